This is an optimization exercise on Yosys and OpenROAD, whose aim is a short achievable clock period and few clock cycles per item, not a production implementation. Only simulation tests tie the RTL to the original design; equivalence was not proved. The runs stand in the order in which they began. Some may have run side by side, so a run need not build on the results above it, and the first need not be the original design. Not every run is shown, and edits may drop behaviour that the tests do not exercise. In runs 4 and 5 the design's own scripts or RTL, not TritonCTS, make the clock network. No driver is modelled on the clock port, so clock power and skew are understated where the tree is cut down; a real chip needs a root buffer or a tree. Power is estimated from default activity; no workload was simulated.

$ cat flow/run.sh
#!/bin/bash
# synth_recipe.tcl (not shown) runs the flow's synth.tcl, then flattens the netlist and writes it again
# the make line also repeats each setting of config.mk as NAME=value (left out here)
make -C /OpenROAD-flow-scripts/flow DESIGN_CONFIG=/design/flow/config.mk WORK_HOME=/design/flow/orfs CLKGATE_MAP_FILE= SYNTH_SCRIPT=/design/flow/synth_recipe.tcl finish
$ cat flow/design.v
module gbr_engine (
    input  wire        clk,
    input  wire        rst,
    input  wire        start,
    input  wire [23:0] resume_lin,    
    input  wire [8:0]  resume_bank,   
    output reg         busy,
    output reg         done,
    output reg  [2:0]  err_code,
    output reg  [1:0]  err_ctx,
    output reg  [2:0]  variant,
    output reg         out_valid,
    output reg  [7:0]  out_data,
    output reg  [8:0]  out_bank,
    output reg  [15:0] addr,
    output reg         rd_n,
    output reg         wr_n,
    output reg         cs_n,
    output wire        rst_n,
    output reg         xfer_req,
    output reg  [23:0] xfer_tx,
    input  wire        xfer_ack,
    input  wire        xfer_fail,
    input  wire [7:0]  xfer_rdata
);
    assign rst_n = 1'b1;
    localparam [23:0] F_IOCON  = 24'h400520;    
    localparam [23:0] F_DIRIN  = 24'h4000FF;    
    localparam [23:0] F_DIROUT = 24'h400000;    
    localparam [23:0] F_READ   = 24'h410900;    
    localparam [15:0] F_WRITE  = 16'h4009;      
    localparam [2:0]  V_NONE = 3'd0, V_ROM = 3'd1, V_MBC1 = 3'd2,
                      V_MBC2 = 3'd3, V_MBC3 = 3'd4, V_MBC5 = 3'd5;
    localparam [2:0]  E_OK = 3'd0, E_BUS = 3'd1, E_UNSUP = 3'd3, E_HDR = 3'd4;
    localparam [1:0]  C_INIT = 2'd0, C_HDR = 2'd1, C_BSEL = 2'd2, C_DATA = 2'd3;
    reg        s_i0, s_i1w, s_i1p, s_i2w, s_i2p;         
    reg [11:0] s_r;                                       
    reg        s_x0, s_x1, s_x2;                          
    reg        s_rdw, s_rdp, s_wdw, s_wdp;                
    reg [10:0] s_w;                                       
    reg        s_fd;                                      
    reg        s_d0, s_d1, s_d2;                          
    reg        op_h0, op_h1, op_rd, op_w1, op_w2;
    reg        nx_done, nx_disp, nx_h1, nx_rd, nx_w1, nx_w2;
    reg        dir_in;            
    reg        failed;            
    reg        failq;
    reg  [7:0] rdq;
    reg [23:0] rlq;
    reg  [8:0] rbq;
    reg  [7:0] hdr_t, hdr_z;
    reg  [2:0] var_d;
    reg        zbad;
    reg        is_rom, is_mbc1, is_mbc2, is_mbc5, two;
    reg  [8:0] hm;                
    reg [13:0] lin_lo;
    reg  [9:0] lin_hi;
    reg        c14;
    reg  [8:0] bank, nb;
    reg  [7:0] wd1, wd2;
    reg        f_inrange, f_trig, f_low;
    wire [23:0] lin = {lin_hi, lin_lo};
    wire fin_x   = s_x2 & nx_done;
    wire fin_i   = (s_i1p | s_i2p | s_rdp | s_wdp) & failq;
    wire fin_d   = s_d1 & (zbad | (var_d == V_NONE));
    wire fin     = fin_x | fin_i | fin_d | s_fd;
    wire x_rd    = s_x2 & (nx_h1 | nx_rd);
    wire x_wr    = s_x2 & (nx_w1 | nx_w2);
    reg  [2:0] dec_variant;
    always @(*) begin
        case (hdr_t)
            8'h00:                                    dec_variant = V_ROM;
            8'h01, 8'h02, 8'h03:                      dec_variant = V_MBC1;
            8'h05, 8'h06:                             dec_variant = V_MBC2;
            8'h0F, 8'h10, 8'h11, 8'h12, 8'h13:        dec_variant = V_MBC3;
            8'h19, 8'h1A, 8'h1B, 8'h1C, 8'h1D, 8'h1E: dec_variant = V_MBC5;
            default:                                  dec_variant = V_NONE;
        endcase
    end
    wire [7:0] inc8 = bank[7:0] + 8'd1;
    reg  [8:0] next_bank;
    always @(*) begin
        if (is_mbc5)
            next_bank = bank + 9'd1;
        else if (is_mbc1)
            next_bank = {1'b0, inc8[7:1],
                         inc8[0] | ((inc8[4:0] == 5'd0) & ~inc8[7] & (inc8[6] | inc8[5]))};
        else
            next_bank = {1'b0, inc8};
    end
    always @(posedge clk) begin
        if (rst) begin
            busy     <= 1'b0;
            done     <= 1'b0;
            out_valid <= 1'b0;
            xfer_req <= 1'b0;
            rd_n     <= 1'b1;
            wr_n     <= 1'b1;
            cs_n     <= 1'b1;
            s_i0 <= 1'b0; s_i1w <= 1'b0; s_i1p <= 1'b0; s_i2w <= 1'b0; s_i2p <= 1'b0;
            s_r  <= 12'd0;
            s_x0 <= 1'b0; s_x1 <= 1'b0; s_x2 <= 1'b0;
            s_rdw <= 1'b0; s_rdp <= 1'b0; s_wdw <= 1'b0; s_wdp <= 1'b0;
            s_w  <= 11'd0;
            s_fd <= 1'b0;
            s_d0 <= 1'b0; s_d1 <= 1'b0; s_d2 <= 1'b0;
        end else begin
            busy      <= busy ? ~fin : start;
            done      <= fin;
            out_valid <= s_r[11] & op_rd & ~failed;
            s_i0  <= ~busy & start;
            s_i1w <= s_i0 | (s_i1w & ~xfer_ack);
            s_i1p <= s_i1w & xfer_ack;
            s_i2w <= (s_i1p & ~failq) | (s_i2w & ~xfer_ack);
            s_i2p <= s_i2w & xfer_ack;
            s_r[0]  <= (s_i2p & ~failq) | (x_rd & dir_in) | (s_rdp & ~failq);
            s_r[6:1] <= s_r[5:0];
            s_r[7]  <= s_r[6] | (s_r[7] & ~xfer_ack);
            s_r[8]  <= s_r[7] & xfer_ack;
            s_r[11:9] <= s_r[10:8];
            s_x0 <= s_r[11] | s_w[10] | s_d2;
            s_x1 <= s_x0;
            s_x2 <= s_x1;
            s_rdw <= (x_rd & ~dir_in) | (s_rdw & ~xfer_ack);
            s_rdp <= s_rdw & xfer_ack;
            s_wdw <= (x_wr & dir_in) | (s_wdw & ~xfer_ack);
            s_wdp <= s_wdw & xfer_ack;
            s_w[0]  <= (x_wr & ~dir_in) | (s_wdp & ~failq);
            s_w[2:1] <= s_w[1:0];
            s_w[3]  <= s_w[2] | (s_w[3] & ~xfer_ack);
            s_w[4]  <= s_w[3] & xfer_ack;
            s_w[5]  <= s_w[4] & ~failq;
            s_w[10:6] <= s_w[9:5];
            s_fd    <= s_w[4] & failq;
            s_d0 <= s_x2 & nx_disp;
            s_d1 <= s_d0;
            s_d2 <= s_d1 & ~fin_d;
            xfer_req <= s_i0 | (s_i1p & ~failq) | (x_rd & ~dir_in) |
                        (x_wr & dir_in) | s_r[6] | s_w[2] |
                        (xfer_req & ~xfer_ack);
            if ((s_i2p & ~failq) | (x_rd & dir_in) | (s_rdp & ~failq))
                rd_n <= 1'b0;
            else if (s_r[7] & xfer_ack)
                rd_n <= 1'b1;
            if (s_r[3] | (x_wr & ~dir_in) | (s_wdp & ~failq))
                cs_n <= 1'b0;
            else if (s_r[11] | s_w[10] | (s_w[4] & failq))
                cs_n <= 1'b1;
            if (s_w[4] & ~failq)
                wr_n <= 1'b0;
            else if (s_w[5])
                wr_n <= 1'b1;
        end
    end
    always @(posedge clk) begin
        failq <= xfer_fail;
        rdq   <= xfer_rdata;
        rlq   <= resume_lin;
        rbq   <= resume_bank;
        if (s_i0)
            xfer_tx <= F_IOCON;
        else if ((s_i1p & ~failq) | (x_rd & ~dir_in))
            xfer_tx <= F_DIRIN;
        else if (x_wr & dir_in)
            xfer_tx <= F_DIROUT;
        else if (s_r[6])
            xfer_tx <= F_READ;
        else if (s_w[2])
            xfer_tx <= {F_WRITE, op_w1 ? wd1 : wd2};
        if (s_i0) begin
            err_code <= E_OK;
            err_ctx  <= C_INIT;
            variant  <= V_NONE;
            addr     <= 16'h0147;
            failed   <= 1'b0;
            op_h0    <= 1'b1;
            op_h1    <= 1'b0;
            op_rd    <= 1'b0;
            op_w1    <= 1'b0;
            op_w2    <= 1'b0;
        end
        if ((s_i1p | s_i2p) & failq) begin
            err_code <= E_BUS;
            err_ctx  <= C_INIT;
        end
        if ((s_r[8] | s_rdp) & failq) begin
            err_code <= E_BUS;
            err_ctx  <= op_rd ? C_DATA : C_HDR;
        end
        if ((s_w[4] | s_wdp) & failq) begin
            err_code <= E_BUS;
            err_ctx  <= C_BSEL;
        end
        if (s_i2p | s_rdp)
            dir_in <= 1'b1;
        if (s_wdp)
            dir_in <= 1'b0;
        if (s_r[8]) begin
            failed   <= failq;
            out_data <= rdq;
            if (op_h0) hdr_t <= rdq;
            if (op_h1) hdr_z <= rdq;
        end
        if (s_r[11])
            out_bank <= bank;
        if (s_x0) begin
            nx_done <= failed | (op_rd & ~f_inrange);
            nx_disp <= op_h1 & ~failed;
            nx_h1   <= op_h0 & ~failed;
            nx_rd   <= (op_rd & f_inrange & ~f_trig & ~failed) | (op_w1 & ~two) | op_w2;
            nx_w1   <= op_rd & f_inrange & f_trig & ~failed;
            nx_w2   <= op_w1 & two;
        end
        if (s_x1) begin
            op_h0 <= 1'b0;
            op_h1 <= nx_h1;
            op_rd <= nx_rd;
            op_w1 <= nx_w1;
            op_w2 <= nx_w2;
            if (nx_h1)
                addr <= 16'h0148;
            else if (nx_w1)
                addr <= is_mbc2 ? 16'h2100 : 16'h2000;
            else if (nx_w2)
                addr <= is_mbc1 ? 16'h4000 : 16'h3000;
            else
                addr <= {1'b0, ~f_low, lin_lo};
            if (nx_w1)
                bank <= nb;
        end
        if (s_d0) begin
            var_d <= dec_variant;
            zbad  <= (hdr_z > 8'd8);
        end
        if (s_d1) begin
            if (zbad) begin
                err_code <= E_HDR;
                err_ctx  <= C_HDR;
            end else if (var_d == V_NONE) begin
                err_code <= E_UNSUP;
                err_ctx  <= C_HDR;
            end else begin
                variant <= var_d;
            end
            is_rom  <= (var_d == V_ROM);
            is_mbc1 <= (var_d == V_MBC1);
            is_mbc2 <= (var_d == V_MBC2);
            is_mbc5 <= (var_d == V_MBC5);
            two     <= (var_d == V_MBC1) | (var_d == V_MBC5);
            hm[0] <= (var_d == V_ROM) | (hdr_z[3:0] == 4'd0);
            hm[1] <= (var_d == V_ROM) | (hdr_z[3:0] <= 4'd1);
            hm[2] <= (var_d == V_ROM) | (hdr_z[3:0] <= 4'd2);
            hm[3] <= (var_d == V_ROM) | (hdr_z[3:0] <= 4'd3);
            hm[4] <= (var_d == V_ROM) | (hdr_z[3:0] <= 4'd4);
            hm[5] <= (var_d == V_ROM) | (hdr_z[3:0] <= 4'd5);
            hm[6] <= (var_d == V_ROM) | (hdr_z[3:0] <= 4'd6);
            hm[7] <= (var_d == V_ROM) | (hdr_z[3:0] <= 4'd7);
            hm[8] <= (var_d == V_ROM) | (hdr_z[3:0] <= 4'd8);
            case (var_d)
                V_ROM:   bank <= 9'd0;
                V_MBC5:  bank <= rbq;
                default: bank <= {1'b0, rbq[7:0]};
            endcase
            op_h1 <= 1'b0;
            op_rd <= 1'b1;
            failed <= 1'b0;
        end
        if (s_d1) begin
            lin_lo <= rlq[13:0];
            lin_hi <= rlq[23:14];
        end else begin
            if (s_r[8] & op_rd) begin
                lin_lo <= lin_lo + 14'd1;
                c14    <= &lin_lo;
            end
            if (s_r[9] & op_rd & c14)
                lin_hi <= lin_hi + 10'd1;
        end
        f_inrange <= ~|(lin[23:15] & hm);
        f_trig    <= ~is_rom & (lin_lo == 14'd0) & (lin_hi != 10'd0);
        f_low     <= (lin_hi == 10'd0);
        nb        <= next_bank;
        wd1       <= is_mbc1 ? {3'b000, bank[4:0]} :
                     is_mbc2 ? {4'b0000, bank[3:0]} : bank[7:0];
        wd2       <= is_mbc1 ? {6'b000000, bank[6:5]} : {7'b0000000, bank[8]};
    end
endmodule
$ cat flow/config.mk
export PLATFORM = sky130hd
export DESIGN_NAME = gbr_engine
export DESIGN_NICKNAME = gbr_engine
export VERILOG_FILES = /design/flow/design.v
export SDC_FILE = /design/flow/constraint.sdc
export NUM_CORES = 4
export LEC_CHECK = 0
export CAP_MARGIN = 20
export CORE_MARGIN = 2
export CORE_UTILIZATION = 40
export PLACE_DENSITY = 0.6
export SLEW_MARGIN = 20
$ cat flow/constraint.sdc
create_clock -name core_clock -period 10.0 [get_ports {clk}]
set_input_delay 2.0000 -clock core_clock [delete_from_list [all_inputs] [get_ports {clk}]]
set_output_delay 2.0000 -clock core_clock [all_outputs]
set_load 0.01 [all_outputs]
==> notes.md, run 1 <==
* Number of flops mapped to enable cells by yosys at 108
* Sw Share at 0.194
* Part of the power in registers at 0.509
* Crit Path Class: reg -> out
* Standard-cell row count at 54
* Post-synthesis cell area at 8760 um^2
* Total negative slack for setup checks at 0 ns
* Final count of hold timing violations at 0
* Number of antenna violations at the first check in global routing at 0
* Total power divided by cell area at 191 nW/um^2
* DRT Pass-1 Iters at 4
* Worst Reg2Reg Path Length in Cells at 2
* Worst rel slew slack at 0.455
* CTS HTree Levels at 1
* DR vias/cell at 4.94
* Layout overhead on the synthesized area at 24.3%
* CTS hold repair buffers at 0
* Routed wire length per instance at 15.1 um
* Relative contribution of the clock network to total power at 0.469
* Fraction of registers with async set or reset after synthesis at 0
* Synthesized area divided by synthesized cell count at 12.2 um^2
* Overall global routing resource usage at 0.145
* Post-Synthesis Cells at 718
* Maximum number of pins on one net before global-route repair at 86
* Root Driver: sky130_fd_sc_hd__clkbuf_16
* Part of the cycle the worst path needs at 0.346
* Sequence of cells on the critical path: clkdlybuf4s50_1
* Share of the core filled with cells in the final layout at 0.502
* Maximum single-stage delay on the critical path at 0.56 ns
* Register-to-register setup slack at 7.88 ns
* Overall via count from detail_route at 5554
* Height of the die at 152 um
* Number of diodes at 0
* Setup repair after global routing missed its margin: no
* Number of global-route vias before repair at 5344
* Detailed-placement wirelength estimate at 11500 um
* Cell accounting for the most synthesized area: sky130_fd_sc_hd__edfxtp_1
* Top post-synthesis cells by count: sky130_fd_sc_hd__dfxtp_1 (135), sky130_fd_sc_hd__edfxtp_1 (108), sky130_fd_sc_hd__nand2_1 (52)
* Count of yosys warnings during synthesis at 1
* Post-CTS Setup Repair Bufs at 0
* Critical path data arrival time at 1.46 ns
* Required time at the endpoint of the critical path at 8.00 ns
* Setup Skew at 0.0120 ns
* Overall die width at 152 um
* Clock buffer depth at 3
* Detailed router's first-iteration violation count at 340
* Reg-to-reg critical path startpoint: s_d1
* Top-count cell post-synth: sky130_fd_sc_hd__dfxtp_1
* Worst Tran Pin Value at 0.818 ns
* Count of distinct cell types in the synthesized netlist at 63
* Internal power summed over all cells at 1.67 mW
* FF-to-FF End: lin_lo[11]
* Capture point of the worst path: variant[2]
* Wire length of the first global-routing pass at 27600 um
* Count of filler cells inserted in the layout at 1918
* Register area at 5950 um^2
* Total core area at 21700 um^2
* Fraction of layout cells with a size suffix above 1 at 0.0769
* Count of max-cap constraint violations at 0
* Outcome: timing/DRC/antenna clean
* Global route total overflow at 0
* Critical path buffer and inverter count at 1
* Final estimated routing congestion in global placement at 0.821
* Synth area leaders: sky130_fd_sc_hd__edfxtp_1 (37%), sky130_fd_sc_hd__dfxtp_1 (31%), sky130_fd_sc_hd__o21ai_0 (2.4%)
* Number of cells upsized or downsized after cts at 0
* Category of the worst setup path launch point: register
* Number of synthesized register bits at 243
* Inserted Clock Buffers at 26
* Sequential share of the synthesized area at 0.679
* Most common flop cell mapped by yosys: sky130_fd_sc_hd__dfxtp_1
* Highest-delay cell along the critical path: sky130_fd_sc_hd__clkdlybuf4s50_1
* Total wire length at 16900 um
* Worst hold path type: reg -> reg
* Critical-path maximum fanout at 2
* Die area at 23100 um^2
* Synth top area share at 0.370
* Critical Path Source: variant[2]
* Multi-input gate area in the final layout at 2520 um^2
* Worst-skew pair later-pin latency at 0.52 ns
* Fmax at 289 MHz
* Port bufs at 104
* Static leakage at 3.96 nW
* Time the final worst path needs with I/O delays and setup at 3.46 ns
* Nets at 881
* Family with the most delay on the worst path: buffers and inverters
* Type of destination of the critical path: primary output
* Post-detailed-route DRC marker count at 0
* Final ANT Viol Nets at 0
* Pins over their slew limit at 0
* TritonCTS clock tree: done
* Number of failing setup endpoints in the final timing report at 0
* Net switching power figure at 0.403 mW
* Worst vdd rail ir drop at 0.0000956 V
* Depth of the critical timing path with buffers and inverters included at 1
* Power share of the combinational group at 0.022
* Clock-pin slew of the registers on the worst-case setup and hold paths at 0.06 ns
* Boundary pin count at 119
* Effective utilization at floorplan at 0.404
* Number of sinks driven by the clock tree at 243
==> layer usage <==
metal / wire length, um / global-route usage / vias to the layer above
li1: - / - / 2747
met1: 7510 / 0.192 / 2637
met2: 8120 / 0.241 / 135
met3: 942 / 0.0308 / 35
met4: 372 / 0.0454 / 0
met5: 0 / 0 / -
==> power by group through the flow <==
stage | registers (mW) | clock network [mW] | logic (mW)
after floorplan | 1.08 | 0 | 0.0182
after global placement | 1.08 | 0 | 0.0457
after detailed placement | 1.08 | 0 | 0.0461
after CTS | 1.06 | 0.996 | 0.0463
after global routing | 1.06 | 1.04 | 0.0500
final | 1.06 | 0.973 | 0.0458
==> flip-flops by register name, indices dropped and copies added (netlist names), 2 cells and up <==
| register | cells |
|---|---|
| variant | 3 |
| rlq | 24 |
| addr | 15 |
| nb | 9 |
| lin_lo | 14 |
| bank | 9 |
| out_bank | 9 |
| err_code | 3 |
| xfer_tx | 12 |
| wd2 | 2 |
| rdq | 8 |
| wd1 | 8 |
| err_ctx | 2 |
| hdr_z | 8 |
| hm | 9 |
| lin_hi | 10 |
| s_r | 12 |
| var_d | 3 |
| s_w | 11 |
| out_data | 8 |
| rbq | 9 |
| hdr_t | 8 |
==> cell type report <==
cell class,count,share of cell area
clock buffer,37,0.0721
clock inverter,11,0.00989
inverter,32,0.0110
multi-input combinational,416,0.231
sequential,243,0.546
tap,280,0.0322
timing repair buffer,106,0.0970
==> stage by stage <==
stage | total power [mW] | std cells | hold slack (ns) | cell area, um^2 | setup slack [ns]
floorplan | 1.09 | 730 | 0.411 | 8800 | 7.45
global placement | 1.12 | 1077 | 0.417 | 9990 | 6.62
detailed placement | 1.12 | 1077 | 0.422 | 9990 | 6.60
CTS | 2.10 | 1125 | 0.435 | 10900 | 6.52
global route | 2.15 | 1125 | 0.457 | 10900 | 6.48
finish | 2.08 | 1125 | 0.434 | 10900 | 6.54
==> logic make-up after synthesis <==
| kind of cell | share of synthesized area |
|---|---|
| flip-flops | 0.679 |
| AND/OR/NAND/NOR | 0.145 |
| AO/OA/AOI/OAI | 0.0920 |
| buffers and inverters | 0.0389 |
| XOR/XNOR | 0.0240 |
| adder cells (fa/ha/maj) | 0.0143 |
| multiplexers | 0.00643 |
| other | 0.000857 |
==> cell usage in the layout, fill, tap and decap left out, types with 13 or more instances in the layout <==
cell / Yosys / routed
sky130_fd_sc_hd__nand2_1: 52 / 52
sky130_fd_sc_hd__dfxtp_1: 135 / 134
sky130_fd_sc_hd__and2_1: 17 / 17
sky130_fd_sc_hd__xnor2_1: 13 / 13
sky130_fd_sc_hd__nor2_1: 41 / 41
sky130_fd_sc_hd__inv_1: 32 / 32
sky130_fd_sc_hd__and3_1: 15 / 15
sky130_fd_sc_hd__a21oi_1: 22 / 22
sky130_fd_sc_hd__nand3_1: 24 / 24
sky130_fd_sc_hd__nor2b_1: 26 / 26
sky130_fd_sc_hd__conb_1: 2 / 14
sky130_fd_sc_hd__clkbuf_16: 0 / 28
sky130_fd_sc_hd__o21ai_0: 42 / 42
sky130_fd_sc_hd__edfxtp_1: 108 / 108
sky130_fd_sc_hd__nor3_1: 18 / 18
sky130_fd_sc_hd__clkdlybuf4s50_1: 0 / 104
==> worst min path at each step <==
| stage | from | to | depth (start not counted) |
|---|---|---|---|
| global placement | s_r[0] | s_r[1] | 1 |
| finish | s_r[10] | s_r[11] | 1 |
| detailed placement | s_r[10] | s_r[11] | 1 |
| floorplan | hm[5] | f_inrange | 1 |
| CTS | s_r[10] | s_r[11] | 1 |
| global route | s_r[2] | s_r[3] | 1 |
Testbench counts, summed over its fixed seeds: cycles 19,663,340, bytes 1,310,720.
==> run 2: changes to the inputs <==
--- a/flow/config.mk
+++ b/flow/config.mk
@@ -5,8 +5,10 @@
 export SDC_FILE = /design/flow/constraint.sdc
 export NUM_CORES = 4
 export LEC_CHECK = 0
+export ABC_CLOCK_PERIOD_IN_PS = 2000
 export CAP_MARGIN = 20
 export CORE_MARGIN = 2
-export CORE_UTILIZATION = 40
-export PLACE_DENSITY = 0.6
+export CORE_UTILIZATION = 60
+export PLACE_DENSITY = 0.7
+export SETUP_SLACK_MARGIN = 5
 export SLEW_MARGIN = 20
==> run 2 against run 1 <==
Sequential cell count stayed put. Count of clock-buffer cells in the layout is 4 lower. Worst setup slack improved by 0.036 ns. Global-route usage rose by 6.5 points. Area after synthesis stayed put. Final cell count decreased by 8.9%. Final area shrank 1.7%. Die area fell by 33%. Utilization is 24 points higher. Critical path type unchanged. Critical endpoint is now variant[0].
==> notes.md, run 2 <==
* Worst hold path type: reg -> reg
* Final ANT Viol Nets at 0 (unchanged)
* Maximum single-stage delay on the critical path at 0.54 ns (-0.02 ns)
* Static leakage at 3.93 nW (-0.99%)
* Part of the cycle the worst path needs at 0.342 (-0.00358)
* Sequence of cells on the critical path: clkdlybuf4s50_1
* Maximum number of pins on one net before global-route repair at 92 (+7.0%)
* Highest-delay cell along the critical path: sky130_fd_sc_hd__clkdlybuf4s50_1
* Crit Path Class: reg -> out
* Pins over their slew limit at 0 (unchanged)
* Required time at the endpoint of the critical path at 8.00 ns (about the same)
* Synthesized area divided by synthesized cell count at 12.2 um^2 (unchanged)
* Routed wire length per instance at 16.1 um (+6.7%)
* Number of sinks driven by the clock tree at 243 (unchanged)
* Sequential share of the synthesized area at 0.679 (unchanged)
* Setup Skew at 0.0178 ns (+0.00581 ns)
* Mux share of post-synthesis cell area at 0.00643 (unchanged)
* XOR/XNOR share of the synthesized area at 0.0240 (unchanged)
* Number of global-route vias before repair at 5484 (+2.6%)
* Number of synthesized register bits at 243 (unchanged)
* Adder and majority gate portion of the synthesized area at 0.0143 (unchanged)
* Type of destination of the critical path: primary output
* Wire length of the first global-routing pass at 26800 um (-2.6%)
* Clock-pin slew of the registers on the worst-case setup and hold paths at 0.06 ns (about the same)
* Critical Path Source: variant[0]
* Count of filler cells inserted in the layout at 1015 (-47%)
* Number of antenna violations at the first check in global routing at 0 (unchanged)
* Overall global routing resource usage at 0.210 (+0.0645)
* Final count of hold timing violations at 0 (unchanged)
* Total core area at 14400 um^2 (-33%)
* Layout overhead on the synthesized area at 22.1%
* Critical path buffer and inverter count at 1 (unchanged)
* Worst-skew pair later-pin latency at 0.52 ns (about the same)
* Overall die width at 125 um (-18%)
* Overall via count from detail_route at 5607 (+0.95%)
* Top post-synthesis cells by count: sky130_fd_sc_hd__dfxtp_1 (135), sky130_fd_sc_hd__edfxtp_1 (108), sky130_fd_sc_hd__nand2_1 (52)
* Critical path data arrival time at 1.42 ns (-0.04 ns)
* Multi-input gate area in the final layout at 2520 um^2 (unchanged)
* Total negative slack for setup checks at 0 ns (unchanged)
* Standard-cell row count at 44 (-19%)
* Category of the worst setup path launch point: register
* Top metal layer carrying routed signals: met4
* Count of yosys warnings during synthesis at 1 (unchanged)
* Nets at 879 (-0.23%)
* Post-detailed-route DRC marker count at 0 (unchanged)
* Number of diodes at 0 (unchanged)
* Register containing the most flip-flops in the final layout: rlq
* Most common flop cell mapped by yosys: sky130_fd_sc_hd__dfxtp_1
* Area fraction in compound gates after synthesis at 0.0920 (unchanged)
* Port bufs at 104 (unchanged)
* Outcome: timing/DRC/antenna clean
* Post-synthesis cell area at 8760 um^2 (unchanged)
* Post-Synthesis Cells at 718 (unchanged)
* Sum of met2 wire segment lengths after detailed routing at 8120 um (about the same)
* Fraction of layout cells with a size suffix above 1 at 0.0737 (-0.00320)
* Number of failing setup endpoints in the final timing report at 0 (unchanged)
* Worst rel slew slack at 0.415 (-0.0395)
* Fraction of registers with async set or reset after synthesis at 0 (unchanged)
* Registers with the highest flip-flop counts: rlq (24), addr (15), lin_lo (14)
* Critical-path maximum fanout at 2 (unchanged)
* Hold-critical path depth at 1 (unchanged)
* Family with the most delay on the worst path: buffers and inverters
* Number of cells upsized or downsized after cts at 0 (unchanged)
* Count of distinct cell types in the synthesized netlist at 63 (unchanged)
* Main combinational cell family by area after synthesis: simple AND/OR/NAND/NOR gates
* TritonCTS clock tree: done
* Boundary pin count at 119 (unchanged)
* Global route total overflow at 0 (unchanged)
* Post-CTS Setup Repair Bufs at 0 (unchanged)
* Final estimated routing congestion in global placement at 0.823 (+0.29%)
* Time the final worst path needs with I/O delays and setup at 3.42 ns (-0.0358 ns)
* Leading cell types in the layout, fill and taps excluded: sky130_fd_sc_hd__dfxtp_1 (134), sky130_fd_sc_hd__edfxtp_1 (108), sky130_fd_sc_hd__clkdlybuf4s50_1 (104), sky130_fd_sc_hd__nand2_1 (52), sky130_fd_sc_hd__o21ai_0 (42)
* Detailed-placement wirelength estimate at 11200 um (-3.4%)
* Post-layout power at 2.01 mW (-3.0%)
* Met3 wire len at 775 um (-18%)
* Die area at 15600 um^2 (-33%)
* Height of the die at 125 um (-18%)
* Total power divided by cell area at 188 nW/um^2 (-1.3%)
* Register area at 5950 um^2 (unchanged)
* Synth area leaders: sky130_fd_sc_hd__edfxtp_1 (37%), sky130_fd_sc_hd__dfxtp_1 (31%), sky130_fd_sc_hd__o21ai_0 (2.4%)
* FF-to-FF End: lin_lo[1]
* Routed metal-1 wire length at 7190 um (-4.3%)
* Cell accounting for the most synthesized area: sky130_fd_sc_hd__edfxtp_1
* End point of the most critical hold path: s_w[7]
* Smallest hold slack at 0.439 ns (+0.00477 ns)
* Inserted Clock Buffers at 24 (-7.7%)
* Setup repair after global routing missed its margin: no
* Synth top area share at 0.370 (unchanged)
* DR vias/cell at 5.47 (+11%)
* Most frequent standard cell in the layout excluding fill and tap cells: sky130_fd_sc_hd__dfxtp_1
* Reg-to-reg critical path startpoint: s_d1
* Hold path startpoint: s_w[6]
* Number of flops mapped to enable cells by yosys at 108 (unchanged)
* Root Driver: sky130_fd_sc_hd__clkbuf_16
* Fmax at 292 MHz (+1.0%)
* CTS hold repair buffers at 0 (unchanged)
* Clock buffer depth at 3 (unchanged)
* Max reg flops at 24 (unchanged)
* DRT Pass-1 Iters at 5 (+1)
* Detailed router's first-iteration violation count at 361 (+6.2%)
* Count of max-cap constraint violations at 0 (unchanged)
* Total wire length at 16500 um (-2.8%)
* Top-count cell post-synth: sky130_fd_sc_hd__dfxtp_1
* Register-to-register setup slack at 7.94 ns (+0.06 ns)
* Area share of and/or/nand/nor cells after synthesis at 0.145 (unchanged)
* Worst vdd rail ir drop at 0.000183 V (+91%)
* Worst Tran Pin Value at 0.877 ns (+0.0593 ns)
* Worst Reg2Reg Path Length in Cells at 2 (unchanged)
* CTS HTree Levels at 1 (unchanged)
* Effective utilization at floorplan at 0.607 (+0.203)
## run 2: cell counts after synthesis
No cell type changed its count.
## run 2: report_power, final
| group | internal [mW] | switching, mW | total [mW] | leakage (nW) |
|---|---|---|---|---|
| sequential | 1.05 | 0.00934 | 1.06 | 2.08 |
| clock | 0.556 | 0.355 | 0.910 | 0.406 |
| combinational | 0.0284 | 0.0177 | 0.0461 | 1.44 |
| total | 1.63 | 0.382 | 2.01 | 3.93 |
## run 2: how the worst max path moves through the flow
stage,cells past startpoint,end
global placement,4,s_i1p
CTS,1,addr[14]
global route,1,variant[0]
finish,1,variant[0]
floorplan,3,rd_n
detailed placement,4,s_r[8]
## run 2: final cells by class
class                           instances  share of cell area
Clock buffer                           33              0.0636
Multi-Input combinational cell        416               0.235
Sequential cell                       243               0.556
Timing Repair Buffer                  106              0.0987
Clock inverter                         11              0.0133
Tap cell                              184              0.0215
Inverter                               32              0.0112
## run 2: cell families (layout without fill, tap and decap cells)
family                     after synthesis  in the layout
DFF                                    243            243
xor gates and xnor gates                24             24
other                                    2             14
adders and majority gates               10             10
and+or+nand+nor                        241            241
buffers and inverters                   71            182
AOI/OAI and AO/OA                      122            122
muxes                                    5              5
## run 2: through the flow
stage                util  setup slack (ns)  instance area [um^2]  std cells
floorplan               -              7.45                  8800        730
global placement    0.684              6.65                  9870        981
detailed placement  0.684              6.61                  9870        981
CTS                 0.741              6.55                 10700       1025
global route        0.741              6.54                 10700       1025
finish              0.741              6.58                 10700       1025
## run 2: routing by layer
| layer | up-vias | global-route usage |
|---|---|---|
| li1 | 2746 | - |
| met1 | 2673 | 0.276 |
| met2 | 160 | 0.358 |
| met3 | 28 | 0.0326 |
| met4 | 0 | 0.0712 |
| met5 | - | 0 |
==> run 3: changes to the inputs <==
==> flow/flow/run.sh (new file) <==
#!/bin/bash
set -euo pipefail
bash standard.sh \
  SETUP_SLACK_MARGIN=7.6 \
  "BUFFER_PORTS_ARGS=-buffer_cell sky130_fd_sc_hd__buf_4" \
  finish > standard_flow.log 2>&1
==> flow/standard.sh (new file) <==
#!/bin/bash
# synth_recipe.tcl (not shown) runs the flow's synth.tcl, then flattens the netlist and writes it again
# the make line also repeats each setting of config.mk as NAME=value (left out here)
make -C /OpenROAD-flow-scripts/flow DESIGN_CONFIG=/design/flow/config.mk WORK_HOME=/design/flow/orfs CLKGATE_MAP_FILE= SYNTH_SCRIPT=/design/flow/synth_recipe.tcl "${@:-finish}"
--- a/flow/config.mk
+++ b/flow/config.mk
@@ -10,5 +10,4 @@
 export CORE_MARGIN = 2
 export CORE_UTILIZATION = 60
 export PLACE_DENSITY = 0.7
-export SETUP_SLACK_MARGIN = 5
 export SLEW_MARGIN = 20
removed: flow/run.sh
==> run 3 against run 2 <==
Still clean. Via count is 0.70% higher. Final cell count is 1.1% higher. Combinational power hardly changed. Sequential cell count stayed put. Final area is 0.69% higher. Area after synthesis stayed put. Clock power is 0.7% lower. Wire length is 2.0% higher. Global-route usage is 0.80 points higher. Non-clock buffer count is 11 higher. Synthesized cell count stayed put. Critical endpoint is now addr[11]. Largest power group unchanged. Highest routed layer unchanged.
==> notes.md, run 3 <==
* Outcome: timing/DRC/antenna clean
* Total power divided by cell area at 186 nW/um^2 (-0.93%)
* Clock-pin slew of the registers on the worst-case setup and hold paths at 0.06 ns (about the same)
* Internal power summed over all cells at 1.61 mW (-0.98%)
* Required time at the endpoint of the critical path at 8.00 ns (about the same)
* Met3 usage at 0.0382 (+0.00558)
* Register-to-register setup slack at 7.96 ns (+0.02 ns)
* Number of global-route vias before repair at 5589 (+1.9%)
* Global route total overflow at 0 (unchanged)
* Global-route track usage on met1 at 0.290 (+0.0133)
* Final estimated routing congestion in global placement at 0.859 (+4.3%)
* Number of diodes at 0 (unchanged)
* Setup Skew at 0.0139 ns (-0.00389 ns)
* Maximum number of pins on one net before global-route repair at 92 (unchanged)
* Total wire length at 16800 um (+2.0%)
* Setup repair after global routing missed its margin: yes
* Worst vdd rail ir drop at 0.000175 V (-4.3%)
* Total instance count after detailed placement at 980 (-0.10%)
* Maximum single-stage delay on the critical path at 0.41 ns (-0.13 ns)
* Overall via count from detail_route at 5646 (+0.70%)
* Crit Path Class: reg -> out
* Leading cell types in the layout, fill and taps excluded: sky130_fd_sc_hd__edfxtp_1 (108), sky130_fd_sc_hd__dfxtp_1 (107), sky130_fd_sc_hd__buf_4 (62), sky130_fd_sc_hd__buf_6 (55), sky130_fd_sc_hd__nand2_1 (52)
* Worst hold path type: reg -> reg
* Number of synthesized register bits at 243 (unchanged)
* Worst Tran Pin Value at 0.855 ns (-0.0218 ns)
* Net switching power figure at 0.393 mW (+2.9%)
* Most frequent standard cell in the layout excluding fill and tap cells: sky130_fd_sc_hd__edfxtp_1
* Critical-path maximum fanout at 1 (-1)
* CTS HTree Levels at 1 (unchanged)
* Boundary pin count at 119 (unchanged)
* Registers with the highest flip-flop counts: rlq (24), addr (15), lin_lo (14)
* Global-route met2 utilization at 0.375 (+0.0167)
* Finished Layout Cells at 1036 (+1.1%)
* Worst-skew pair later-pin latency at 0.51 ns (about the same)
* Grt peak-use layer: met2
* Inserted Clock Buffers at 24 (unchanged)
* Number of failing setup endpoints in the final timing report at 0 (unchanged)
* Count of max-cap constraint violations at 0 (unchanged)
* Clock buffer depth at 3 (unchanged)
* Count of yosys warnings during synthesis at 1 (unchanged)
* Part of the cycle the worst path needs at 0.306 (-0.0358)
* Static leakage at 4.16 nW (+5.9%)
* Most common flop cell mapped by yosys: sky130_fd_sc_hd__dfxtp_1
* Power share of the combinational group at 0.023 (about the same)
* Post-synthesis cell area at 8760 um^2 (unchanged)
* Time the final worst path needs with I/O delays and setup at 3.06 ns (-0.358 ns)
* Fraction of layout cells with a size suffix above 1 at 0.242 (+0.168)
* Top post-synthesis cells by count: sky130_fd_sc_hd__dfxtp_1 (135), sky130_fd_sc_hd__edfxtp_1 (108), sky130_fd_sc_hd__nand2_1 (52)
* Standard-cell row count at 44 (unchanged)
* Detailed-placement wirelength estimate at 11200 um (+0.55%)
* Type of destination of the critical path: primary output
* Wire length of the first global-routing pass at 27700 um (+3.1%)
* Die area at 15600 um^2 (unchanged)
* Worst rel slew slack at 0.430 (+0.0145)
* Sw Share at 0.196 (+0.00596)
* TritonCTS clock tree: done
* Overall die width at 125 um (unchanged)
* Critical path data arrival time at 1.06 ns (-0.36 ns)
* Routed wire length per instance at 16.2 um (+0.96%)
* Port bufs at 104 (unchanged)
* Final ANT Viol Nets at 0 (unchanged)
* Synthesized area divided by synthesized cell count at 12.2 um^2 (unchanged)
* Number of sinks driven by the clock tree at 243 (unchanged)
* DR vias/cell at 5.45 (-0.37%)
* Nets at 890 (+1.3%)
* Detailed router's first-iteration violation count at 403 (+12%)
* Total negative slack for setup checks at 0 ns (unchanged)
* Family with the most delay on the worst path: flip-flops
* Category of the worst setup path launch point: register
* Synth top area share at 0.370 (unchanged)
* Sequential share of the synthesized area at 0.679 (unchanged)
* Register containing the most flip-flops in the final layout: rlq
* Sequence of cells on the critical path: buf_6
* Root Driver: sky130_fd_sc_hd__clkbuf_16
* Number of flops mapped to enable cells by yosys at 108 (unchanged)
* Critical path buffer and inverter count at 1 (unchanged)
* Post-Synthesis Cells at 718 (unchanged)
* Max reg flops at 24 (unchanged)
* Cell accounting for the most synthesized area: sky130_fd_sc_hd__edfxtp_1
* Number of antenna violations at the first check in global routing at 0 (unchanged)
* Total core area at 14400 um^2 (unchanged)
* Pins over their slew limit at 0 (unchanged)
* Top-count cell post-synth: sky130_fd_sc_hd__dfxtp_1
* Highest-delay cell along the critical path: sky130_fd_sc_hd__edfxtp_1
* Fraction of registers with async set or reset after synthesis at 0 (unchanged)
* Height of the die at 125 um (unchanged)
* Part of the power in registers at 0.527 (+0.002)
* Effective utilization at floorplan at 0.607 (unchanged)
* Count of distinct cell types in the synthesized netlist at 63 (unchanged)
* Synth area leaders: sky130_fd_sc_hd__edfxtp_1 (37%), sky130_fd_sc_hd__dfxtp_1 (31%), sky130_fd_sc_hd__o21ai_0 (2.4%)
* Layout overhead on the synthesized area at 22.9%
* Overall global routing resource usage at 0.218 (+0.00801)
* Fmax at 327 MHz (+12%)
* Final count of hold timing violations at 0 (unchanged)
* Relative contribution of the clock network to total power at 0.450 (-0.002)
* CTS hold repair buffers at 0 (unchanged)
* DRT Pass-1 Iters at 5 (unchanged)
* Post-detailed-route DRC marker count at 0 (unchanged)
==> run 3: per-stage QoR <==
stage	area (um^2)	hold WS, ns	util	setup WS, ns	total power [mW]
detailed placement	9630	0.428	0.667	7.23	1.12
global route	10800	0.457	0.747	6.90	2.07
finish	10800	0.430	0.747	6.94	2.01
CTS	10700	0.437	0.743	6.91	2.03
floorplan	8860	0.411	-	7.58	1.10
global placement	9630	0.419	0.667	7.26	1.12
==> run 3: kinds of logic (layout without fill, tap and decap cells) <==
group	Yosys count	after routing	synth area share
mux	5	5	0.00643
simple gates	241	241	0.145
xor+xnor	24	24	0.0240
other cells	2	14	0.000857
buf+inv	71	193	0.0389
fa+ha+maj	10	10	0.0143
flops	243	243	0.679
compound gates	122	122	0.0920
==> run 3: power groups by stage <==
stage               logic (mW)  clock network [mW]  registers, mW
detailed placement      0.0399                   0           1.08
global route            0.0495               0.960           1.06
global placement        0.0390                   0           1.08
CTS                     0.0454               0.922           1.06
finish                  0.0459               0.904           1.06
floorplan               0.0197                   0           1.08
==> run 3: final cells by class <==
| cell class | instances | area (um^2) |
|---|---|---|
| Sequential cell | 243 | 5980 |
| Fill cell | 947 | 3650 |
| Multi-Input combinational cell | 416 | 2530 |
| Timing Repair Buffer | 117 | 1080 |
| Clock buffer | 31 | 689 |
| Tap cell | 184 | 230 |
| Inverter | 32 | 133 |
| Clock inverter | 13 | 123 |
==> run 3: path summary, 6_finish.rpt <==
kind | start | depth (start not counted) | to
setup / recovery | addr[11] | 1 | addr[11]
hold / removal | hm[5] | 1 | f_inrange
setup reg to reg | s_d1 | 2 | lin_lo[11]
hold reg to reg | hm[5] | 1 | f_inrange
==> run 3: repair_timing <==
action,CTS,global route
resized for setup,74,8
cloned,0,0
endpoints found under the setup margin,59,59
setup buffers,10,2
==> run 3: layer usage <==
layer / vias to the layer above / part of all wire
li1: 2762 / -
met1: 2706 / 0.43
met2: 157 / 0.51
met3: 21 / 0.054
met4: 0 / 0.012
met5: - / 0
==> run 4: changes to the inputs <==
==> flow/design.v (replaced) <==
module gbr_engine (
    input  wire        clk,
    input  wire        rst,
    input  wire        start,
    input  wire [23:0] resume_lin,    
    input  wire [8:0]  resume_bank,   
    output reg         busy,
    output reg         done,
    output reg  [2:0]  err_code,
    output reg  [1:0]  err_ctx,
    output reg  [2:0]  variant,
    output reg         out_valid,
    output reg  [7:0]  out_data,
    output reg  [8:0]  out_bank,
    output reg  [15:0] addr,
    output reg         rd_n,
    output reg         wr_n,
    output reg         cs_n,
    output wire        rst_n,
    output reg         xfer_req,
    output reg  [23:0] xfer_tx,
    input  wire        xfer_ack,
    input  wire        xfer_fail,
    input  wire [7:0]  xfer_rdata
);
    assign rst_n = 1'b1;
    localparam [23:0] F_IOCON  = 24'h400520;    
    localparam [23:0] F_DIRIN  = 24'h4000FF;    
    localparam [23:0] F_DIROUT = 24'h400000;    
    localparam [23:0] F_READ   = 24'h410900;    
    localparam [15:0] F_WRITE  = 16'h4009;      
    localparam [2:0]  V_NONE = 3'd0, V_ROM = 3'd1, V_MBC1 = 3'd2,
                      V_MBC2 = 3'd3, V_MBC3 = 3'd4, V_MBC5 = 3'd5;
    localparam [2:0]  E_OK = 3'd0, E_BUS = 3'd1, E_UNSUP = 3'd3, E_HDR = 3'd4;
    localparam [1:0]  C_INIT = 2'd0, C_HDR = 2'd1, C_BSEL = 2'd2, C_DATA = 2'd3;
    reg        s_i0, s_i1w, s_i2w;                        
    reg [10:0] s_r;                                       
    reg        s_x0, s_x1, s_x2;                          
    reg        s_rdw, s_wdw;                              
    reg  [9:0] s_w;                                       
    reg        s_fd;                                      
    reg        s_d0, s_d1, s_d2, s_d3;                    
    reg        finq;                                      
    reg        rstq;                                      
    reg        op_h0, op_h1, op_rd, op_w1, op_w2;
    reg        nx_done, nx_disp, nx_h1, nx_rd, nx_w1, nx_w2;
    reg        dir_in;            
    reg        failed;            
    reg        ackq;
    reg        failq;
    reg  [7:0] rdq;
    reg [23:0] rlq;
    reg  [8:0] rbq;
    reg  [2:0] e_code;
    reg  [1:0] e_ctx;
    reg  [2:0] e_var;
    reg  [7:0] rbyte;             
    reg [15:0] naddr;             
    reg  [7:0] hdr_t, hdr_z;
    reg  [2:0] var_d;
    reg        zbad;
    reg        is_rom, is_mbc1, is_mbc2, is_mbc5, two;
    reg  [8:0] hm;                
    reg [13:0] lin_lo;
    reg  [9:0] lin_hi;
    reg        c14;
    reg  [8:0] bank, nb;
    reg  [7:0] wd1, wd2;
    reg        f_inrange, f_trig, f_low;
    wire [23:0] lin = {lin_hi, lin_lo};
    wire fin_x   = s_x2 & nx_done;
    wire fr_end  = ackq & ~failq;                         
    wire fr_fail = ackq & failq;                          
    wire fin_i   = (s_i1w | s_i2w | s_rdw | s_wdw) & fr_fail;
    wire fin_d   = s_d1 & (zbad | (var_d == V_NONE));
    wire fin     = fin_x | fin_i | fin_d | s_fd;
    wire x_rd    = s_x2 & (nx_h1 | nx_rd);
    wire x_wr    = s_x2 & (nx_w1 | nx_w2);
    wire pre_x   = s_r[10] | s_w[9] | s_d3;
    wire go_r0   = (s_i2w & fr_end) | (x_rd & dir_in) | (s_rdw & fr_end);
    wire go_w0   = (x_wr & ~dir_in) | (s_wdw & fr_end);
    wire go_i2w  = s_i1w & fr_end;
    wire go_rdw  = x_rd & ~dir_in;
    wire go_wdw  = x_wr & dir_in;
    wire k_i1    = s_i0 | (s_i1w & ~ackq);
    wire k_in    = go_i2w | s_i2w | go_rdw | s_rdw;
    wire k_rd    = s_r[6] | s_r[7];
    wire k_wr    = s_w[2] | s_w[3];
    reg  [2:0] dec_variant;
    always @(*) begin
        case (hdr_t)
            8'h00:                                    dec_variant = V_ROM;
            8'h01, 8'h02, 8'h03:                      dec_variant = V_MBC1;
            8'h05, 8'h06:                             dec_variant = V_MBC2;
            8'h0F, 8'h10, 8'h11, 8'h12, 8'h13:        dec_variant = V_MBC3;
            8'h19, 8'h1A, 8'h1B, 8'h1C, 8'h1D, 8'h1E: dec_variant = V_MBC5;
            default:                                  dec_variant = V_NONE;
        endcase
    end
    wire [7:0] inc8 = bank[7:0] + 8'd1;
    reg  [8:0] next_bank;
    always @(*) begin
        if (is_mbc5)
            next_bank = bank + 9'd1;
        else if (is_mbc1)
            next_bank = {1'b0, inc8[7:1],
                         inc8[0] | ((inc8[4:0] == 5'd0) & ~inc8[7] & (inc8[6] | inc8[5]))};
        else
            next_bank = {1'b0, inc8};
    end
    always @(posedge clk) begin
        rstq <= rst;
        ackq <= xfer_ack;
        busy      <= ~rst & (busy ? ~finq : start);
        done      <= ~rst & ~rstq & finq;
        out_valid <= ~rst & ~rstq & s_r[10] & op_rd & ~failed;
        xfer_req  <= ~rst & ~rstq &
                     (s_i0 | go_i2w | go_rdw | go_wdw | s_r[6] | s_w[2] |
                      ((s_i1w | s_i2w | s_rdw | s_wdw | s_r[7] | s_w[3]) &
                       ~xfer_ack & ~ackq));
        rd_n <= rst | rstq | ~(go_r0 | (|s_r[6:0]) | (s_r[7] & ~xfer_ack & ~ackq));
        cs_n <= rst | rstq | ~((|s_r[9:3]) | go_w0 | (|s_w[2:0]) |
                               (s_w[3] & ~fr_fail) | (|s_w[8:4]));
        wr_n <= rst | rstq | ~(s_w[3] & fr_end);
        s_i0 <= ~rst & ~busy & start;
        if (rstq) begin
            finq <= 1'b0;
            s_i1w <= 1'b0; s_i2w <= 1'b0;
            s_r  <= 11'd0;
            s_x0 <= 1'b0; s_x1 <= 1'b0; s_x2 <= 1'b0;
            s_rdw <= 1'b0; s_wdw <= 1'b0;
            s_w  <= 10'd0;
            s_fd <= 1'b0;
            s_d0 <= 1'b0; s_d1 <= 1'b0; s_d2 <= 1'b0; s_d3 <= 1'b0;
        end else begin
            finq <= fin;
            s_i1w <= s_i0 | (s_i1w & ~ackq);
            s_i2w <= go_i2w | (s_i2w & ~ackq);
            s_r[0]  <= go_r0;
            s_r[6:1] <= s_r[5:0];
            s_r[7]  <= s_r[6] | (s_r[7] & ~ackq);
            s_r[8]  <= s_r[7] & ackq;
            s_r[10:9] <= s_r[9:8];
            s_x0 <= pre_x;
            s_x1 <= s_x0;
            s_x2 <= s_x1;
            s_rdw <= go_rdw | (s_rdw & ~ackq);
            s_wdw <= go_wdw | (s_wdw & ~ackq);
            s_w[0]  <= go_w0;
            s_w[2:1] <= s_w[1:0];
            s_w[3]  <= s_w[2] | (s_w[3] & ~ackq);
            s_w[4]  <= s_w[3] & fr_end;
            s_w[9:5] <= s_w[8:4];
            s_fd    <= s_w[3] & fr_fail;
            s_d0 <= s_x2 & nx_disp;
            s_d1 <= s_d0;
            s_d2 <= s_d1 & ~fin_d;
            s_d3 <= s_d2;
        end
    end
    always @(posedge clk) begin
        failq <= xfer_fail;
        rdq   <= xfer_rdata;
        rlq   <= resume_lin;
        rbq   <= resume_bank;
        err_code <= e_code;
        err_ctx  <= e_ctx;
        variant  <= e_var;
        out_data <= rbyte;
        out_bank <= bank;
        addr     <= naddr;
        xfer_tx[23:16] <= {7'b0100000, k_rd};
        xfer_tx[15:8]  <= k_i1 ? 8'h05 : (k_rd | k_wr) ? 8'h09 : 8'h00;
        xfer_tx[7:0]   <= k_i1 ? 8'h20 : k_in ? 8'hFF :
                          k_wr ? (op_w1 ? wd1 : wd2) : 8'h00;
        if (s_i0) begin
            e_code <= E_OK;
            e_ctx  <= C_INIT;
            e_var  <= V_NONE;
            naddr  <= 16'h0147;
            failed <= 1'b0;
            op_h0  <= 1'b1;
            op_h1  <= 1'b0;
            op_rd  <= 1'b0;
            op_w1  <= 1'b0;
            op_w2  <= 1'b0;
        end
        if ((s_i1w | s_i2w) & fr_fail) begin
            e_code <= E_BUS;
            e_ctx  <= C_INIT;
        end
        if ((s_r[7] | s_rdw) & fr_fail) begin
            e_code <= E_BUS;
            e_ctx  <= op_rd ? C_DATA : C_HDR;
        end
        if ((s_w[3] | s_wdw) & fr_fail) begin
            e_code <= E_BUS;
            e_ctx  <= C_BSEL;
        end
        if ((s_i2w | s_rdw) & ackq)
            dir_in <= 1'b1;
        if (s_wdw & ackq)
            dir_in <= 1'b0;
        if (s_r[7] & ackq) begin
            failed <= failq;
            rbyte  <= rdq;
            if (op_h0) hdr_t <= rdq;
            if (op_h1) hdr_z <= rdq;
        end
        if (pre_x) begin
            nx_done <= failed | (op_rd & ~f_inrange);
            nx_disp <= op_h1 & ~failed;
            nx_h1   <= op_h0 & ~failed;
            nx_rd   <= (op_rd & f_inrange & ~f_trig & ~failed) | (op_w1 & ~two) | op_w2;
            nx_w1   <= op_rd & f_inrange & f_trig & ~failed;
            nx_w2   <= op_w1 & two;
        end
        if (s_x0) begin
            if (nx_h1)
                naddr <= 16'h0148;
            else if (nx_w1)
                naddr <= is_mbc2 ? 16'h2100 : 16'h2000;
            else if (nx_w2)
                naddr <= is_mbc1 ? 16'h4000 : 16'h3000;
            else if (nx_rd)
                naddr <= {1'b0, ~f_low, lin_lo};
        end
        if (s_x1) begin
            op_h0 <= 1'b0;
            op_h1 <= nx_h1;
            op_rd <= nx_rd;
            op_w1 <= nx_w1;
            op_w2 <= nx_w2;
            if (nx_w1)
                bank <= nb;
        end
        if (s_d0) begin
            var_d <= dec_variant;
            zbad  <= (hdr_z > 8'd8);
        end
        if (s_d1) begin
            if (zbad) begin
                e_code <= E_HDR;
                e_ctx  <= C_HDR;
            end else if (var_d == V_NONE) begin
                e_code <= E_UNSUP;
                e_ctx  <= C_HDR;
            end else begin
                e_var  <= var_d;
            end
            is_rom  <= (var_d == V_ROM);
            is_mbc1 <= (var_d == V_MBC1);
            is_mbc2 <= (var_d == V_MBC2);
            is_mbc5 <= (var_d == V_MBC5);
            two     <= (var_d == V_MBC1) | (var_d == V_MBC5);
            hm[0] <= (var_d == V_ROM) | (hdr_z[3:0] == 4'd0);
            hm[1] <= (var_d == V_ROM) | (hdr_z[3:0] <= 4'd1);
            hm[2] <= (var_d == V_ROM) | (hdr_z[3:0] <= 4'd2);
            hm[3] <= (var_d == V_ROM) | (hdr_z[3:0] <= 4'd3);
            hm[4] <= (var_d == V_ROM) | (hdr_z[3:0] <= 4'd4);
            hm[5] <= (var_d == V_ROM) | (hdr_z[3:0] <= 4'd5);
            hm[6] <= (var_d == V_ROM) | (hdr_z[3:0] <= 4'd6);
            hm[7] <= (var_d == V_ROM) | (hdr_z[3:0] <= 4'd7);
            hm[8] <= (var_d == V_ROM) | (hdr_z[3:0] <= 4'd8);
            case (var_d)
                V_ROM:   bank <= 9'd0;
                V_MBC5:  bank <= rbq;
                default: bank <= {1'b0, rbq[7:0]};
            endcase
            op_h1  <= 1'b0;
            op_rd  <= 1'b1;
            failed <= 1'b0;
        end
        if (s_d1) begin
            lin_lo <= rlq[13:0];
            lin_hi <= rlq[23:14];
        end else begin
            if (s_r[7] & ackq & op_rd) begin
                lin_lo <= lin_lo + 14'd1;
                c14    <= &lin_lo;
            end
            if (s_r[8] & op_rd & c14)
                lin_hi <= lin_hi + 10'd1;
        end
        f_inrange <= ~|(lin[23:15] & hm);
        f_trig    <= ~is_rom & (lin_lo == 14'd0) & (lin_hi != 10'd0);
        f_low     <= (lin_hi == 10'd0);
        nb        <= next_bank;
        wd1       <= is_mbc1 ? {3'b000, bank[4:0]} :
                     is_mbc2 ? {4'b0000, bank[3:0]} : bank[7:0];
        wd2       <= is_mbc1 ? {6'b000000, bank[6:5]} : {7'b0000000, bank[8]};
    end
endmodule
==> flow/flow/run.sh (replaced) <==
#!/bin/bash
# The standard layout (standard.sh, unchanged synthesis and SDC) with:
#  - port buffers of a fixed strong type (buf_4) instead of the default pick;
#  - repair_timing aiming further below the clock period (setup margin 7.6 ns);
#  - the CTS tree replaced after CTS by a shallow balanced tree
#    (flow/clock_tree.tcl, run as ORFS's POST_CTS_TCL hook).
# Each make/openroad run logs to standard_flow.log in this folder; ORFS's
# per-step logs stay under orfs/logs.
set -euo pipefail
here=$(pwd)
bash standard.sh \
  SETUP_SLACK_MARGIN=7.6 \
  "BUFFER_PORTS_ARGS=-buffer_cell sky130_fd_sc_hd__buf_4" \
  "POST_CTS_TCL=$here/flow/clock_tree.tcl" \
  finish > standard_flow.log 2>&1
==> flow/flow/clock_tree.tcl (new file) <==
# Replace TritonCTS's three-level clock tree with a shallow one: the flip-flops
# are split into clusters of nearby sinks, each driven by one clkbuf_16 placed
# at its centroid. With at most MAX_ROOT clusters the clock port drives the
# cluster buffers directly; otherwise a first level of clkbuf_16s (at most
# MAX_ROOT of them) drives them. Every register gets its clock through
# buffers, the tree is balanced by construction (one buffer type per level,
# clusters of equal size), and the port drives at most MAX_ROOT cell pins.

set max_sinks  [expr {[info exists ::env(CLK_LEAF_SINKS)] ? $::env(CLK_LEAF_SINKS) : 32}]
set max_root   4
set buf_master_name sky130_fd_sc_hd__clkbuf_16

set db    [ord::get_db]
set block [ord::get_db_block]
set buf_master [$db findMaster $buf_master_name]

# clock port net
set clk_port_net [[$block findBTerm clk] getNet]

# 1. remove the CTS tree: every instance driven (transitively) from the clock
#    port that is not a flip-flop
proc is_reg {inst} {
  return [[$inst getMaster] isSequential]
}

set sinks {}
set tree_insts {}
set tree_nets {}
set todo [list $clk_port_net]
while {[llength $todo] > 0} {
  set net [lindex $todo 0]
  set todo [lrange $todo 1 end]
  foreach it [$net getITerms] {
    if {[$it getIoType] ne "INPUT"} { continue }
    set inst [$it getInst]
    if {[is_reg $inst]} {
      lappend sinks $it
    } else {
      lappend tree_insts $inst
      foreach ot [$inst getITerms] {
        if {[$ot getIoType] eq "OUTPUT" && [$ot getNet] ne "NULL"} {
          set onet [$ot getNet]
          lappend tree_nets $onet
          lappend todo $onet
        }
      }
    }
  }
}
puts "clock_tree: [llength $sinks] register clock pins, removing [llength $tree_insts] tree cells"

foreach it $sinks { $it disconnect }
foreach inst $tree_insts { odb::dbInst_destroy $inst }
foreach net [lsort -unique $tree_nets] {
  if {$net ne $clk_port_net} { odb::dbNet_destroy $net }
}

# sink locations (clock pin = instance centre is close enough)
set pts {}
foreach it $sinks {
  set box [[$it getInst] getBBox]
  lappend pts [list [expr {([$box xMin] + [$box xMax]) / 2.0}] [expr {([$box yMin] + [$box yMax]) / 2.0}]]
}
set n [llength $sinks]

# 2. balanced clustering: recursive bisection along the longer side, so
#    every cluster has nearly the same number of sinks
proc bisect {idxs pts max} {
  if {[llength $idxs] <= $max} { return [list $idxs] }
  set xs {}; set ys {}
  foreach i $idxs { lappend xs [lindex $pts $i 0]; lappend ys [lindex $pts $i 1] }
  set xs [lsort -real $xs]; set ys [lsort -real $ys]
  set dx [expr {[lindex $xs end] - [lindex $xs 0]}]
  set dy [expr {[lindex $ys end] - [lindex $ys 0]}]
  set axis [expr {$dx >= $dy ? 0 : 1}]
  set k [expr {int(ceil([llength $idxs] / double($max)))}]
  set k1 [expr {$k / 2}]
  set n1 [expr {int(round([llength $idxs] * double($k1) / $k))}]
  set sorted [lsort -command [list cmp_axis $pts $axis] $idxs]
  return [concat [bisect [lrange $sorted 0 [expr {$n1 - 1}]] $pts $max] \
                 [bisect [lrange $sorted $n1 end] $pts $max]]
}
proc cmp_axis {pts axis a b} {
  set va [lindex $pts $a $axis]; set vb [lindex $pts $b $axis]
  if {$va < $vb} { return -1 } elseif {$va > $vb} { return 1 } else { return 0 }
}
set all {}
for {set i 0} {$i < $n} {incr i} { lappend all $i }
set clusters [bisect $all $pts $max_sinks]
puts "clock_tree: [llength $clusters] clusters of [lmap c $clusters {llength $c}] sinks"

proc centroid {idxs pts} {
  set sx 0.0; set sy 0.0
  foreach i $idxs { set sx [expr {$sx + [lindex $pts $i 0]}]; set sy [expr {$sy + [lindex $pts $i 1]}] }
  return [list [expr {int($sx / [llength $idxs])}] [expr {int($sy / [llength $idxs])}]]
}

# 3. leaf buffers
set leaves {}
set leaf_pts {}
set li 0
foreach c $clusters {
  set name "clkbuf_leaf_${li}_clk"
  set inst [odb::dbInst_create $block $buf_master $name]
  set net  [odb::dbNet_create $block "clknet_leaf_${li}_clk"]
  $net setSigType CLOCK
  set xy [centroid $c $pts]
  $inst setLocation [lindex $xy 0] [lindex $xy 1]
  $inst setPlacementStatus PLACED
  [$inst findITerm X] connect $net
  foreach i $c { [lindex $sinks $i] connect $net }
  lappend leaves $inst
  lappend leaf_pts $xy
  incr li
}

# 4. root level when the port would drive too many cells
if {[llength $leaves] <= $max_root} {
  foreach inst $leaves { [$inst findITerm A] connect $clk_port_net }
} else {
  set lidx {}
  for {set i 0} {$i < [llength $leaves]} {incr i} { lappend lidx $i }
  set per [expr {int(ceil([llength $leaves] / double($max_root)))}]
  set groups [bisect $lidx $leaf_pts $per]
  set ri 0
  foreach g $groups {
    set inst [odb::dbInst_create $block $buf_master "clkbuf_root_${ri}_clk"]
    set net  [odb::dbNet_create $block "clknet_root_${ri}_clk"]
    $net setSigType CLOCK
    set xy [centroid $g $leaf_pts]
    $inst setLocation [lindex $xy 0] [lindex $xy 1]
    $inst setPlacementStatus PLACED
    [$inst findITerm A] connect $clk_port_net
    [$inst findITerm X] connect $net
    foreach i $g { [[lindex $leaves $i] findITerm A] connect $net }
    incr ri
  }
  puts "clock_tree: [llength $groups] root buffers"
}
$clk_port_net setSigType CLOCK

# 5. legalize the new cells
detailed_placement
check_placement -verbose
estimate_parasitics -placement
report_clock_latency
==> run 4 against run 3 <==
Clock skew is essentially flat. Combinational power is 22% lower. Maximum frequency increased by 10%. Sequential power up 8%. Final cell count is 2.2% higher. Wire length grew 8.6%. Sequential share of layout area up 3.6 points. First-iteration DRC count is 1.2% higher. Die area increased by 5.0%. Largest power group unchanged. Highest routed layer unchanged.
==> notes.md, run 4 <==
* Final ANT Viol Nets at 0 (unchanged)
* Boundary pin count at 119 (unchanged)
* Worst rel slew slack at 0.503 (+0.0729)
* Worst hold path type: reg -> reg
* Part of the power in registers at 0.678 (+0.151)
* Synth area leaders: sky130_fd_sc_hd__dfxtp_1 (40%), sky130_fd_sc_hd__edfxtp_1 (27%), sky130_fd_sc_hd__o21ai_0 (2.8%)
* Worst-skew pair later-pin latency at 0.32 ns (-0.19 ns)
* Worst Reg2Reg Path Length in Cells at 4 (+2)
* Reg-to-reg critical path startpoint: s_d1
* Synthesized area divided by synthesized cell count at 11.7 um^2 (-4.1%)
* Register containing the most flip-flops in the final layout: rlq
* Internal power summed over all cells at 1.38 mW (-15%)
* Sequence of cells on the critical path: buf_6
* Crit Path Class: reg -> out
* Post-detailed-route DRC marker count at 0 (unchanged)
* Clock-pin slew of the registers on the worst-case setup and hold paths at 0.11 ns (+0.05 ns)
* Number of flops mapped to enable cells by yosys at 84 (-22%)
* Effective utilization at floorplan at 0.610 (+0.00298)
* Max reg flops at 24 (unchanged)
* Height of the die at 128 um (+2.4%)
* Standard-cell row count at 45 (+2.3%)
* Post-layout worst setup margin at 7.23 ns (+0.289 ns)
* Outcome: timing/DRC/antenna clean
* Detailed router's first-iteration violation count at 408 (+1.2%)
* Required time at the endpoint of the critical path at 8.00 ns (about the same)
* Sequential share of the synthesized area at 0.678 (about the same)
* Maximum single-stage delay on the critical path at 0.35 ns (-0.06 ns)
* Critical-path maximum fanout at 2 (+1)
* Number of synthesized register bits at 270 (+11%)
* Number of antenna violations at the first check in global routing at 0 (unchanged)
* Final count of hold timing violations at 0 (unchanged)
* Register area at 6320 um^2 (+5.7%)
* Port bufs at 105 (+0.96%)
* FF-to-FF End: e_code[2]
* Post-synthesis cell area at 9210 um^2 (+5.1%)
* Highest-delay cell along the critical path: sky130_fd_sc_hd__dfxtp_2
* Type of destination of the critical path: primary output
* Top post-synthesis cells by count: sky130_fd_sc_hd__dfxtp_1 (186), sky130_fd_sc_hd__edfxtp_1 (84), sky130_fd_sc_hd__nand2_1 (64)
* Final estimated routing congestion in global placement at 0.877 (+2.1%)
* DR vias/cell at 5.65 (+3.8%)
* Synth top area share at 0.404 (+0.0341)
* Count of filler cells inserted in the layout at 1067 (+13%)
* Multi-input gate area in the final layout at 2670 um^2 (+5.4%)
* Count of yosys warnings during synthesis at 1 (unchanged)
* Area of placed instances at 10100 um^2 (+4.5%)
* Overall via count from detail_route at 5988 (+6.1%)
* Register-to-register setup slack at 7.75 ns (-0.21 ns)
* Fraction of registers with async set or reset after synthesis at 0 (unchanged)
* Wire length of the first global-routing pass at 29300 um (+5.8%)
* Time the final worst path needs with I/O delays and setup at 2.77 ns (-0.289 ns)
* Cell accounting for the most synthesized area: sky130_fd_sc_hd__dfxtp_1
* Maximum number of pins on one net before global-route repair at 73 (-21%)
* Number of diodes at 0 (unchanged)
* Pins over their slew limit at 0 (unchanged)
* Final standard cell area without fillers at 10700 um^2 (-0.81%)
* Sw Share at 0.187 (-0.00850)
* Detailed-placement wirelength estimate at 12400 um (+11%)
* End point of the most critical hold path: addr[9]
* Most frequent standard cell in the layout excluding fill and tap cells: sky130_fd_sc_hd__dfxtp_1
* Routed wire length per instance at 17.2 um (+6.2%)
* Fmax at 361 MHz (+10%)
* Global route total overflow at 0 (unchanged)
* DRT Pass-1 Iters at 4 (-1)
* Setup repair after global routing missed its margin: yes
* Critical path buffer and inverter count at 1 (unchanged)
* Total power divided by cell area at 159 nW/um^2 (-15%)
* Number of global-route vias before repair at 5874 (+5.1%)
* Static leakage at 4.11 nW (-1.2%)
* Registers with the highest flip-flop counts: rlq (24), addr (16), naddr (16)
* Overall die width at 128 um (+2.4%)
* Worst vdd rail ir drop at 0.0000933 V (-47%)
* Leading cell types in the layout, fill and taps excluded: sky130_fd_sc_hd__dfxtp_1 (127), sky130_fd_sc_hd__edfxtp_1 (84), sky130_fd_sc_hd__nand2_1 (64), sky130_fd_sc_hd__buf_6 (61), sky130_fd_sc_hd__dfxtp_2 (59)
* Layout overhead on the synthesized area at 16.0%
* Part of the cycle the worst path needs at 0.277 (-0.0289)
* Critical path data arrival time at 0.77 ns (-0.29 ns)
* Net switching power figure at 0.317 mW (-19%)
* Setup Skew at 0.0141 ns (+0.000190 ns)
* Overall global routing resource usage at 0.225 (+0.00673)
* Count of distinct cell types in the synthesized netlist at 58 (-7.9%)
* Power share of the combinational group at 0.021 (-0.002)
* Number of failing setup endpoints in the final timing report at 0 (unchanged)
* Fraction of layout cells with a size suffix above 1 at 0.230 (-0.0122)
* Total wire length at 18200 um (+8.6%)
* Total core area at 15100 um^2 (+4.6%)
* Nets at 929 (+4.4%)
* Family with the most delay on the worst path: flip-flops
* Pre-CTS setup slack at 7.22 ns (-0.00587 ns)
* Most common flop cell mapped by yosys: sky130_fd_sc_hd__dfxtp_1
* Total negative slack for setup checks at 0 ns (unchanged)
* Category of the worst setup path launch point: register
* Worst Tran Pin Value at 0.735 ns (-0.120 ns)
* Top-count cell post-synth: sky130_fd_sc_hd__dfxtp_1
* Hold path startpoint: naddr[9]
* Count of max-cap constraint violations at 0 (unchanged)
* Die area at 16400 um^2 (+5.0%)
* Hold-critical path depth at 0 (-1)
* Post-Synthesis Cells at 787 (+9.6%)
* Number of sinks driven by the clock tree at 270 (+11%)
* Relative contribution of the clock network to total power at 0.301 (-0.149)
run 4: changes by cell type in the layout (fill, tap and decap cells not counted), moves of 8 or more:
| cell | previous run | this run |
|---|---|---|
| sky130_fd_sc_hd__dfxtp_2 | 28 | 59 |
| sky130_fd_sc_hd__edfxtp_1 | 108 | 84 |
| sky130_fd_sc_hd__dfxtp_1 | 107 | 127 |
| sky130_fd_sc_hd__buf_4 | 62 | 46 |
| sky130_fd_sc_hd__a21oi_1 | 22 | 37 |
| sky130_fd_sc_hd__clkbuf_16 | 26 | 12 |
| sky130_fd_sc_hd__nand2_1 | 52 | 64 |
| sky130_fd_sc_hd__nand3_1 | 24 | 33 |
| sky130_fd_sc_hd__o21ai_0 | 42 | 51 |
| sky130_fd_sc_hd__and3_1 | 15 | 7 |
run 4: cell type report:
cell class / count / area share
multi-input combinational: 448 / 0.250
tap: 188 / 0.0220
inverter: 34 / 0.0119
sequential: 270 / 0.592
timing repair buffer: 107 / 0.0966
buffer: 12 / 0.0281
run 4: cells by family (layout without fill, tap and decap cells):
kind of cell | count (synthesis) | after routing | synth area share
AOI/OAI and AO/OA | 143 | 143 | 0.0962
xor gates and xnor gates | 24 | 24 | 0.0228
adders and majority gates | 10 | 10 | 0.0136
buffers and inverters | 80 | 153 | 0.0398
DFF | 270 | 270 | 0.678
muxes | 5 | 5 | 0.00611
other | 2 | 13 | 0.000816
and+or+nand+nor | 253 | 253 | 0.142
run 4: how the worst max path moves through the flow:
stage	start	end	slack (ns)	cells after the start
after floorplan	xfer_ack	rd_n	7.45	4
after global placement	xfer_ack	rd_n	7.29	5
after detailed placement	xfer_ack	rd_n	7.22	5
final	out_bank[0]	out_bank[0]	7.23	1
after global routing	out_bank[0]	out_bank[0]	7.19	1
run 4: layer usage:
| metal | share of wire | up-vias | track usage | wire length (um) |
|---|---|---|---|---|
| li1 | - | 2878 | - | - |
| met1 | 0.45 | 2915 | 0.318 | 8280 |
| met2 | 0.48 | 170 | 0.364 | 8760 |
| met3 | 0.043 | 25 | 0.0275 | 791 |
| met4 | 0.023 | 0 | 0.0743 | 414 |
| met5 | 0 | - | 0 | 0 |
run 4: power groups by stage:
stage / logic, mW / registers [mW] / clock network, mW
after floorplan: 0.0175 / 1.17 / 0
after global placement: 0.0322 / 1.17 / 0
after detailed placement: 0.0333 / 1.17 / 0
after global routing: 0.0389 / 1.15 / 0.555
final: 0.0359 / 1.15 / 0.510
run 4: metrics by stage:
step / power (mW) / utilization / cells / hold slack [ns]
3_5_place_dp: 1.21 / 0.667 / 1046 / 0.329
6_report: 1.70 / 0.708 / 1059 / 0.352
2_1_floorplan: 1.19 / - / 798 / 0.323
3_3_place_gp: 1.21 / 0.667 / 1046 / 0.324
5_1_grt: 1.75 / 0.708 / 1059 / 0.360
Testbench counts for the RTL of run 4, summed over its fixed seeds: cycles 19,663,400, bytes 1,310,720.
==> run 5: changes to the inputs <==
--- a/flow/design.v
+++ b/flow/design.v
@@ -82,6 +82,9 @@
     wire go_i2w  = s_i1w & fr_end;
     wire go_rdw  = x_rd & ~dir_in;
     wire go_wdw  = x_wr & dir_in;
+    wire req_keep = s_i0 | go_i2w | go_rdw | go_wdw | s_r[6] | s_w[2] |
+                    ((s_i1w | s_i2w | s_rdw | s_wdw | s_r[7] | s_w[3]) & ~ackq);
+    wire rd_low   = go_r0 | (|s_r[6:0]) | (s_r[7] & ~ackq);
     wire k_i1    = s_i0 | (s_i1w & ~ackq);
     wire k_in    = go_i2w | s_i2w | go_rdw | s_rdw;
     wire k_rd    = s_r[6] | s_r[7];
@@ -114,11 +117,8 @@
         busy      <= ~rst & (busy ? ~finq : start);
         done      <= ~rst & ~rstq & finq;
         out_valid <= ~rst & ~rstq & s_r[10] & op_rd & ~failed;
-        xfer_req  <= ~rst & ~rstq &
-                     (s_i0 | go_i2w | go_rdw | go_wdw | s_r[6] | s_w[2] |
-                      ((s_i1w | s_i2w | s_rdw | s_wdw | s_r[7] | s_w[3]) &
-                       ~xfer_ack & ~ackq));
-        rd_n <= rst | rstq | ~(go_r0 | (|s_r[6:0]) | (s_r[7] & ~xfer_ack & ~ackq));
+        xfer_req  <= ~rst & ~rstq & ~xfer_ack & req_keep;
+        rd_n <= rst | rstq | ~rd_low | xfer_ack;
         cs_n <= rst | rstq | ~((|s_r[9:3]) | go_w0 | (|s_w[2:0]) |
                                (s_w[3] & ~fr_fail) | (|s_w[8:4]));
         wr_n <= rst | rstq | ~(s_w[3] & fr_end);
==> flow/flow/run.sh (replaced) <==
#!/bin/bash
# The standard layout (standard.sh, unchanged synthesis and SDC) with:
#  - port buffers of a fixed strong type (buf_4) instead of the default pick;
#  - repair_timing aiming further below the clock period (setup margin 7.6 ns);
#  - the CTS tree replaced after CTS by a shallow balanced two-level tree
#    (flow/clock_tree.tcl, run as ORFS's POST_CTS_TCL hook).
# make's and the tools' output goes to standard_flow.log in this folder; ORFS's
# per-step logs stay under orfs/logs.
set -euo pipefail
here=$(pwd)
export CLK_CELL=sky130_fd_sc_hd__inv_16
export CLK_LEAF_SINKS=20
bash standard.sh \
  SETUP_SLACK_MARGIN=7.6 \
  "BUFFER_PORTS_ARGS=-buffer_cell sky130_fd_sc_hd__buf_4" \
  "POST_CTS_TCL=$here/flow/clock_tree.tcl" \
  finish > standard_flow.log 2>&1
--- a/flow/flow/clock_tree.tcl
+++ b/flow/flow/clock_tree.tcl
@@ -1,14 +1,19 @@
-# Replace TritonCTS's three-level clock tree with a shallow one: the flip-flops
-# are split into clusters of nearby sinks, each driven by one clkbuf_16 placed
-# at its centroid. With at most MAX_ROOT clusters the clock port drives the
-# cluster buffers directly; otherwise a first level of clkbuf_16s (at most
-# MAX_ROOT of them) drives them. Every register gets its clock through
-# buffers, the tree is balanced by construction (one buffer type per level,
-# clusters of equal size), and the port drives at most MAX_ROOT cell pins.
+# Replace TritonCTS's three-level clock tree with a shallow two-level one: the
+# flip-flops are split into clusters of nearby sinks (at most CLK_LEAF_SINKS
+# each), each driven by one cell placed at its centroid; a first level of at
+# most MAX_ROOT cells, driven by the clock port, drives the cluster cells. By
+# default both levels are inverters (inv_16), so every flip-flop sees the
+# clock's own polarity through two inverting stages. The tree is balanced by
+# construction (one cell type, clusters of equal size), and the port drives
+# at most MAX_ROOT cell pins.
 
-set max_sinks  [expr {[info exists ::env(CLK_LEAF_SINKS)] ? $::env(CLK_LEAF_SINKS) : 32}]
+set max_sinks  [expr {[info exists ::env(CLK_LEAF_SINKS)] ? $::env(CLK_LEAF_SINKS) : 20}]
 set max_root   4
-set buf_master_name sky130_fd_sc_hd__clkbuf_16
+# cell of both levels: a buffer, or an inverter (two levels of inverters
+# give the flip-flops the clock's own polarity)
+set buf_master_name [expr {[info exists ::env(CLK_CELL)] ? $::env(CLK_CELL) : "sky130_fd_sc_hd__inv_16"}]
+set inv [string match "*inv*" $buf_master_name]
+set out_pin [expr {$inv ? "Y" : "X"}]
 
 set db    [ord::get_db]
 set block [ord::get_db_block]
@@ -107,7 +112,7 @@
   set xy [centroid $c $pts]
   $inst setLocation [lindex $xy 0] [lindex $xy 1]
   $inst setPlacementStatus PLACED
-  [$inst findITerm X] connect $net
+  [$inst findITerm $out_pin] connect $net
   foreach i $c { [lindex $sinks $i] connect $net }
   lappend leaves $inst
   lappend leaf_pts $xy
@@ -115,7 +120,7 @@
 }
 
 # 4. root level when the port would drive too many cells
-if {[llength $leaves] <= $max_root} {
+if {[llength $leaves] <= $max_root && !$inv} {
   foreach inst $leaves { [$inst findITerm A] connect $clk_port_net }
 } else {
   set lidx {}
@@ -131,7 +136,7 @@
     $inst setLocation [lindex $xy 0] [lindex $xy 1]
     $inst setPlacementStatus PLACED
     [$inst findITerm A] connect $clk_port_net
-    [$inst findITerm X] connect $net
+    [$inst findITerm $out_pin] connect $net
     foreach i $g { [[lindex $leaves $i] findITerm A] connect $net }
     incr ri
   }
==> run 5 against run 4 <==
Register-to-register slack better by 0.09 ns. Critical path type unchanged. Largest cell class unchanged. Sequential cell count stayed put. Global-route usage is 0.42 points lower. Sequential power hardly changed. Total power is 2.7% higher. Highest routed layer unchanged. Clock skew is 0.0081 ns higher. Worst hold slack worse by 0.0062 ns. Via count is 1.2% lower.
==> notes.md, run 5 <==
* Worst hold path type: reg -> reg
* Final count of hold timing violations at 0 (unchanged)
* Static leakage at 4.14 nW (+0.78%)
* Setup Skew at 0.0222 ns (+0.00814 ns)
* Category of the worst setup path launch point: register
* Number of antenna violations at the first check in global routing at 0 (unchanged)
* Worst rel slew slack at 0.476 (-0.0268)
* Height of the die at 128 um (+0.39%)
* Registers with the highest flip-flop counts: rlq (24), addr (16), naddr (16)
* Synth area leaders: sky130_fd_sc_hd__dfxtp_1 (40%), sky130_fd_sc_hd__edfxtp_1 (27%), sky130_fd_sc_hd__nand2_1 (2.6%)
* Number of synthesized register bits at 270 (unchanged)
* Die area at 16500 um^2 (+0.79%)
* DR vias/cell at 5.55 (-1.9%)
* Port bufs at 105 (unchanged)
* Fraction of layout cells with a size suffix above 1 at 0.232 (+0.00273)
* DRT Pass-1 Iters at 5 (+1)
* Global route total overflow at 0 (unchanged)
* Critical path buffer and inverter count at 1 (unchanged)
* Effective utilization at floorplan at 0.613 (+0.00269)
* Most frequent standard cell in the layout excluding fill and tap cells: sky130_fd_sc_hd__dfxtp_1
* Number of global-route vias before repair at 5708 (-2.8%)
* Total power divided by cell area at 162 nW/um^2 (+1.9%)
* Required time at the endpoint of the critical path at 8.00 ns (about the same)
* Top post-synthesis cells by count: sky130_fd_sc_hd__dfxtp_1 (186), sky130_fd_sc_hd__edfxtp_1 (84), sky130_fd_sc_hd__nand2_1 (64)
* Count of yosys warnings during synthesis at 1 (unchanged)
* Family with the most delay on the worst path: flip-flops
* FF-to-FF End: lin_lo[11]
* Number of flops mapped to enable cells by yosys at 84 (unchanged)
* Count of max-cap constraint violations at 0 (unchanged)
* Final estimated routing congestion in global placement at 0.860 (-1.9%)
* Share of the core filled with cells in the final layout at 0.711 (+0.00299)
* Hold path startpoint: naddr[4]
* Max reg flops at 24 (unchanged)
* Crit Path Class: reg -> out
* Synth top area share at 0.401 (-0.00327)
* Wire length of the first global-routing pass at 28900 um (-1.4%)
* Worst Tran Pin Value at 0.786 ns (+0.0506 ns)
* Post-synthesis cell area at 9280 um^2 (+0.82%)
* Worst Reg2Reg Path Length in Cells at 3 (-1)
* Top-count cell post-synth: sky130_fd_sc_hd__dfxtp_1
* Time the final worst path needs with I/O delays and setup at 2.58 ns (-0.193 ns)
* Number of diodes at 0 (unchanged)
* Routed wire length per instance at 16.7 um (-3.2%)
* Most common flop cell mapped by yosys: sky130_fd_sc_hd__dfxtp_1
* Synthesized area divided by synthesized cell count at 11.8 um^2 (+0.94%)
* Clock-pin slew of the registers on the worst-case setup and hold paths at 0.06 ns (-0.05 ns)
* Layout overhead on the synthesized area at 16.0% (about the same)
* Standard-cell row count at 45 (unchanged)
* Register-to-register setup slack at 7.84 ns (+0.09 ns)
* Total core area at 15100 um^2 (+0.37%)
* Critical-path maximum fanout at 1 (-1)
* Leading cell types in the layout, fill and taps excluded: sky130_fd_sc_hd__dfxtp_1 (129), sky130_fd_sc_hd__edfxtp_1 (84), sky130_fd_sc_hd__nand2_1 (64), sky130_fd_sc_hd__buf_6 (61), sky130_fd_sc_hd__dfxtp_2 (57)
* Fmax at 388 MHz (+7.5%)
* Depth of the critical timing path with buffers and inverters included at 1 (unchanged)
* Final ANT Viol Nets at 0 (unchanged)
* Hold-critical path depth at 0 (unchanged)
* Outcome: timing/DRC/antenna clean
* Boundary pin count at 119 (unchanged)
* Detailed-placement wirelength estimate at 12000 um (-3.3%)
* Detailed router's first-iteration violation count at 350 (-14%)
* Cell accounting for the most synthesized area: sky130_fd_sc_hd__dfxtp_1
* Post-detailed-route DRC marker count at 0 (unchanged)
* Highest-delay cell along the critical path: sky130_fd_sc_hd__dfxtp_2
* Register containing the most flip-flops in the final layout: rlq
* Number of sinks driven by the clock tree at 270 (unchanged)
* Overall global routing resource usage at 0.220 (-0.00417)
* Critical path data arrival time at 0.58 ns (-0.19 ns)
* Number of failing setup endpoints in the final timing report at 0 (unchanged)
* Worst vdd rail ir drop at 0.000132 V (+42%)
* Reg-to-reg critical path startpoint: ackq
* End point of the most critical hold path: addr[4]
* Sequential share of the synthesized area at 0.673 (-0.00548)
* Type of destination of the critical path: primary output
* Fraction of registers with async set or reset after synthesis at 0 (unchanged)
* Pins over their slew limit at 0 (unchanged)
* Setup repair after global routing missed its margin: yes
* Worst-skew pair later-pin latency at 0.14 ns (-0.18 ns)
* Overall die width at 128 um (+0.39%)
* Overall via count from detail_route at 5915 (-1.2%)
* Smallest hold slack at 0.346 ns (-0.00616 ns)
* Nets at 936 (+0.75%)
* Maximum single-stage delay on the critical path at 0.33 ns (-0.02 ns)
* Post-Synthesis Cells at 786 (-0.13%)
* Sequence of cells on the critical path: buf_6
* Part of the cycle the worst path needs at 0.258 (-0.0193)
* Total negative slack for setup checks at 0 ns (unchanged)
* Maximum number of pins on one net before global-route repair at 86 (+18%)
* Count of distinct cell types in the synthesized netlist at 64 (+10%)
* Total wire length at 17800 um (-2.6%)
-- run 5: cell types whose count changed after synthesis, moves of 5 or more --
cell                       delta
sky130_fd_sc_hd__o21ai_0     -18
sky130_fd_sc_hd__o21ai_1     +18
sky130_fd_sc_hd__clkbuf_1     -5
sky130_fd_sc_hd__inv_1        -5
sky130_fd_sc_hd__nand4_1      +5
sky130_fd_sc_hd__or2_1        +5
-- run 5: cells by family after synthesis --
group | synth area share
compound gates | 0.0926
xor+xnor | 0.0236
fa+ha+maj | 0.0135
buf+inv | 0.0443
flops | 0.673
mux | 0.00606
other cells | 0.000809
simple gates | 0.146
-- run 5: layout make-up --
type	instances	area, um^2
timing repair buffer	110	1060
inverter	48	473
sequential	270	6320
fill	1079	4380
tap	188	235
multi-input combinational	450	2680
-- run 5: how the worst max path moves through the flow --
stage | startpoint | endpoint | slack [ns]
final | out_bank[6] | out_bank[6] | 7.42
after global routing | out_bank[2] | out_bank[2] | 7.40
after detailed placement | rst | wr_n | 7.44
after global placement | rst | wr_n | 7.45
after floorplan | rst | wr_n | 7.59
-- run 5: power by group --
group / total (mW) / internal (mW) / switching, mW / leakage [nW]
logic: 0.0383 / 0.0217 / 0.0166 / 1.66
registers: 1.15 / 1.14 / 0.00896 / 2.30
clock network: 0.553 / 0.123 / 0.430 / 0.176
total: 1.74 / 1.28 / 0.456 / 4.14
-- run 5: metal layers --
layer  vias to the layer above  share of wire  track usage
met4                         0          0.019       0.0575
met5                         -              0            0
met3                        22          0.053       0.0441
met2                       173           0.47        0.349
li1                       2898              -            -
met1                      2822           0.46        0.315
-- run 5: through the flow --
step / instances / instance area, um^2 / worst slack, ns / total power [mW]
3_3_place_gp: 1045 / 10100 / 7.45 / 1.21
2_1_floorplan: 797 / 9350 / 7.59 / 1.19
3_5_place_dp: 1045 / 10100 / 7.44 / 1.21
6_report: 1066 / 10800 / 7.42 / 1.74
5_1_grt: 1066 / 10800 / 7.40 / 1.80
Testbench counts for the RTL of run 5, summed over its fixed seeds: cycles 19,663,400, bytes 1,310,720.

re-timing with driven ports:
The flow's constraints put no driver on any port. The routed layouts listed below were extracted and timed again, unchanged, in two steps.
Step 1 assumes that a clkbuf_16 drives the clock port and a buf_2 every other input.
Step 2 times the ports against the registers' clock, not the clock port: input delays grow and output delays shrink by t, the midpoint of the rising clock arrivals with the driver on.
Slacks: no drivers / after step 1 / after step 2; pairs: no drivers / after step 1.
run | t, ns | setup slack, ns | hold slack, ns | worst slew at a driven data input, ns | cell pins on the clock port's net
run 1 | 0.560 | 6.544 / 6.500 / 6.595 | 0.434 / 0.434 / 0.434 | 0.06 | 1
run 2 | 0.554 | 6.580 / 6.536 / 6.588 | 0.439 / 0.439 / 0.439 | 0.06 | 1
run 3 | 0.548 | 6.938 / 6.895 / 7.217 | 0.430 / 0.430 / 0.430 | 0.06 | 1
run 4 | 0.394 | 7.227 / 7.143 / 7.256 | 0.352 / 0.352 / 0.352 | 0.04 | 3
run 5 | 0.328 | 7.420 / 7.223 / 7.441 | 0.346 / 0.346 / 0.346 | 0.05 | 4
After both steps every run listed still meets setup and hold.
